This design comes from an exercise in tuning for small area, a short achievable clock period and few clock cycles per item on the open sky130 flow, not from production work. RTL that was checked went through simulation tests only; none was proved equivalent to the original. Runs are listed by start time; runs that overlapped did not see each other's results, and the first one shown may already differ from the original design. Some runs may be left out. An edit can pass the tests and still lose a function that they never use. Only the layout flow was run in runs 2 and 4; the RTL was not checked for function there. Power is estimated from default activity; no workload was simulated.

**flow/config.mk**
```make
export PLATFORM = sky130hd
export DESIGN_NAME = owpx_arith
export DESIGN_NICKNAME = owpx_arith
export VERILOG_FILES = /design/flow/design.v
export SDC_FILE = /design/flow/constraint.sdc
export NUM_CORES = 4
export LEC_CHECK = 0
export CAP_MARGIN = 20
export CORE_MARGIN = 2
export CORE_UTILIZATION = 40
export SLEW_MARGIN = 20
```
**flow/constraint.sdc**
```tcl
create_clock -name core_clock -period 12.0 [get_ports {clk}]
set_input_delay 2.4000 -clock core_clock [delete_from_list [all_inputs] [get_ports {clk}]]
set_output_delay 2.4000 -clock core_clock [all_outputs]
set_load 0.01 [all_outputs]
```
**flow/design.v**
```verilog
`timescale 1ns/1ps
module owpx_arith (
    input             clk,
    input             rst_n,        
    input             cmd_valid,
    output            cmd_ready,
    input      [31:0] cmd,
    input      [31:0] arg,
    output reg        rsp_valid,
    output reg [3:0]  rsp_status,
    output reg [31:0] rsp_data
);
    localparam MA_MAX    = 64;
    localparam MAX_DUTY  = 1023;
    localparam PERIOD_US = 20000;
    localparam SUM_W     = 39;          
    localparam DIV_STEPS = SUM_W;
    localparam [3:0] ST_OK = 4'd0, ST_ILLEGAL = 4'd2;
    localparam [7:0] OP_SV_ANGLE = 8'h50, OP_SV_PULSE = 8'h51,
                     OP_MA_INIT  = 8'h70, OP_MA_ADD   = 8'h71,
                     OP_MA_AVG   = 8'h72, OP_MA_RESET = 8'h73;
    localparam S_IDLE = 1'b0, S_DIV = 1'b1;
    reg state;
    reg        [31:0]      ma_buf [0:MA_MAX-1];
    reg        [6:0]       ma_size;
    reg        [6:0]       ma_cnt;
    reg        [5:0]       ma_wp;
    reg signed [SUM_W-1:0] ma_sum;
    reg [SUM_W-1:0] dv_num;    
    reg [16:0]      dv_rem;
    reg [15:0]      dv_den;
    reg [5:0]       dv_cnt;
    reg             dv_neg;
    assign cmd_ready = (state == S_IDLE) && !rsp_valid;
    wire accept = cmd_valid && cmd_ready;
    wire [7:0]         op = cmd[31:24];
    wire signed [31:0] x  = arg;
    wire [15:0]        n  = cmd[15:0];
    reg legal;
    always @* begin
        case (op)
            OP_SV_ANGLE, OP_SV_PULSE, OP_MA_ADD,
            OP_MA_AVG, OP_MA_RESET:  legal = (cmd[23:0] == 24'd0);
            OP_MA_INIT:              legal = (cmd[23:16] == 8'd0) && (n <= MA_MAX);
            default:                 legal = 1'b0;
        endcase
    end
    wire [7:0]  angle = x[31] ? 8'd0 : (x > 180) ? 8'd180 : x[7:0];
    wire [14:0] pulse = x[31] ? 15'd0 : (x > PERIOD_US) ? PERIOD_US[14:0] : x[14:0];
    wire [SUM_W-1:0] angle_prod = angle * MAX_DUTY;
    wire [SUM_W-1:0] pulse_prod = pulse * MAX_DUTY;
    wire [SUM_W-1:0] sum_mag = ma_sum[SUM_W-1] ? -ma_sum : ma_sum;
    wire [31:0] ma_old   = ma_buf[ma_wp];
    wire        ma_full  = (ma_cnt == ma_size);
    wire [6:0]  wp_next  = {1'b0, ma_wp} + 7'd1;
    wire [16:0] dv_trial = {dv_rem[15:0], dv_num[SUM_W-1]};
    wire        dv_ge    = (dv_trial >= {1'b0, dv_den});
    wire [31:0] dv_q     = dv_num[31:0];
    always @(posedge clk) begin
        if (accept && legal && op == OP_MA_ADD && ma_size != 7'd0)
            ma_buf[ma_wp] <= x;
    end
    always @(posedge clk) begin
        if (!rst_n) begin
            state      <= S_IDLE;
            rsp_valid  <= 1'b0;
            rsp_status <= 4'd0;
            rsp_data   <= 32'd0;
            ma_size    <= 7'd0;
            ma_cnt     <= 7'd0;
            ma_wp      <= 6'd0;
            ma_sum     <= {SUM_W{1'b0}};
            dv_num     <= {SUM_W{1'b0}};
            dv_rem     <= 17'd0;
            dv_den     <= 16'd0;
            dv_cnt     <= 6'd0;
            dv_neg     <= 1'b0;
        end else begin
            rsp_valid <= 1'b0;
            case (state)
                S_IDLE: if (accept) begin
                    rsp_status <= ST_OK;
                    rsp_data   <= 32'd0;
                    if (!legal) begin
                        rsp_valid  <= 1'b1;
                        rsp_status <= ST_ILLEGAL;
                    end else begin
                        case (op)
                            OP_MA_INIT: begin
                                ma_size   <= n[6:0];
                                ma_cnt    <= 7'd0;
                                ma_wp     <= 6'd0;
                                ma_sum    <= {SUM_W{1'b0}};
                                rsp_valid <= 1'b1;
                            end
                            OP_MA_RESET: begin
                                ma_cnt    <= 7'd0;
                                ma_wp     <= 6'd0;
                                ma_sum    <= {SUM_W{1'b0}};
                                rsp_valid <= 1'b1;
                            end
                            OP_MA_ADD: begin
                                if (ma_size != 7'd0) begin
                                    if (ma_full) begin
                                        ma_sum <= ma_sum - {{(SUM_W-32){ma_old[31]}}, ma_old}
                                                         + {{(SUM_W-32){x[31]}}, x};
                                    end else begin
                                        ma_sum <= ma_sum + {{(SUM_W-32){x[31]}}, x};
                                        ma_cnt <= ma_cnt + 7'd1;
                                    end
                                    ma_wp <= (wp_next == ma_size) ? 6'd0 : wp_next[5:0];
                                end
                                rsp_valid <= 1'b1;
                            end
                            OP_MA_AVG: begin
                                if (ma_cnt == 7'd0) begin
                                    rsp_valid <= 1'b1;
                                end else begin
                                    dv_num <= sum_mag;
                                    dv_den <= {9'd0, ma_cnt};
                                    dv_neg <= ma_sum[SUM_W-1];
                                    dv_rem <= 17'd0;
                                    dv_cnt <= 6'd0;
                                    state  <= S_DIV;
                                end
                            end
                            OP_SV_ANGLE: begin
                                dv_num <= angle_prod;
                                dv_den <= 16'd180;
                                dv_neg <= 1'b0;
                                dv_rem <= 17'd0;
                                dv_cnt <= 6'd0;
                                state  <= S_DIV;
                            end
                            default: begin  
                                dv_num <= pulse_prod;
                                dv_den <= PERIOD_US[15:0];
                                dv_neg <= 1'b0;
                                dv_rem <= 17'd0;
                                dv_cnt <= 6'd0;
                                state  <= S_DIV;
                            end
                        endcase
                    end
                end
                S_DIV: begin
                    dv_num <= {dv_num[SUM_W-2:0], dv_ge};
                    dv_rem <= dv_ge ? (dv_trial - {1'b0, dv_den}) : dv_trial;
                    dv_cnt <= dv_cnt + 6'd1;
                    if (dv_cnt == DIV_STEPS) begin
                        state      <= S_IDLE;
                        rsp_valid  <= 1'b1;
                        rsp_status <= ST_OK;
                        rsp_data   <= dv_neg ? -dv_q : dv_q;
                    end
                end
            endcase
        end
    end
endmodule
```
**flow/run.sh**
```bash
#!/bin/bash
# synth_recipe.tcl (not shown) runs the flow's synth.tcl, then flattens the netlist and writes it again
# the make line also repeats each setting of config.mk as NAME=value (left out here)
make -C /OpenROAD-flow-scripts/flow DESIGN_CONFIG=/design/flow/config.mk WORK_HOME=/design/flow/orfs CLKGATE_MAP_FILE= SYNTH_SCRIPT=/design/flow/synth_recipe.tcl finish
```
==> reports/results.ini, run 1 <==
[outcome]
status = timing/DRC/antenna clean

[clocking]
cts_resized = 0
postCtsHoldBufs = 0
clock_latency_ns = 0.92
cts_made_buffers = 221
cts_sinks = 2219
cts_root_buffer = clkbuf_16
cts_tree = built
max-clock-path-buffers = 3
clk_pin_slew_ns = 0.06
postCtsSetupRepairBufs = 0
htree_levels = 4

[floorplan]
fp.dieH_um = 498.5
rows = 181
fp.dieW_um = 498.5
design.core.area_mm2 = 0.2432
start_util_pct = 40.21
die_area_mm2 = 0.2485
ios = 105

[placed_design]
hpwl_um = 169600
post-place-ws_ns = 1.326
port_buffers = 101
finalWeightedCongestion = 0.9138

[global_route]
grt_pass1_vias = 53130
grt_max_degree = 126
overflow = 0
grt_usage_pct = 21.86
antenna_found_initial = 18
grt_pass1_wl_um = 391100

[sta]
finalSetupTns_ns = 0
worst_slew_pin_slew_ns = 1.076
timing_hold_violations_final = 0
rsz0062_at_grt = false
skew_ns = 0.1087
hold_slack_ns = 0.4522
setup_viol = 0
final.min_clock_period_ns = 9.852
setup_slack_ns = 2.148
fmax_mhz = 101.5
slew_violations = 0
slew_headroom_pct = 28.06
fin_crit_sh_pct = 82.10

[pwr]
leakagePower_nw = 35.96
power_mw = 16.40
irDropWorstVdd_v = 0.0001571
power-per-cell-area_mw_per_mm2 = 147.9

[route]
wl_per_cell_um = 29.80
via_per_inst = 5.810
drt_iter0_markers = 6336
drc = 0
drtAntennaViolNets = 0
first_pass_iters = 6
wirelength_um = 274200
vias = 53460

[final_layout]
syn_to_final_growth_pct = 13.36
nNetsFinal = 6214
reg_top3 = ma_buf x2048, dv_num x39, ma_sum x39
layout_commonest_cell = edfxtp_1
fillCellCount = 20840
layout_common_cells = edfxtp_1 (2,048), mux4_2 (666), inv_1 (355)
largest_reg_flops = 2048
top_register = ma_buf
drive_gt1_share_pct = 21.51

[synth]
ys_seq_area_share_pct = 66.38
ys.flop_type = edfxtp_1
synth_area_mm2 = 0.09780
ys_async_sr_fraction_pct = 0
yosys.cell_types.count = 77
synthCells = 5585
synth-edff-count = 2048
yosys_warnings = 1
avgSynthCellArea_um2 = 17.51
ys_ff_latch = 2219

[setup_path]
crit_type = input port to register
worstSetupStartpointType = input port
end_kind = register
required_ns = 12.72
arrival_ns = 10.57
crit_fanout = 10

[flow_run]
maxCapViolations = 0

[hold_path]
hp-class = register to register

-- synth_stat cells (all sizes together) (74+ instances only) --
cell    instances  area [um2]
edfxtp       2048       61500
mux4          666       15000
inv           357        1340
nor2          250       938.4
nand2         231       867.1
a21oi         195       975.9
clkbuf        191       716.9
ha            190        2377
o21ai         178       890.9
dfxtp         171        3423
fa            142        2843
xnor2         113       989.7
xor2           84       735.7
buf            74       296.5
-- cells by family (layout without fill, tap and decap cells) --
family / after synthesis / after routing / synth area share (%)
xor gates and xnor gates: 197 / 197 / 1.764
and+or+nand+nor: 819 / 819 / 3.961
adders and majority gates: 332 / 332 / 5.337
DFF: 2219 / 2219 / 66.38
buffers and inverters: 622 / 1031 / 2.406
AOI/OAI and AO/OA: 696 / 696 / 4.462
other: 1 / 7 / 0.003834
muxes: 699 / 699 / 15.68
-- metrics by stage --
step | utilization, % | area (um2) | instances
floorplan | - | 97810 | 5587
detailed placement | 42.58 | 103600 | 8794
finish | 45.58 | 110900 | 9202
global route | 45.58 | 110900 | 9198
CTS | 45.57 | 110800 | 9198
global placement | 42.58 | 103600 | 8794
-- worst paths after layout --
path             start    endpoint  slack [ns]  cells after the start
max            arg[10]  dv_num[23]        2.15                     26
min          dv_den[6]   dv_den[6]        0.45                      2
max reg2reg   register  ma_sum[38]        4.33                     19
min reg2reg  dv_den[6]   dv_den[6]        0.45                      2
-- report_power, final --
group	internal, mW	switching (mW)
clock	3.88	3.03
combinational	0.376	0.677
sequential	8.43	0.000243
-- final cells by class --
cell class              count  area [um2]  share of cell area (%)
flip-flops and latches   2219       64940                   58.58
multi-input cells        2746       31040                   28.00
clock buffers             257        5685                   5.128
well taps                3202        4006                   3.614
repair buffers            270        2245                   2.025
clock inverters           147        1589                   1.433
inverters                 357        1341                   1.210
diodes                      4       10.01                0.009029
-- routing by layer --
layer	GRT usage (%)	vias to the layer above	part of all wire, %
met5	0	-	0
met4	5.034	0	2.3
met3	3.900	353	7.9
met2	34.63	2044	47
met1	31.57	28490	43
li1	-	22580	-
-- critical path: stages --
cell	delay (ns)
buf_2	0.10
nand3_1	0.52
o41ai_1	0.54
a41oi_1	0.23
buf_4	0.23
nor3_1	0.17
buf_4	0.23
nand2_1	0.18
inv_1	0.22
fa_1	0.48
fa_1	0.53
fa_1	0.52
fa_1	0.57
inv_1	0.06
fa_1	0.53
inv_1	0.05
ha_1	0.32
a2111oi_0	0.67
nand3b_1	0.14
o221ai_1	0.39
o21a_1	0.21
o21ai_0	0.18
a2111oi_0	0.62
nor4_1	0.11
o21ai_0	0.25
a21oi_1	0.09
Testbench counts, summed over its fixed seeds: cycles 500,600, cmds 24,000.
==> inputs of run 2 (changes only) <==
==> flow/design.v (replaced) <==
`timescale 1ns/1ps
module owpx_arith (
    input             clk,
    input             rst_n,        
    input             cmd_valid,
    output reg        cmd_ready,
    input      [31:0] cmd,
    input      [31:0] arg,
    output reg        rsp_valid,
    output     [3:0]  rsp_status,
    output     [31:0] rsp_data
);
    localparam MA_MAX = 64;
    localparam SUM_W  = 39;
    localparam [7:0] OP_SV_ANGLE = 8'h50, OP_SV_PULSE = 8'h51,
                     OP_MA_INIT  = 8'h70, OP_MA_ADD   = 8'h71,
                     OP_MA_AVG   = 8'h72, OP_MA_RESET = 8'h73;
    reg        rsp_ill;
    reg [31:0] rsp_reg;        
    reg        rsp_dv;         
    reg        avg_wait;       
    reg        pul_wait;       
    reg        add_r;          
    assign rsp_status = {2'b00, rsp_ill, 1'b0};
    wire accept = cmd_valid && cmd_ready;
    wire [7:0]         op = cmd[31:24];
    wire signed [31:0] x  = arg;
    wire [15:0]        n  = cmd[15:0];
    wire low_zero = (cmd[23:0] == 24'd0);
    wire is_angle = (op == OP_SV_ANGLE) && low_zero;
    wire is_pulse = (op == OP_SV_PULSE) && low_zero;
    wire is_init  = (op == OP_MA_INIT) && (cmd[23:16] == 8'd0) && (n <= MA_MAX);
    wire is_add   = (op == OP_MA_ADD) && low_zero;
    wire is_avg   = (op == OP_MA_AVG) && low_zero;
    wire is_reset = (op == OP_MA_RESET) && low_zero;
    wire legal    = is_angle | is_pulse | is_init | is_add | is_avg | is_reset;
    reg [9:0] ang_lut;
    always @* begin
        case (x[7:0])
            8'd0: ang_lut = 10'd0;
            8'd1: ang_lut = 10'd5;
            8'd2: ang_lut = 10'd11;
            8'd3: ang_lut = 10'd17;
            8'd4: ang_lut = 10'd22;
            8'd5: ang_lut = 10'd28;
            8'd6: ang_lut = 10'd34;
            8'd7: ang_lut = 10'd39;
            8'd8: ang_lut = 10'd45;
            8'd9: ang_lut = 10'd51;
            8'd10: ang_lut = 10'd56;
            8'd11: ang_lut = 10'd62;
            8'd12: ang_lut = 10'd68;
            8'd13: ang_lut = 10'd73;
            8'd14: ang_lut = 10'd79;
            8'd15: ang_lut = 10'd85;
            8'd16: ang_lut = 10'd90;
            8'd17: ang_lut = 10'd96;
            8'd18: ang_lut = 10'd102;
            8'd19: ang_lut = 10'd107;
            8'd20: ang_lut = 10'd113;
            8'd21: ang_lut = 10'd119;
            8'd22: ang_lut = 10'd125;
            8'd23: ang_lut = 10'd130;
            8'd24: ang_lut = 10'd136;
            8'd25: ang_lut = 10'd142;
            8'd26: ang_lut = 10'd147;
            8'd27: ang_lut = 10'd153;
            8'd28: ang_lut = 10'd159;
            8'd29: ang_lut = 10'd164;
            8'd30: ang_lut = 10'd170;
            8'd31: ang_lut = 10'd176;
            8'd32: ang_lut = 10'd181;
            8'd33: ang_lut = 10'd187;
            8'd34: ang_lut = 10'd193;
            8'd35: ang_lut = 10'd198;
            8'd36: ang_lut = 10'd204;
            8'd37: ang_lut = 10'd210;
            8'd38: ang_lut = 10'd215;
            8'd39: ang_lut = 10'd221;
            8'd40: ang_lut = 10'd227;
            8'd41: ang_lut = 10'd233;
            8'd42: ang_lut = 10'd238;
            8'd43: ang_lut = 10'd244;
            8'd44: ang_lut = 10'd250;
            8'd45: ang_lut = 10'd255;
            8'd46: ang_lut = 10'd261;
            8'd47: ang_lut = 10'd267;
            8'd48: ang_lut = 10'd272;
            8'd49: ang_lut = 10'd278;
            8'd50: ang_lut = 10'd284;
            8'd51: ang_lut = 10'd289;
            8'd52: ang_lut = 10'd295;
            8'd53: ang_lut = 10'd301;
            8'd54: ang_lut = 10'd306;
            8'd55: ang_lut = 10'd312;
            8'd56: ang_lut = 10'd318;
            8'd57: ang_lut = 10'd323;
            8'd58: ang_lut = 10'd329;
            8'd59: ang_lut = 10'd335;
            8'd60: ang_lut = 10'd341;
            8'd61: ang_lut = 10'd346;
            8'd62: ang_lut = 10'd352;
            8'd63: ang_lut = 10'd358;
            8'd64: ang_lut = 10'd363;
            8'd65: ang_lut = 10'd369;
            8'd66: ang_lut = 10'd375;
            8'd67: ang_lut = 10'd380;
            8'd68: ang_lut = 10'd386;
            8'd69: ang_lut = 10'd392;
            8'd70: ang_lut = 10'd397;
            8'd71: ang_lut = 10'd403;
            8'd72: ang_lut = 10'd409;
            8'd73: ang_lut = 10'd414;
            8'd74: ang_lut = 10'd420;
            8'd75: ang_lut = 10'd426;
            8'd76: ang_lut = 10'd431;
            8'd77: ang_lut = 10'd437;
            8'd78: ang_lut = 10'd443;
            8'd79: ang_lut = 10'd448;
            8'd80: ang_lut = 10'd454;
            8'd81: ang_lut = 10'd460;
            8'd82: ang_lut = 10'd466;
            8'd83: ang_lut = 10'd471;
            8'd84: ang_lut = 10'd477;
            8'd85: ang_lut = 10'd483;
            8'd86: ang_lut = 10'd488;
            8'd87: ang_lut = 10'd494;
            8'd88: ang_lut = 10'd500;
            8'd89: ang_lut = 10'd505;
            8'd90: ang_lut = 10'd511;
            8'd91: ang_lut = 10'd517;
            8'd92: ang_lut = 10'd522;
            8'd93: ang_lut = 10'd528;
            8'd94: ang_lut = 10'd534;
            8'd95: ang_lut = 10'd539;
            8'd96: ang_lut = 10'd545;
            8'd97: ang_lut = 10'd551;
            8'd98: ang_lut = 10'd556;
            8'd99: ang_lut = 10'd562;
            8'd100: ang_lut = 10'd568;
            8'd101: ang_lut = 10'd574;
            8'd102: ang_lut = 10'd579;
            8'd103: ang_lut = 10'd585;
            8'd104: ang_lut = 10'd591;
            8'd105: ang_lut = 10'd596;
            8'd106: ang_lut = 10'd602;
            8'd107: ang_lut = 10'd608;
            8'd108: ang_lut = 10'd613;
            8'd109: ang_lut = 10'd619;
            8'd110: ang_lut = 10'd625;
            8'd111: ang_lut = 10'd630;
            8'd112: ang_lut = 10'd636;
            8'd113: ang_lut = 10'd642;
            8'd114: ang_lut = 10'd647;
            8'd115: ang_lut = 10'd653;
            8'd116: ang_lut = 10'd659;
            8'd117: ang_lut = 10'd664;
            8'd118: ang_lut = 10'd670;
            8'd119: ang_lut = 10'd676;
            8'd120: ang_lut = 10'd682;
            8'd121: ang_lut = 10'd687;
            8'd122: ang_lut = 10'd693;
            8'd123: ang_lut = 10'd699;
            8'd124: ang_lut = 10'd704;
            8'd125: ang_lut = 10'd710;
            8'd126: ang_lut = 10'd716;
            8'd127: ang_lut = 10'd721;
            8'd128: ang_lut = 10'd727;
            8'd129: ang_lut = 10'd733;
            8'd130: ang_lut = 10'd738;
            8'd131: ang_lut = 10'd744;
            8'd132: ang_lut = 10'd750;
            8'd133: ang_lut = 10'd755;
            8'd134: ang_lut = 10'd761;
            8'd135: ang_lut = 10'd767;
            8'd136: ang_lut = 10'd772;
            8'd137: ang_lut = 10'd778;
            8'd138: ang_lut = 10'd784;
            8'd139: ang_lut = 10'd789;
            8'd140: ang_lut = 10'd795;
            8'd141: ang_lut = 10'd801;
            8'd142: ang_lut = 10'd807;
            8'd143: ang_lut = 10'd812;
            8'd144: ang_lut = 10'd818;
            8'd145: ang_lut = 10'd824;
            8'd146: ang_lut = 10'd829;
            8'd147: ang_lut = 10'd835;
            8'd148: ang_lut = 10'd841;
            8'd149: ang_lut = 10'd846;
            8'd150: ang_lut = 10'd852;
            8'd151: ang_lut = 10'd858;
            8'd152: ang_lut = 10'd863;
            8'd153: ang_lut = 10'd869;
            8'd154: ang_lut = 10'd875;
            8'd155: ang_lut = 10'd880;
            8'd156: ang_lut = 10'd886;
            8'd157: ang_lut = 10'd892;
            8'd158: ang_lut = 10'd897;
            8'd159: ang_lut = 10'd903;
            8'd160: ang_lut = 10'd909;
            8'd161: ang_lut = 10'd915;
            8'd162: ang_lut = 10'd920;
            8'd163: ang_lut = 10'd926;
            8'd164: ang_lut = 10'd932;
            8'd165: ang_lut = 10'd937;
            8'd166: ang_lut = 10'd943;
            8'd167: ang_lut = 10'd949;
            8'd168: ang_lut = 10'd954;
            8'd169: ang_lut = 10'd960;
            8'd170: ang_lut = 10'd966;
            8'd171: ang_lut = 10'd971;
            8'd172: ang_lut = 10'd977;
            8'd173: ang_lut = 10'd983;
            8'd174: ang_lut = 10'd988;
            8'd175: ang_lut = 10'd994;
            8'd176: ang_lut = 10'd1000;
            8'd177: ang_lut = 10'd1005;
            8'd178: ang_lut = 10'd1011;
            8'd179: ang_lut = 10'd1017;
            8'd180: ang_lut = 10'd1023;
            8'd181: ang_lut = 10'd1023;
            8'd182: ang_lut = 10'd1023;
            8'd183: ang_lut = 10'd1023;
            8'd184: ang_lut = 10'd1023;
            8'd185: ang_lut = 10'd1023;
            8'd186: ang_lut = 10'd1023;
            8'd187: ang_lut = 10'd1023;
            8'd188: ang_lut = 10'd1023;
            8'd189: ang_lut = 10'd1023;
            8'd190: ang_lut = 10'd1023;
            8'd191: ang_lut = 10'd1023;
            8'd192: ang_lut = 10'd1023;
            8'd193: ang_lut = 10'd1023;
            8'd194: ang_lut = 10'd1023;
            8'd195: ang_lut = 10'd1023;
            8'd196: ang_lut = 10'd1023;
            8'd197: ang_lut = 10'd1023;
            8'd198: ang_lut = 10'd1023;
            8'd199: ang_lut = 10'd1023;
            8'd200: ang_lut = 10'd1023;
            8'd201: ang_lut = 10'd1023;
            8'd202: ang_lut = 10'd1023;
            8'd203: ang_lut = 10'd1023;
            8'd204: ang_lut = 10'd1023;
            8'd205: ang_lut = 10'd1023;
            8'd206: ang_lut = 10'd1023;
            8'd207: ang_lut = 10'd1023;
            8'd208: ang_lut = 10'd1023;
            8'd209: ang_lut = 10'd1023;
            8'd210: ang_lut = 10'd1023;
            8'd211: ang_lut = 10'd1023;
            8'd212: ang_lut = 10'd1023;
            8'd213: ang_lut = 10'd1023;
            8'd214: ang_lut = 10'd1023;
            8'd215: ang_lut = 10'd1023;
            8'd216: ang_lut = 10'd1023;
            8'd217: ang_lut = 10'd1023;
            8'd218: ang_lut = 10'd1023;
            8'd219: ang_lut = 10'd1023;
            8'd220: ang_lut = 10'd1023;
            8'd221: ang_lut = 10'd1023;
            8'd222: ang_lut = 10'd1023;
            8'd223: ang_lut = 10'd1023;
            8'd224: ang_lut = 10'd1023;
            8'd225: ang_lut = 10'd1023;
            8'd226: ang_lut = 10'd1023;
            8'd227: ang_lut = 10'd1023;
            8'd228: ang_lut = 10'd1023;
            8'd229: ang_lut = 10'd1023;
            8'd230: ang_lut = 10'd1023;
            8'd231: ang_lut = 10'd1023;
            8'd232: ang_lut = 10'd1023;
            8'd233: ang_lut = 10'd1023;
            8'd234: ang_lut = 10'd1023;
            8'd235: ang_lut = 10'd1023;
            8'd236: ang_lut = 10'd1023;
            8'd237: ang_lut = 10'd1023;
            8'd238: ang_lut = 10'd1023;
            8'd239: ang_lut = 10'd1023;
            8'd240: ang_lut = 10'd1023;
            8'd241: ang_lut = 10'd1023;
            8'd242: ang_lut = 10'd1023;
            8'd243: ang_lut = 10'd1023;
            8'd244: ang_lut = 10'd1023;
            8'd245: ang_lut = 10'd1023;
            8'd246: ang_lut = 10'd1023;
            8'd247: ang_lut = 10'd1023;
            8'd248: ang_lut = 10'd1023;
            8'd249: ang_lut = 10'd1023;
            8'd250: ang_lut = 10'd1023;
            8'd251: ang_lut = 10'd1023;
            8'd252: ang_lut = 10'd1023;
            8'd253: ang_lut = 10'd1023;
            8'd254: ang_lut = 10'd1023;
            8'd255: ang_lut = 10'd1023;
            default: ang_lut = 10'd0;
        endcase
    end
    wire [9:0]  ang_res  = x[31] ? 10'd0 : (x[30:8] != 23'd0) ? 10'd1023 : ang_lut;
    reg  [31:0] x_r;           
    reg  [24:0] pul_t1;
    reg  [18:0] pul_t2;
    always @* begin
        case (x_r[14:8])
            7'd0: pul_t1 = 25'd0;
            7'd1: pul_t1 = 25'd429078;
            7'd2: pul_t1 = 25'd858155;
            7'd3: pul_t1 = 25'd1287232;
            7'd4: pul_t1 = 25'd1716310;
            7'd5: pul_t1 = 25'd2145387;
            7'd6: pul_t1 = 25'd2574464;
            7'd7: pul_t1 = 25'd3003542;
            7'd8: pul_t1 = 25'd3432619;
            7'd9: pul_t1 = 25'd3861696;
            7'd10: pul_t1 = 25'd4290773;
            7'd11: pul_t1 = 25'd4719851;
            7'd12: pul_t1 = 25'd5148928;
            7'd13: pul_t1 = 25'd5578005;
            7'd14: pul_t1 = 25'd6007083;
            7'd15: pul_t1 = 25'd6436160;
            7'd16: pul_t1 = 25'd6865237;
            7'd17: pul_t1 = 25'd7294315;
            7'd18: pul_t1 = 25'd7723392;
            7'd19: pul_t1 = 25'd8152469;
            7'd20: pul_t1 = 25'd8581546;
            7'd21: pul_t1 = 25'd9010624;
            7'd22: pul_t1 = 25'd9439701;
            7'd23: pul_t1 = 25'd9868778;
            7'd24: pul_t1 = 25'd10297856;
            7'd25: pul_t1 = 25'd10726933;
            7'd26: pul_t1 = 25'd11156010;
            7'd27: pul_t1 = 25'd11585088;
            7'd28: pul_t1 = 25'd12014165;
            7'd29: pul_t1 = 25'd12443242;
            7'd30: pul_t1 = 25'd12872319;
            7'd31: pul_t1 = 25'd13301397;
            7'd32: pul_t1 = 25'd13730474;
            7'd33: pul_t1 = 25'd14159551;
            7'd34: pul_t1 = 25'd14588629;
            7'd35: pul_t1 = 25'd15017706;
            7'd36: pul_t1 = 25'd15446783;
            7'd37: pul_t1 = 25'd15875861;
            7'd38: pul_t1 = 25'd16304938;
            7'd39: pul_t1 = 25'd16734015;
            7'd40: pul_t1 = 25'd17163092;
            7'd41: pul_t1 = 25'd17592170;
            7'd42: pul_t1 = 25'd18021247;
            7'd43: pul_t1 = 25'd18450324;
            7'd44: pul_t1 = 25'd18879402;
            7'd45: pul_t1 = 25'd19308479;
            7'd46: pul_t1 = 25'd19737556;
            7'd47: pul_t1 = 25'd20166634;
            7'd48: pul_t1 = 25'd20595711;
            7'd49: pul_t1 = 25'd21024788;
            7'd50: pul_t1 = 25'd21453865;
            7'd51: pul_t1 = 25'd21882943;
            7'd52: pul_t1 = 25'd22312020;
            7'd53: pul_t1 = 25'd22741097;
            7'd54: pul_t1 = 25'd23170175;
            7'd55: pul_t1 = 25'd23599252;
            7'd56: pul_t1 = 25'd24028329;
            7'd57: pul_t1 = 25'd24457407;
            7'd58: pul_t1 = 25'd24886484;
            7'd59: pul_t1 = 25'd25315561;
            7'd60: pul_t1 = 25'd25744638;
            7'd61: pul_t1 = 25'd26173716;
            7'd62: pul_t1 = 25'd26602793;
            7'd63: pul_t1 = 25'd27031870;
            7'd64: pul_t1 = 25'd27460948;
            7'd65: pul_t1 = 25'd27890025;
            7'd66: pul_t1 = 25'd28319102;
            7'd67: pul_t1 = 25'd28748180;
            7'd68: pul_t1 = 25'd29177257;
            7'd69: pul_t1 = 25'd29606334;
            7'd70: pul_t1 = 25'd30035411;
            7'd71: pul_t1 = 25'd30464489;
            7'd72: pul_t1 = 25'd30893566;
            7'd73: pul_t1 = 25'd31322643;
            7'd74: pul_t1 = 25'd31751721;
            7'd75: pul_t1 = 25'd32180798;
            7'd76: pul_t1 = 25'd32609875;
            7'd77: pul_t1 = 25'd33038953;
            7'd78: pul_t1 = 25'd33468030;
            default: pul_t1 = 25'd0;
        endcase
        case (x_r[7:0])
            8'd0: pul_t2 = 19'd0;
            8'd1: pul_t2 = 19'd1676;
            8'd2: pul_t2 = 19'd3352;
            8'd3: pul_t2 = 19'd5028;
            8'd4: pul_t2 = 19'd6704;
            8'd5: pul_t2 = 19'd8380;
            8'd6: pul_t2 = 19'd10056;
            8'd7: pul_t2 = 19'd11732;
            8'd8: pul_t2 = 19'd13408;
            8'd9: pul_t2 = 19'd15084;
            8'd10: pul_t2 = 19'd16760;
            8'd11: pul_t2 = 19'd18436;
            8'd12: pul_t2 = 19'd20112;
            8'd13: pul_t2 = 19'd21789;
            8'd14: pul_t2 = 19'd23465;
            8'd15: pul_t2 = 19'd25141;
            8'd16: pul_t2 = 19'd26817;
            8'd17: pul_t2 = 19'd28493;
            8'd18: pul_t2 = 19'd30169;
            8'd19: pul_t2 = 19'd31845;
            8'd20: pul_t2 = 19'd33521;
            8'd21: pul_t2 = 19'd35197;
            8'd22: pul_t2 = 19'd36873;
            8'd23: pul_t2 = 19'd38549;
            8'd24: pul_t2 = 19'd40225;
            8'd25: pul_t2 = 19'd41902;
            8'd26: pul_t2 = 19'd43578;
            8'd27: pul_t2 = 19'd45254;
            8'd28: pul_t2 = 19'd46930;
            8'd29: pul_t2 = 19'd48606;
            8'd30: pul_t2 = 19'd50282;
            8'd31: pul_t2 = 19'd51958;
            8'd32: pul_t2 = 19'd53634;
            8'd33: pul_t2 = 19'd55310;
            8'd34: pul_t2 = 19'd56986;
            8'd35: pul_t2 = 19'd58662;
            8'd36: pul_t2 = 19'd60338;
            8'd37: pul_t2 = 19'd62015;
            8'd38: pul_t2 = 19'd63691;
            8'd39: pul_t2 = 19'd65367;
            8'd40: pul_t2 = 19'd67043;
            8'd41: pul_t2 = 19'd68719;
            8'd42: pul_t2 = 19'd70395;
            8'd43: pul_t2 = 19'd72071;
            8'd44: pul_t2 = 19'd73747;
            8'd45: pul_t2 = 19'd75423;
            8'd46: pul_t2 = 19'd77099;
            8'd47: pul_t2 = 19'd78775;
            8'd48: pul_t2 = 19'd80451;
            8'd49: pul_t2 = 19'd82128;
            8'd50: pul_t2 = 19'd83804;
            8'd51: pul_t2 = 19'd85480;
            8'd52: pul_t2 = 19'd87156;
            8'd53: pul_t2 = 19'd88832;
            8'd54: pul_t2 = 19'd90508;
            8'd55: pul_t2 = 19'd92184;
            8'd56: pul_t2 = 19'd93860;
            8'd57: pul_t2 = 19'd95536;
            8'd58: pul_t2 = 19'd97212;
            8'd59: pul_t2 = 19'd98888;
            8'd60: pul_t2 = 19'd100564;
            8'd61: pul_t2 = 19'd102241;
            8'd62: pul_t2 = 19'd103917;
            8'd63: pul_t2 = 19'd105593;
            8'd64: pul_t2 = 19'd107269;
            8'd65: pul_t2 = 19'd108945;
            8'd66: pul_t2 = 19'd110621;
            8'd67: pul_t2 = 19'd112297;
            8'd68: pul_t2 = 19'd113973;
            8'd69: pul_t2 = 19'd115649;
            8'd70: pul_t2 = 19'd117325;
            8'd71: pul_t2 = 19'd119001;
            8'd72: pul_t2 = 19'd120677;
            8'd73: pul_t2 = 19'd122354;
            8'd74: pul_t2 = 19'd124030;
            8'd75: pul_t2 = 19'd125706;
            8'd76: pul_t2 = 19'd127382;
            8'd77: pul_t2 = 19'd129058;
            8'd78: pul_t2 = 19'd130734;
            8'd79: pul_t2 = 19'd132410;
            8'd80: pul_t2 = 19'd134086;
            8'd81: pul_t2 = 19'd135762;
            8'd82: pul_t2 = 19'd137438;
            8'd83: pul_t2 = 19'd139114;
            8'd84: pul_t2 = 19'd140790;
            8'd85: pul_t2 = 19'd142467;
            8'd86: pul_t2 = 19'd144143;
            8'd87: pul_t2 = 19'd145819;
            8'd88: pul_t2 = 19'd147495;
            8'd89: pul_t2 = 19'd149171;
            8'd90: pul_t2 = 19'd150847;
            8'd91: pul_t2 = 19'd152523;
            8'd92: pul_t2 = 19'd154199;
            8'd93: pul_t2 = 19'd155875;
            8'd94: pul_t2 = 19'd157551;
            8'd95: pul_t2 = 19'd159227;
            8'd96: pul_t2 = 19'd160903;
            8'd97: pul_t2 = 19'd162580;
            8'd98: pul_t2 = 19'd164256;
            8'd99: pul_t2 = 19'd165932;
            8'd100: pul_t2 = 19'd167608;
            8'd101: pul_t2 = 19'd169284;
            8'd102: pul_t2 = 19'd170960;
            8'd103: pul_t2 = 19'd172636;
            8'd104: pul_t2 = 19'd174312;
            8'd105: pul_t2 = 19'd175988;
            8'd106: pul_t2 = 19'd177664;
            8'd107: pul_t2 = 19'd179340;
            8'd108: pul_t2 = 19'd181016;
            8'd109: pul_t2 = 19'd182693;
            8'd110: pul_t2 = 19'd184369;
            8'd111: pul_t2 = 19'd186045;
            8'd112: pul_t2 = 19'd187721;
            8'd113: pul_t2 = 19'd189397;
            8'd114: pul_t2 = 19'd191073;
            8'd115: pul_t2 = 19'd192749;
            8'd116: pul_t2 = 19'd194425;
            8'd117: pul_t2 = 19'd196101;
            8'd118: pul_t2 = 19'd197777;
            8'd119: pul_t2 = 19'd199453;
            8'd120: pul_t2 = 19'd201129;
            8'd121: pul_t2 = 19'd202806;
            8'd122: pul_t2 = 19'd204482;
            8'd123: pul_t2 = 19'd206158;
            8'd124: pul_t2 = 19'd207834;
            8'd125: pul_t2 = 19'd209510;
            8'd126: pul_t2 = 19'd211186;
            8'd127: pul_t2 = 19'd212862;
            8'd128: pul_t2 = 19'd214538;
            8'd129: pul_t2 = 19'd216214;
            8'd130: pul_t2 = 19'd217890;
            8'd131: pul_t2 = 19'd219566;
            8'd132: pul_t2 = 19'd221242;
            8'd133: pul_t2 = 19'd222919;
            8'd134: pul_t2 = 19'd224595;
            8'd135: pul_t2 = 19'd226271;
            8'd136: pul_t2 = 19'd227947;
            8'd137: pul_t2 = 19'd229623;
            8'd138: pul_t2 = 19'd231299;
            8'd139: pul_t2 = 19'd232975;
            8'd140: pul_t2 = 19'd234651;
            8'd141: pul_t2 = 19'd236327;
            8'd142: pul_t2 = 19'd238003;
            8'd143: pul_t2 = 19'd239679;
            8'd144: pul_t2 = 19'd241355;
            8'd145: pul_t2 = 19'd243032;
            8'd146: pul_t2 = 19'd244708;
            8'd147: pul_t2 = 19'd246384;
            8'd148: pul_t2 = 19'd248060;
            8'd149: pul_t2 = 19'd249736;
            8'd150: pul_t2 = 19'd251412;
            8'd151: pul_t2 = 19'd253088;
            8'd152: pul_t2 = 19'd254764;
            8'd153: pul_t2 = 19'd256440;
            8'd154: pul_t2 = 19'd258116;
            8'd155: pul_t2 = 19'd259792;
            8'd156: pul_t2 = 19'd261468;
            8'd157: pul_t2 = 19'd263145;
            8'd158: pul_t2 = 19'd264821;
            8'd159: pul_t2 = 19'd266497;
            8'd160: pul_t2 = 19'd268173;
            8'd161: pul_t2 = 19'd269849;
            8'd162: pul_t2 = 19'd271525;
            8'd163: pul_t2 = 19'd273201;
            8'd164: pul_t2 = 19'd274877;
            8'd165: pul_t2 = 19'd276553;
            8'd166: pul_t2 = 19'd278229;
            8'd167: pul_t2 = 19'd279905;
            8'd168: pul_t2 = 19'd281581;
            8'd169: pul_t2 = 19'd283258;
            8'd170: pul_t2 = 19'd284934;
            8'd171: pul_t2 = 19'd286610;
            8'd172: pul_t2 = 19'd288286;
            8'd173: pul_t2 = 19'd289962;
            8'd174: pul_t2 = 19'd291638;
            8'd175: pul_t2 = 19'd293314;
            8'd176: pul_t2 = 19'd294990;
            8'd177: pul_t2 = 19'd296666;
            8'd178: pul_t2 = 19'd298342;
            8'd179: pul_t2 = 19'd300018;
            8'd180: pul_t2 = 19'd301694;
            8'd181: pul_t2 = 19'd303371;
            8'd182: pul_t2 = 19'd305047;
            8'd183: pul_t2 = 19'd306723;
            8'd184: pul_t2 = 19'd308399;
            8'd185: pul_t2 = 19'd310075;
            8'd186: pul_t2 = 19'd311751;
            8'd187: pul_t2 = 19'd313427;
            8'd188: pul_t2 = 19'd315103;
            8'd189: pul_t2 = 19'd316779;
            8'd190: pul_t2 = 19'd318455;
            8'd191: pul_t2 = 19'd320131;
            8'd192: pul_t2 = 19'd321807;
            8'd193: pul_t2 = 19'd323484;
            8'd194: pul_t2 = 19'd325160;
            8'd195: pul_t2 = 19'd326836;
            8'd196: pul_t2 = 19'd328512;
            8'd197: pul_t2 = 19'd330188;
            8'd198: pul_t2 = 19'd331864;
            8'd199: pul_t2 = 19'd333540;
            8'd200: pul_t2 = 19'd335216;
            8'd201: pul_t2 = 19'd336892;
            8'd202: pul_t2 = 19'd338568;
            8'd203: pul_t2 = 19'd340244;
            8'd204: pul_t2 = 19'd341920;
            8'd205: pul_t2 = 19'd343597;
            8'd206: pul_t2 = 19'd345273;
            8'd207: pul_t2 = 19'd346949;
            8'd208: pul_t2 = 19'd348625;
            8'd209: pul_t2 = 19'd350301;
            8'd210: pul_t2 = 19'd351977;
            8'd211: pul_t2 = 19'd353653;
            8'd212: pul_t2 = 19'd355329;
            8'd213: pul_t2 = 19'd357005;
            8'd214: pul_t2 = 19'd358681;
            8'd215: pul_t2 = 19'd360357;
            8'd216: pul_t2 = 19'd362033;
            8'd217: pul_t2 = 19'd363710;
            8'd218: pul_t2 = 19'd365386;
            8'd219: pul_t2 = 19'd367062;
            8'd220: pul_t2 = 19'd368738;
            8'd221: pul_t2 = 19'd370414;
            8'd222: pul_t2 = 19'd372090;
            8'd223: pul_t2 = 19'd373766;
            8'd224: pul_t2 = 19'd375442;
            8'd225: pul_t2 = 19'd377118;
            8'd226: pul_t2 = 19'd378794;
            8'd227: pul_t2 = 19'd380470;
            8'd228: pul_t2 = 19'd382146;
            8'd229: pul_t2 = 19'd383823;
            8'd230: pul_t2 = 19'd385499;
            8'd231: pul_t2 = 19'd387175;
            8'd232: pul_t2 = 19'd388851;
            8'd233: pul_t2 = 19'd390527;
            8'd234: pul_t2 = 19'd392203;
            8'd235: pul_t2 = 19'd393879;
            8'd236: pul_t2 = 19'd395555;
            8'd237: pul_t2 = 19'd397231;
            8'd238: pul_t2 = 19'd398907;
            8'd239: pul_t2 = 19'd400583;
            8'd240: pul_t2 = 19'd402259;
            8'd241: pul_t2 = 19'd403936;
            8'd242: pul_t2 = 19'd405612;
            8'd243: pul_t2 = 19'd407288;
            8'd244: pul_t2 = 19'd408964;
            8'd245: pul_t2 = 19'd410640;
            8'd246: pul_t2 = 19'd412316;
            8'd247: pul_t2 = 19'd413992;
            8'd248: pul_t2 = 19'd415668;
            8'd249: pul_t2 = 19'd417344;
            8'd250: pul_t2 = 19'd419020;
            8'd251: pul_t2 = 19'd420696;
            8'd252: pul_t2 = 19'd422372;
            8'd253: pul_t2 = 19'd424049;
            8'd254: pul_t2 = 19'd425725;
            8'd255: pul_t2 = 19'd427401;
            default: pul_t2 = 19'd0;
        endcase
    end
    wire        pul_big  = (x_r[30:15] != 16'd0) || (x_r[14:0] > 15'd20000);
    wire [24:0] pul_sum  = pul_t1 + {6'd0, pul_t2};
    wire [9:0]  pul_res  = x_r[31] ? 10'd0 : pul_big ? 10'd1023 : pul_sum[24:15];
    reg [31:0] ring [0:MA_MAX-1];
    reg [5:0]  wpos;           
    reg [5:0]  rpos;           
    reg [31:0] h1, h2;         
    reg [31:0] old_r;          
    reg [6:0]  ma_size;
    reg [6:0]  ma_cnt;
    reg signed [SUM_W-1:0] ma_sum;
    wire [31:0] h1e = add_r ? x_r : h1;    
    wire [31:0] h2e = add_r ? h1 : h2;
    reg [31:0] ring_old;
    integer i;
    always @* begin
        ring_old = 32'd0;
        for (i = 0; i < MA_MAX; i = i + 1)
            ring_old = ring_old | (ring[i] & {32{rpos == i}});
    end
    wire        ma_full = (ma_cnt == ma_size);
    wire [6:0]  cnt_add = ma_full ? ma_cnt : ma_cnt + 7'd1;
    wire signed [SUM_W-1:0] sum_add = ma_sum + {{(SUM_W-32){x[31]}}, x}
                                      - (ma_full ? {{(SUM_W-32){old_r[31]}}, old_r} : {SUM_W{1'b0}});
    wire        wr_en  = !wpos[1];
    wire [31:0] wr_bus = wpos[0] ? h2e : h1e;
    always @(posedge clk) begin
        for (i = 0; i < MA_MAX; i = i + 1) begin
            if (i % 4 == 0 && wr_en && wpos[5:2] == i / 4)
                ring[i] <= wr_bus;
            else
                ring[i] <= ring[(i + MA_MAX - 1) % MA_MAX];
        end
        old_r <= (ma_size == 7'd1) ? h1e : (ma_size == 7'd2) ? h2e : ring_old;
        if (add_r) begin
            h1 <= x_r;
            h2 <= h1;
        end
    end
    reg         dv_busy;
    reg [2:0]   dv_cnt;
    reg [31:0]  dv_q;          
    reg [31:0]  dv_qm;         
    reg [5:0]   dv_rem;
    reg [6:0]   dv_d1;
    reg [7:0]   dv_d2, dv_d3;
    reg [5:0]   dv_dm1;        
    reg         dv_neg;
    reg         dv_c;          
    wire [SUM_W-1:0] sum_m = sum_add ^ {SUM_W{sum_add[SUM_W-1]}};
    reg [5:0]  st_r, r1;
    reg [7:0]  st_t;
    reg [8:0]  e1, e2, e3;
    reg [1:0]  g1, g2;
    integer j;
    always @* begin
        st_t = {dv_rem, dv_q[31:30]};
        e1 = {1'b0, st_t} - {2'b0, dv_d1};
        e2 = {1'b0, st_t} - {1'b0, dv_d2};
        e3 = {1'b0, st_t} - {1'b0, dv_d3};
        if (!e3[8])      begin r1 = e3[5:0];   g1 = 2'd3; end
        else if (!e2[8]) begin r1 = e2[5:0];   g1 = 2'd2; end
        else if (!e1[8]) begin r1 = e1[5:0];   g1 = 2'd1; end
        else             begin r1 = st_t[5:0]; g1 = 2'd0; end
        st_t = {r1, dv_q[29:28]};
        e1 = {1'b0, st_t} - {2'b0, dv_d1};
        e2 = {1'b0, st_t} - {1'b0, dv_d2};
        e3 = {1'b0, st_t} - {1'b0, dv_d3};
        if (!e3[8])      begin st_r = e3[5:0];   g2 = 2'd3; end
        else if (!e2[8]) begin st_r = e2[5:0];   g2 = 2'd2; end
        else if (!e1[8]) begin st_r = e1[5:0];   g2 = 2'd1; end
        else             begin st_r = st_t[5:0]; g2 = 2'd0; end
    end
    wire [31:0] st_q  = {dv_q[27:0], g1, g2};
    wire [31:0] st_qm = (g2 != 2'd0) ? {dv_q[27:0], g1, g2 - 2'd1} :
                        (g1 != 2'd0) ? {dv_q[27:0], g1 - 2'd1, 2'b11} :
                                       {dv_qm[27:0], 4'b1111};
    wire        dv_last = dv_busy && (dv_cnt == 3'd7);
    assign rsp_data = !rsp_dv ? rsp_reg : !dv_neg ? dv_q : dv_c ? ~dv_q : ~dv_qm;
    always @(posedge clk) begin
        if (!rst_n) begin
            cmd_ready <= 1'b0;
            rsp_valid <= 1'b0;
            rsp_ill   <= 1'b0;
            rsp_dv    <= 1'b0;
            avg_wait  <= 1'b0;
            pul_wait  <= 1'b0;
            add_r     <= 1'b0;
            ma_size   <= 7'd0;
            ma_cnt    <= 7'd0;
            ma_sum    <= {SUM_W{1'b0}};
            wpos      <= 6'd0;
            rpos      <= 6'd0;
            dv_busy   <= 1'b0;
        end else begin
            rsp_valid <= 1'b0;
            pul_wait  <= 1'b0;
            add_r     <= 1'b0;
            wpos      <= wpos + 6'd1;
            rpos      <= rpos + 6'd1;
            if (rsp_valid) cmd_ready <= 1'b1;
            if (!cmd_ready && !rsp_valid && !avg_wait && !pul_wait && !dv_busy)
                cmd_ready <= 1'b1;    
            if (dv_busy) begin
                dv_rem <= st_r;
                dv_q   <= st_q;
                dv_qm  <= st_qm;
                dv_c   <= (st_r == dv_dm1);
                dv_cnt <= dv_cnt + 3'd1;
            end
            if (dv_last) begin
                dv_busy <= 1'b0;
                if (avg_wait) begin
                    avg_wait  <= 1'b0;
                    rsp_valid <= 1'b1;
                    rsp_dv    <= 1'b1;
                end
            end
            if (pul_wait) begin
                rsp_valid <= 1'b1;
                rsp_reg   <= {22'd0, pul_res};
            end
            if (accept) begin
                cmd_ready <= 1'b0;
                x_r       <= x;
                rsp_valid <= 1'b1;
                rsp_ill   <= !legal;
                rsp_dv    <= 1'b0;
                rsp_reg   <= 32'd0;
                if (is_angle) rsp_reg <= {22'd0, ang_res};
                if (is_avg && ma_cnt != 7'd0) begin
                    rsp_dv <= 1'b1;
                    if (dv_busy && !dv_last) begin
                        rsp_valid <= 1'b0;
                        avg_wait  <= 1'b1;
                    end
                end
                if (is_pulse) begin
                    rsp_valid <= 1'b0;
                    pul_wait  <= 1'b1;
                end
                if (is_init || is_reset) begin
                    if (is_init) begin
                        ma_size <= n[6:0];
                        rpos    <= wpos + 6'd1 - n[5:0];
                    end
                    ma_cnt  <= 7'd0;
                    ma_sum  <= {SUM_W{1'b0}};
                    dv_busy <= 1'b0;
                end
                if (is_add && ma_size != 7'd0) begin
                    add_r   <= 1'b1;
                    wpos    <= wpos + 6'd2;
                    rpos    <= rpos + 6'd2;
                    ma_cnt  <= cnt_add;
                    ma_sum  <= sum_add;
                    dv_busy <= 1'b1;
                    dv_cnt  <= 3'd0;
                    dv_rem  <= sum_m[37:32];
                    dv_q    <= sum_m[31:0];
                    dv_qm   <= 32'hffff_ffff;
                    dv_neg  <= sum_add[SUM_W-1];
                    dv_d1   <= cnt_add;
                    dv_d2   <= {cnt_add, 1'b0};
                    dv_d3   <= {cnt_add, 1'b0} + {1'b0, cnt_add};
                    dv_dm1  <= cnt_add[5:0] - 6'd1;
                end
            end
        end
    end
endmodule
--- a/flow/config.mk
+++ b/flow/config.mk
@@ -10,2 +10,3 @@
 export CORE_UTILIZATION = 40
+export SETUP_SLACK_MARGIN = 5
 export SLEW_MARGIN = 20
==> run 2 against run 1 <==
The flow now stops in 1_2_yosys.
==> reports/results.ini, run 2 <==
[synth]
yosys_warnings = 2

[outcome]
status = stopped before the end
error_line = ERROR: TCL interpreter returned an error: Source files actually used in the design:
lastStage = 1_2_yosys

==> inputs of run 3 (changes only) <==
--- a/flow/design.v
+++ b/flow/design.v
@@ -13,3 +13,3 @@
     localparam MA_MAX = 64;
-    localparam SUM_W  = 39;
+    localparam SUM_W  = 38;
     localparam [7:0] OP_SV_ANGLE = 8'h50, OP_SV_PULSE = 8'h51,
@@ -653,18 +653,22 @@
     reg [31:0] old_r;          
+    reg [31:0] old_n;          
     reg [6:0]  ma_size;
     reg [6:0]  ma_cnt;
-    reg signed [SUM_W-1:0] ma_sum;
-    wire [31:0] h1e = add_r ? x_r : h1;    
+    reg [SUM_W-1:0] ma_sum;    
+    wire [31:0] h1e = add_r ? x_r_u : h1;    
     wire [31:0] h2e = add_r ? h1 : h2;
-    reg [31:0] ring_old;
+    reg [31:0] ring_tap;
+    wire [4:0] tap_row = rpos[5:1] + {4'd0, rpos[0]};
     integer i;
     always @* begin
-        ring_old = 32'd0;
-        for (i = 0; i < MA_MAX; i = i + 1)
-            ring_old = ring_old | (ring[i] & {32{rpos == i}});
+        ring_tap = 32'd0;
+        for (i = 0; i < MA_MAX; i = i + 2)
+            ring_tap = ring_tap | (ring[i] & {32{tap_row == i / 2}});
     end
+    wire [31:0] old_now = (ma_size == 7'd1) ? h1e : (ma_size == 7'd2) ? h2e : old_r;
     wire        ma_full = (ma_cnt == ma_size);
     wire [6:0]  cnt_add = ma_full ? ma_cnt : ma_cnt + 7'd1;
-    wire signed [SUM_W-1:0] sum_add = ma_sum + {{(SUM_W-32){x[31]}}, x}
-                                      - (ma_full ? {{(SUM_W-32){old_r[31]}}, old_r} : {SUM_W{1'b0}});
+    wire [31:0] x_u   = {~x[31], x[30:0]};
+    wire [31:0] x_r_u = {~x_r[31], x_r[30:0]};
+    wire [SUM_W-1:0] sum_add = ma_sum + {6'd0, x_u} - (ma_full ? {6'd0, old_now} : {SUM_W{1'b0}});
     wire        wr_en  = !wpos[1];
@@ -678,5 +682,10 @@
         end
-        old_r <= (ma_size == 7'd1) ? h1e : (ma_size == 7'd2) ? h2e : ring_old;
+        if (accept && is_add && ma_size != 7'd0)
+            old_r <= (ma_size == 7'd3) ? h2e : rpos[0] ? ring_tap : old_n;
+        else if (!rpos[0])
+            old_r <= ring_tap;
+        else
+            old_n <= ring_tap;
         if (add_r) begin
-            h1 <= x_r;
+            h1 <= x_r_u;
             h2 <= h1;
@@ -687,3 +696,3 @@
     reg [31:0]  dv_q;          
-    reg [31:0]  dv_qm;         
+    reg [31:0]  dv_qp;         
     reg [5:0]   dv_rem;
@@ -691,6 +700,3 @@
     reg [7:0]   dv_d2, dv_d3;
-    reg [5:0]   dv_dm1;        
-    reg         dv_neg;
     reg         dv_c;          
-    wire [SUM_W-1:0] sum_m = sum_add ^ {SUM_W{sum_add[SUM_W-1]}};
     reg [5:0]  st_r, r1;
@@ -719,7 +725,7 @@
     wire [31:0] st_q  = {dv_q[27:0], g1, g2};
-    wire [31:0] st_qm = (g2 != 2'd0) ? {dv_q[27:0], g1, g2 - 2'd1} :
-                        (g1 != 2'd0) ? {dv_q[27:0], g1 - 2'd1, 2'b11} :
-                                       {dv_qm[27:0], 4'b1111};
+    wire [31:0] st_qp = (g2 != 2'd3) ? {dv_q[27:0], g1, g2 + 2'd1} :
+                        (g1 != 2'd3) ? {dv_q[27:0], g1 + 2'd1, 2'b00} :
+                                       {dv_qp[27:0], 4'b0000};
     wire        dv_last = dv_busy && (dv_cnt == 3'd7);
-    assign rsp_data = !rsp_dv ? rsp_reg : !dv_neg ? dv_q : dv_c ? ~dv_q : ~dv_qm;
+    assign rsp_data = !rsp_dv ? rsp_reg : {~dv_q[31], 31'd0} ^ ((!dv_q[31] && dv_c) ? dv_qp : {1'b0, dv_q[30:0]});
     always @(posedge clk) begin
@@ -751,4 +757,4 @@
                 dv_q   <= st_q;
-                dv_qm  <= st_qm;
-                dv_c   <= (st_r == dv_dm1);
+                dv_qp  <= st_qp;
+                dv_c   <= (st_r != 6'd0);
                 dv_cnt <= dv_cnt + 3'd1;
@@ -803,6 +809,5 @@
                     dv_cnt  <= 3'd0;
-                    dv_rem  <= sum_m[37:32];
-                    dv_q    <= sum_m[31:0];
-                    dv_qm   <= 32'hffff_ffff;
-                    dv_neg  <= sum_add[SUM_W-1];
+                    dv_rem  <= sum_add[37:32];
+                    dv_q    <= sum_add[31:0];
+                    dv_qp   <= 32'd1;
                     dv_d1   <= cnt_add;
@@ -810,3 +815,2 @@
                     dv_d3   <= {cnt_add, 1'b0} + {1'b0, cnt_add};
-                    dv_dm1  <= cnt_add[5:0] - 6'd1;
                 end
--- a/flow/config.mk
+++ b/flow/config.mk
@@ -12 +12,2 @@
 export SLEW_MARGIN = 20
+export SYNTH_MEMORY_MAX_BITS = 65536
==> run 3 against run 2 <==
Now clean on timing, DRC and antenna.
==> reports/results.ini, run 3 <==
[outcome]
status = timing/DRC/antenna clean

[final_layout]
top_register = ring
syn_to_final_growth_pct = 14.51
reg_top3 = ring x2048, ma_sum x38
layout_common_cells = dfxtp_1 (2,223), nand2_1 (1,028), o21ai_0 (804)
drive_gt1_share_pct = 8.985
layout_commonest_cell = dfxtp_1
nNetsFinal = 8136
largest_reg_flops = 2048

[route]
dr.max_layer_used = met5
route.met2.wl_um = 120500
vias = 61040
drt_iter0_markers = 6352
drtAntennaViolNets = 0
wirelength_um = 262900
via_per_inst = 5.667
m1WireLength_um = 116300
wl_per_cell_um = 24.41
drc = 0
wl_met3_um = 17690
first_pass_iters = 8

[pwr]
irDropWorstVdd_v = 0.0001480
comb_power_share_pct = 8.7
swShare_pct = 24.63
power-per-cell-area_mw_per_mm2 = 192.3
p_seq_share_pct = 50.4
power.internal_mw = 13.61
leakagePower_nw = 36.39
switchingPower_mw = 4.447
clock_power_share_pct = 41.0

[setup_path]
reg2reg_depth = 19
slowest_stage = clkdlybuf4s50_1
end_kind = register
required_ns = 12.71
worstSetupStartpointType = input port
crit_fanout = 39
crit_type = input port to register
cpPeakStageDelay_ns = 0.69
path_cells = clkdlybuf4s50_1, nand3_1, buf_4, inv_2, buf_4, mux2_2, clkinvlp_4, ha_1, o21ai_0, nand2_1, a311oi_1, a21oi_1, o211ai_1, o21ai_0
arrival_ns = 7.32

[sta]
timing_hold_violations_final = 0
skew_ns = 0.04383
slew_headroom_pct = 19.05
final.min_clock_period_ns = 6.604
worst_slew_pin_slew_ns = 1.211
fmax_mhz = 151.4
fin_crit_sh_pct = 55.03
setup_viol = 0
slew_violations = 0
rsz0062_at_grt = false
finalSetupTns_ns = 0
setup_slack_ns = 5.396

[synth]
synth_top_area_share_pct = 54.37
ys_seq_area_share_pct = 61.48
avgSynthCellArea_um2 = 10.33
ys_async_sr_fraction_pct = 0
yosys.cell_types.count = 100
yosysTopAreaCell = dfxtp_1
yosys_warnings = 2
synthCells = 7938
ys_ff_latch = 2421
yosys-top-cells-count = dfxtp_1 (2,227), nand2_1 (1,042), o21ai_0 (833), a22oi_1 (462), nor2_1 (433)
ys.flop_type = dfxtp_1
synth_area_mm2 = 0.08199
synth_area_leaders = dfxtp_1 (54%), edfxtp_1 (7.1%), o21ai_0 (5.1%)
synth.most_common_cell = dfxtp_1
synth-edff-count = 194

[global_route]
antenna_found_initial = 10
grt_pass1_vias = 58170
grt_max_degree = 91
grt_pass1_wl_um = 386200
overflow = 0
grt_usage_pct = 24.35

[clocking]
cts_resized = 0
cts_sinks = 2421
postCtsHoldBufs = 0
clk_pin_slew_ns = 0.07
postCtsSetupRepairBufs = 0
cts_made_buffers = 223
cts_tree = built
htree_levels = 4
cts_root_buffer = clkbuf_16
clock_latency_ns = 0.87
max-clock-path-buffers = 3

[flow_run]
maxCapViolations = 0

[placed_design]
hpwl_um = 159600
port_buffers = 101
post-place-ws_ns = 4.434
finalWeightedCongestion = 0.8761

[floorplan]
ios = 105
die_area_mm2 = 0.2086
rows = 166
start_util_pct = 40.16
fp.dieW_um = 456.8
fp.dieH_um = 456.8
design.core.area_mm2 = 0.2042

[hold_path]
hp-class = register to register
hold_path_depth = 0

==> run 3: power groups by stage <==
stage	sequential [mW]	clock [mW]	combinational, mW
floorplan	9.13	0	1.04
global route	9.14	7.80	1.72
global placement	9.24	0	1.52
finish	9.09	7.40	1.57
CTS	9.08	7.47	1.54
detailed placement	9.25	0	1.53
==> run 3: kinds of logic after synthesis <==
family / after synthesis / share of synthesized area (%)
buf+inv: 768 / 3.661
compound gates: 2344 / 18.06
fa+ha+maj: 183 / 3.168
flops: 2421 / 61.48
simple gates: 1947 / 10.23
xor+xnor: 104 / 1.146
other cells: 1 / 0.004573
mux: 170 / 2.254
==> run 3: worst max-delay path, delay by kind of cell <==
| family | cells | cell delay (ns) |
|---|---|---|
| buf+inv | 5 | 2.29 |
| simple gates | 2 | 0.31 |
| mux | 1 | 0.58 |
| compound gates | 5 | 1.17 |
| fa+ha+maj | 1 | 0.54 |
==> run 3: worst paths after layout <==
path | from | endpoint | slack (ns)
max | cmd_valid | pul_t2[9] | 5.40
min | ring[57][3] | ring[58][3] | 0.30
max reg2reg | dv_q[30] | dv_c | 5.66
min reg2reg | ring[57][3] | ring[58][3] | 0.30
==> run 3: area by class of cell <==
cell class              count  area [um2]
repair buffers            247        2110
well taps                2688        3363
clock buffers             332        6790
clock inverters            87        1040
multi-input cells        4751       29250
fillers                 18840      110300
flip-flops and latches   2421       50420
inverters                 242       912.1
diodes                      3       7.507
==> run 3: per-stage QoR <==
stage	area, um2	power, mW	instances	util (%)	hold slack [ns]
after floorplan	82000	10.18	7940	-	0.3096
after global placement	85990	10.76	10350	42.12	0.3095
after detailed placement	86030	10.78	10350	42.14	0.3121
after CTS	93860	18.10	10770	45.97	0.3020
after global routing	93880	18.66	10770	45.98	0.3087
final	93890	18.06	10770	45.99	0.3025
==> run 3: layer usage <==
layer	up-vias	GRT usage, %
met5	-	0
li1	28000	-
met3	442	3.200
met1	30090	33.62
met2	2494	39.29
met4	4	8.157
Testbench counts for the RTL of run 3, summed over its fixed seeds: cycles 69,581, cmds 24,000.
==> inputs of run 4 (changes only) <==
--- a/flow/design.v
+++ b/flow/design.v
@@ -300,350 +300,5 @@
     reg  [31:0] x_r;           
-    reg  [24:0] pul_t1;
-    reg  [18:0] pul_t2;
-    always @* begin
-        case (x_r[14:8])
-            7'd0: pul_t1 = 25'd0;
-            7'd1: pul_t1 = 25'd429078;
-            7'd2: pul_t1 = 25'd858155;
-            7'd3: pul_t1 = 25'd1287232;
-            7'd4: pul_t1 = 25'd1716310;
-            7'd5: pul_t1 = 25'd2145387;
-            7'd6: pul_t1 = 25'd2574464;
-            7'd7: pul_t1 = 25'd3003542;
-            7'd8: pul_t1 = 25'd3432619;
-            7'd9: pul_t1 = 25'd3861696;
-            7'd10: pul_t1 = 25'd4290773;
-            7'd11: pul_t1 = 25'd4719851;
-            7'd12: pul_t1 = 25'd5148928;
-            7'd13: pul_t1 = 25'd5578005;
-            7'd14: pul_t1 = 25'd6007083;
-            7'd15: pul_t1 = 25'd6436160;
-            7'd16: pul_t1 = 25'd6865237;
-            7'd17: pul_t1 = 25'd7294315;
-            7'd18: pul_t1 = 25'd7723392;
-            7'd19: pul_t1 = 25'd8152469;
-            7'd20: pul_t1 = 25'd8581546;
-            7'd21: pul_t1 = 25'd9010624;
-            7'd22: pul_t1 = 25'd9439701;
-            7'd23: pul_t1 = 25'd9868778;
-            7'd24: pul_t1 = 25'd10297856;
-            7'd25: pul_t1 = 25'd10726933;
-            7'd26: pul_t1 = 25'd11156010;
-            7'd27: pul_t1 = 25'd11585088;
-            7'd28: pul_t1 = 25'd12014165;
-            7'd29: pul_t1 = 25'd12443242;
-            7'd30: pul_t1 = 25'd12872319;
-            7'd31: pul_t1 = 25'd13301397;
-            7'd32: pul_t1 = 25'd13730474;
-            7'd33: pul_t1 = 25'd14159551;
-            7'd34: pul_t1 = 25'd14588629;
-            7'd35: pul_t1 = 25'd15017706;
-            7'd36: pul_t1 = 25'd15446783;
-            7'd37: pul_t1 = 25'd15875861;
-            7'd38: pul_t1 = 25'd16304938;
-            7'd39: pul_t1 = 25'd16734015;
-            7'd40: pul_t1 = 25'd17163092;
-            7'd41: pul_t1 = 25'd17592170;
-            7'd42: pul_t1 = 25'd18021247;
-            7'd43: pul_t1 = 25'd18450324;
-            7'd44: pul_t1 = 25'd18879402;
-            7'd45: pul_t1 = 25'd19308479;
-            7'd46: pul_t1 = 25'd19737556;
-            7'd47: pul_t1 = 25'd20166634;
-            7'd48: pul_t1 = 25'd20595711;
-            7'd49: pul_t1 = 25'd21024788;
-            7'd50: pul_t1 = 25'd21453865;
-            7'd51: pul_t1 = 25'd21882943;
-            7'd52: pul_t1 = 25'd22312020;
-            7'd53: pul_t1 = 25'd22741097;
-            7'd54: pul_t1 = 25'd23170175;
-            7'd55: pul_t1 = 25'd23599252;
-            7'd56: pul_t1 = 25'd24028329;
-            7'd57: pul_t1 = 25'd24457407;
-            7'd58: pul_t1 = 25'd24886484;
-            7'd59: pul_t1 = 25'd25315561;
-            7'd60: pul_t1 = 25'd25744638;
-            7'd61: pul_t1 = 25'd26173716;
-            7'd62: pul_t1 = 25'd26602793;
-            7'd63: pul_t1 = 25'd27031870;
-            7'd64: pul_t1 = 25'd27460948;
-            7'd65: pul_t1 = 25'd27890025;
-            7'd66: pul_t1 = 25'd28319102;
-            7'd67: pul_t1 = 25'd28748180;
-            7'd68: pul_t1 = 25'd29177257;
-            7'd69: pul_t1 = 25'd29606334;
-            7'd70: pul_t1 = 25'd30035411;
-            7'd71: pul_t1 = 25'd30464489;
-            7'd72: pul_t1 = 25'd30893566;
-            7'd73: pul_t1 = 25'd31322643;
-            7'd74: pul_t1 = 25'd31751721;
-            7'd75: pul_t1 = 25'd32180798;
-            7'd76: pul_t1 = 25'd32609875;
-            7'd77: pul_t1 = 25'd33038953;
-            7'd78: pul_t1 = 25'd33468030;
-            default: pul_t1 = 25'd0;
-        endcase
-        case (x_r[7:0])
-            8'd0: pul_t2 = 19'd0;
-            8'd1: pul_t2 = 19'd1676;
-            8'd2: pul_t2 = 19'd3352;
-            8'd3: pul_t2 = 19'd5028;
-            8'd4: pul_t2 = 19'd6704;
-            8'd5: pul_t2 = 19'd8380;
-            8'd6: pul_t2 = 19'd10056;
-            8'd7: pul_t2 = 19'd11732;
-            8'd8: pul_t2 = 19'd13408;
-            8'd9: pul_t2 = 19'd15084;
-            8'd10: pul_t2 = 19'd16760;
-            8'd11: pul_t2 = 19'd18436;
-            8'd12: pul_t2 = 19'd20112;
-            8'd13: pul_t2 = 19'd21789;
-            8'd14: pul_t2 = 19'd23465;
-            8'd15: pul_t2 = 19'd25141;
-            8'd16: pul_t2 = 19'd26817;
-            8'd17: pul_t2 = 19'd28493;
-            8'd18: pul_t2 = 19'd30169;
-            8'd19: pul_t2 = 19'd31845;
-            8'd20: pul_t2 = 19'd33521;
-            8'd21: pul_t2 = 19'd35197;
-            8'd22: pul_t2 = 19'd36873;
-            8'd23: pul_t2 = 19'd38549;
-            8'd24: pul_t2 = 19'd40225;
-            8'd25: pul_t2 = 19'd41902;
-            8'd26: pul_t2 = 19'd43578;
-            8'd27: pul_t2 = 19'd45254;
-            8'd28: pul_t2 = 19'd46930;
-            8'd29: pul_t2 = 19'd48606;
-            8'd30: pul_t2 = 19'd50282;
-            8'd31: pul_t2 = 19'd51958;
-            8'd32: pul_t2 = 19'd53634;
-            8'd33: pul_t2 = 19'd55310;
-            8'd34: pul_t2 = 19'd56986;
-            8'd35: pul_t2 = 19'd58662;
-            8'd36: pul_t2 = 19'd60338;
-            8'd37: pul_t2 = 19'd62015;
-            8'd38: pul_t2 = 19'd63691;
-            8'd39: pul_t2 = 19'd65367;
-            8'd40: pul_t2 = 19'd67043;
-            8'd41: pul_t2 = 19'd68719;
-            8'd42: pul_t2 = 19'd70395;
-            8'd43: pul_t2 = 19'd72071;
-            8'd44: pul_t2 = 19'd73747;
-            8'd45: pul_t2 = 19'd75423;
-            8'd46: pul_t2 = 19'd77099;
-            8'd47: pul_t2 = 19'd78775;
-            8'd48: pul_t2 = 19'd80451;
-            8'd49: pul_t2 = 19'd82128;
-            8'd50: pul_t2 = 19'd83804;
-            8'd51: pul_t2 = 19'd85480;
-            8'd52: pul_t2 = 19'd87156;
-            8'd53: pul_t2 = 19'd88832;
-            8'd54: pul_t2 = 19'd90508;
-            8'd55: pul_t2 = 19'd92184;
-            8'd56: pul_t2 = 19'd93860;
-            8'd57: pul_t2 = 19'd95536;
-            8'd58: pul_t2 = 19'd97212;
-            8'd59: pul_t2 = 19'd98888;
-            8'd60: pul_t2 = 19'd100564;
-            8'd61: pul_t2 = 19'd102241;
-            8'd62: pul_t2 = 19'd103917;
-            8'd63: pul_t2 = 19'd105593;
-            8'd64: pul_t2 = 19'd107269;
-            8'd65: pul_t2 = 19'd108945;
-            8'd66: pul_t2 = 19'd110621;
-            8'd67: pul_t2 = 19'd112297;
-            8'd68: pul_t2 = 19'd113973;
-            8'd69: pul_t2 = 19'd115649;
-            8'd70: pul_t2 = 19'd117325;
-            8'd71: pul_t2 = 19'd119001;
-            8'd72: pul_t2 = 19'd120677;
-            8'd73: pul_t2 = 19'd122354;
-            8'd74: pul_t2 = 19'd124030;
-            8'd75: pul_t2 = 19'd125706;
-            8'd76: pul_t2 = 19'd127382;
-            8'd77: pul_t2 = 19'd129058;
-            8'd78: pul_t2 = 19'd130734;
-            8'd79: pul_t2 = 19'd132410;
-            8'd80: pul_t2 = 19'd134086;
-            8'd81: pul_t2 = 19'd135762;
-            8'd82: pul_t2 = 19'd137438;
-            8'd83: pul_t2 = 19'd139114;
-            8'd84: pul_t2 = 19'd140790;
-            8'd85: pul_t2 = 19'd142467;
-            8'd86: pul_t2 = 19'd144143;
-            8'd87: pul_t2 = 19'd145819;
-            8'd88: pul_t2 = 19'd147495;
-            8'd89: pul_t2 = 19'd149171;
-            8'd90: pul_t2 = 19'd150847;
-            8'd91: pul_t2 = 19'd152523;
-            8'd92: pul_t2 = 19'd154199;
-            8'd93: pul_t2 = 19'd155875;
-            8'd94: pul_t2 = 19'd157551;
-            8'd95: pul_t2 = 19'd159227;
-            8'd96: pul_t2 = 19'd160903;
-            8'd97: pul_t2 = 19'd162580;
-            8'd98: pul_t2 = 19'd164256;
-            8'd99: pul_t2 = 19'd165932;
-            8'd100: pul_t2 = 19'd167608;
-            8'd101: pul_t2 = 19'd169284;
-            8'd102: pul_t2 = 19'd170960;
-            8'd103: pul_t2 = 19'd172636;
-            8'd104: pul_t2 = 19'd174312;
-            8'd105: pul_t2 = 19'd175988;
-            8'd106: pul_t2 = 19'd177664;
-            8'd107: pul_t2 = 19'd179340;
-            8'd108: pul_t2 = 19'd181016;
-            8'd109: pul_t2 = 19'd182693;
-            8'd110: pul_t2 = 19'd184369;
-            8'd111: pul_t2 = 19'd186045;
-            8'd112: pul_t2 = 19'd187721;
-            8'd113: pul_t2 = 19'd189397;
-            8'd114: pul_t2 = 19'd191073;
-            8'd115: pul_t2 = 19'd192749;
-            8'd116: pul_t2 = 19'd194425;
-            8'd117: pul_t2 = 19'd196101;
-            8'd118: pul_t2 = 19'd197777;
-            8'd119: pul_t2 = 19'd199453;
-            8'd120: pul_t2 = 19'd201129;
-            8'd121: pul_t2 = 19'd202806;
-            8'd122: pul_t2 = 19'd204482;
-            8'd123: pul_t2 = 19'd206158;
-            8'd124: pul_t2 = 19'd207834;
-            8'd125: pul_t2 = 19'd209510;
-            8'd126: pul_t2 = 19'd211186;
-            8'd127: pul_t2 = 19'd212862;
-            8'd128: pul_t2 = 19'd214538;
-            8'd129: pul_t2 = 19'd216214;
-            8'd130: pul_t2 = 19'd217890;
-            8'd131: pul_t2 = 19'd219566;
-            8'd132: pul_t2 = 19'd221242;
-            8'd133: pul_t2 = 19'd222919;
-            8'd134: pul_t2 = 19'd224595;
-            8'd135: pul_t2 = 19'd226271;
-            8'd136: pul_t2 = 19'd227947;
-            8'd137: pul_t2 = 19'd229623;
-            8'd138: pul_t2 = 19'd231299;
-            8'd139: pul_t2 = 19'd232975;
-            8'd140: pul_t2 = 19'd234651;
-            8'd141: pul_t2 = 19'd236327;
-            8'd142: pul_t2 = 19'd238003;
-            8'd143: pul_t2 = 19'd239679;
-            8'd144: pul_t2 = 19'd241355;
-            8'd145: pul_t2 = 19'd243032;
-            8'd146: pul_t2 = 19'd244708;
-            8'd147: pul_t2 = 19'd246384;
-            8'd148: pul_t2 = 19'd248060;
-            8'd149: pul_t2 = 19'd249736;
-            8'd150: pul_t2 = 19'd251412;
-            8'd151: pul_t2 = 19'd253088;
-            8'd152: pul_t2 = 19'd254764;
-            8'd153: pul_t2 = 19'd256440;
-            8'd154: pul_t2 = 19'd258116;
-            8'd155: pul_t2 = 19'd259792;
-            8'd156: pul_t2 = 19'd261468;
-            8'd157: pul_t2 = 19'd263145;
-            8'd158: pul_t2 = 19'd264821;
-            8'd159: pul_t2 = 19'd266497;
-            8'd160: pul_t2 = 19'd268173;
-            8'd161: pul_t2 = 19'd269849;
-            8'd162: pul_t2 = 19'd271525;
-            8'd163: pul_t2 = 19'd273201;
-            8'd164: pul_t2 = 19'd274877;
-            8'd165: pul_t2 = 19'd276553;
-            8'd166: pul_t2 = 19'd278229;
-            8'd167: pul_t2 = 19'd279905;
-            8'd168: pul_t2 = 19'd281581;
-            8'd169: pul_t2 = 19'd283258;
-            8'd170: pul_t2 = 19'd284934;
-            8'd171: pul_t2 = 19'd286610;
-            8'd172: pul_t2 = 19'd288286;
-            8'd173: pul_t2 = 19'd289962;
-            8'd174: pul_t2 = 19'd291638;
-            8'd175: pul_t2 = 19'd293314;
-            8'd176: pul_t2 = 19'd294990;
-            8'd177: pul_t2 = 19'd296666;
-            8'd178: pul_t2 = 19'd298342;
-            8'd179: pul_t2 = 19'd300018;
-            8'd180: pul_t2 = 19'd301694;
-            8'd181: pul_t2 = 19'd303371;
-            8'd182: pul_t2 = 19'd305047;
-            8'd183: pul_t2 = 19'd306723;
-            8'd184: pul_t2 = 19'd308399;
-            8'd185: pul_t2 = 19'd310075;
-            8'd186: pul_t2 = 19'd311751;
-            8'd187: pul_t2 = 19'd313427;
-            8'd188: pul_t2 = 19'd315103;
-            8'd189: pul_t2 = 19'd316779;
-            8'd190: pul_t2 = 19'd318455;
-            8'd191: pul_t2 = 19'd320131;
-            8'd192: pul_t2 = 19'd321807;
-            8'd193: pul_t2 = 19'd323484;
-            8'd194: pul_t2 = 19'd325160;
-            8'd195: pul_t2 = 19'd326836;
-            8'd196: pul_t2 = 19'd328512;
-            8'd197: pul_t2 = 19'd330188;
-            8'd198: pul_t2 = 19'd331864;
-            8'd199: pul_t2 = 19'd333540;
-            8'd200: pul_t2 = 19'd335216;
-            8'd201: pul_t2 = 19'd336892;
-            8'd202: pul_t2 = 19'd338568;
-            8'd203: pul_t2 = 19'd340244;
-            8'd204: pul_t2 = 19'd341920;
-            8'd205: pul_t2 = 19'd343597;
-            8'd206: pul_t2 = 19'd345273;
-            8'd207: pul_t2 = 19'd346949;
-            8'd208: pul_t2 = 19'd348625;
-            8'd209: pul_t2 = 19'd350301;
-            8'd210: pul_t2 = 19'd351977;
-            8'd211: pul_t2 = 19'd353653;
-            8'd212: pul_t2 = 19'd355329;
-            8'd213: pul_t2 = 19'd357005;
-            8'd214: pul_t2 = 19'd358681;
-            8'd215: pul_t2 = 19'd360357;
-            8'd216: pul_t2 = 19'd362033;
-            8'd217: pul_t2 = 19'd363710;
-            8'd218: pul_t2 = 19'd365386;
-            8'd219: pul_t2 = 19'd367062;
-            8'd220: pul_t2 = 19'd368738;
-            8'd221: pul_t2 = 19'd370414;
-            8'd222: pul_t2 = 19'd372090;
-            8'd223: pul_t2 = 19'd373766;
-            8'd224: pul_t2 = 19'd375442;
-            8'd225: pul_t2 = 19'd377118;
-            8'd226: pul_t2 = 19'd378794;
-            8'd227: pul_t2 = 19'd380470;
-            8'd228: pul_t2 = 19'd382146;
-            8'd229: pul_t2 = 19'd383823;
-            8'd230: pul_t2 = 19'd385499;
-            8'd231: pul_t2 = 19'd387175;
-            8'd232: pul_t2 = 19'd388851;
-            8'd233: pul_t2 = 19'd390527;
-            8'd234: pul_t2 = 19'd392203;
-            8'd235: pul_t2 = 19'd393879;
-            8'd236: pul_t2 = 19'd395555;
-            8'd237: pul_t2 = 19'd397231;
-            8'd238: pul_t2 = 19'd398907;
-            8'd239: pul_t2 = 19'd400583;
-            8'd240: pul_t2 = 19'd402259;
-            8'd241: pul_t2 = 19'd403936;
-            8'd242: pul_t2 = 19'd405612;
-            8'd243: pul_t2 = 19'd407288;
-            8'd244: pul_t2 = 19'd408964;
-            8'd245: pul_t2 = 19'd410640;
-            8'd246: pul_t2 = 19'd412316;
-            8'd247: pul_t2 = 19'd413992;
-            8'd248: pul_t2 = 19'd415668;
-            8'd249: pul_t2 = 19'd417344;
-            8'd250: pul_t2 = 19'd419020;
-            8'd251: pul_t2 = 19'd420696;
-            8'd252: pul_t2 = 19'd422372;
-            8'd253: pul_t2 = 19'd424049;
-            8'd254: pul_t2 = 19'd425725;
-            8'd255: pul_t2 = 19'd427401;
-            default: pul_t2 = 19'd0;
-        endcase
-    end
     wire        pul_big  = (x_r[30:15] != 16'd0) || (x_r[14:0] > 15'd20000);
-    wire [24:0] pul_sum  = pul_t1 + {6'd0, pul_t2};
-    wire [9:0]  pul_res  = x_r[31] ? 10'd0 : pul_big ? 10'd1023 : pul_sum[24:15];
+    wire [40:0] pul_prod = x_r[14:0] * 26'd3432619;
+    wire [9:0]  pul_res  = x_r[31] ? 10'd0 : pul_big ? 10'd1023 : pul_prod[35:26];
     reg [31:0] ring [0:MA_MAX-1];
==> flow/flow/run.sh (new file) <==
#!/bin/bash
# The standard layout flow (standard.sh, unchanged) with a larger setup-repair
# margin, so that OpenROAD's repair_timing works the paths down towards 4 ns.
# The clock period and all constraints stay the design's.
cp standard.sh standard_sh_copy.txt
export SETUP_SLACK_MARGIN=8
bash standard.sh > standard.log 2>&1
==> flow/standard.sh (new file) <==
#!/bin/bash
# synth_recipe.tcl (not shown) runs the flow's synth.tcl, then flattens the netlist and writes it again
# the make line also repeats each setting of config.mk as NAME=value (left out here)
make -C /OpenROAD-flow-scripts/flow DESIGN_CONFIG=/design/flow/config.mk WORK_HOME=/design/flow/orfs CLKGATE_MAP_FILE= SYNTH_SCRIPT=/design/flow/synth_recipe.tcl "${@:-finish}"
--- a/flow/config.mk
+++ b/flow/config.mk
@@ -10,3 +10,3 @@
 export CORE_UTILIZATION = 40
-export SETUP_SLACK_MARGIN = 5
+export CTS_BUF_LIST = sky130_fd_sc_hd__clkbuf_2 sky130_fd_sc_hd__clkbuf_4 sky130_fd_sc_hd__clkbuf_8
 export SLEW_MARGIN = 20
removed: flow/run.sh
==> run 4 against run 3 <==
Clock skew up 0.051 ns. Global-route usage down 0.25 points. Largest power group unchanged. Synthesized area down 3.0%. Via count down 5.2%. Cell count down 1.0%. Fmax up 11%. Still clean. Sequential share of layout area down 2.8 points.
==> reports/results.ini, run 4 <==
[setup_path]
startpoint = x_r[12]
worstSetupStartpointType = register
r2r_slack_ns = 6.07
cp-endpoint = rsp_reg[5]
crit_fanout = 3
crit_type = register to register
required_ns = 12.69
end_kind = register
regToRegEndpoint = rsp_reg[5]
reg2reg_depth = 20
arrival_ns = 6.62
rr_startpoint = x_r[12]

[synth]
synth_compound_area_share_pct = 14.93
synthCells = 7262
avgSynthCellArea_um2 = 10.95
ys.flop_type = dfxtp_1
synth_comb_area_leader = compound AO/OA/AOI/OAI gates
synth_simple_gate_area_share_pct = 8.900
synth_area_mm2 = 0.07952
synth.most_common_cell = dfxtp_1
yosys.cell_types.count = 86
yosysTopAreaCell = dfxtp_1
ys_seq_area_share_pct = 62.31
yosys-top-cells-count = dfxtp_1 (2,184), nand2_1 (892), o21ai_0 (750), inv_1 (359), nor2_1 (356)
synth-xor-area-share_pct = 1.146
yosys_warnings = 2
synth_top_area_share_pct = 54.99
synth_area_leaders = dfxtp_1 (55%), edfxtp_1 (7.3%), o21ai_0 (4.7%)
synth_fa_ha_area_share_pct = 7.175
synthMuxAreaShare_pct = 1.762
ys_ff_latch = 2378
synth-edff-count = 194
ys_async_sr_fraction_pct = 0

[route]
vias = 57880
drt_iter0_markers = 5342
route.met2.wl_um = 119400
first_pass_iters = 5
via_per_inst = 5.429
wirelength_um = 255700
drc = 0
drtAntennaViolNets = 0
dr.max_layer_used = met4
m1WireLength_um = 109300
wl_met3_um = 17500
wl_per_cell_um = 23.99

[floorplan]
rows = 163
design.core.area_mm2 = 0.1974
die_area_mm2 = 0.2024
fp.dieW_um = 449.9
start_util_pct = 40.28
fp.dieH_um = 449.9
ios = 105

[sta]
rsz0062_at_grt = true
finalSetupTns_ns = 0
slew_violations = 0
slew_headroom_pct = 17.51
worst_slew_pin_slew_ns = 1.237
timing_hold_violations_final = 0
fin_crit_sh_pct = 49.38
skew_ns = 0.09459
setup_viol = 0
fmax_mhz = 168.8
final.min_clock_period_ns = 5.925

[placed_design]
hpwl_um = 142000
finalWeightedCongestion = 0.8742
port_buffers = 101
placed_cells = 9690

[final_layout]
top_register = ring
final_core_util_pct = 49.35
largest_reg_flops = 2048
fin_cells = 10660
reg_top3 = ring x2048, ma_sum x38
drive_gt1_share_pct = 20.82
layout_commonest_cell = dfxtp_1
layout_common_cells = dfxtp_1 (2,175), nand2_1 (829), o21ai_0 (599)
syn_to_final_growth_pct = 22.53
fillCellCount = 17430
nNetsFinal = 8196

[clocking]
max-clock-path-buffers = 4
clk_pin_slew_ns = 0.06
postCtsHoldBufs = 0
htree_levels = 5
cts_made_buffers = 366
cts_root_buffer = clkbuf_8
clock_latency_ns = 1.05
cts_sinks = 2378
cts_tree = built

[pwr]
power.internal_mw = 13.56
irDropWorstVdd_v = 0.0001257
comb_power_share_pct = 12.4
leakagePower_nw = 39.42
clock_power_share_pct = 38.5
power-per-cell-area_mw_per_mm2 = 186.8
p_seq_share_pct = 49.1
swShare_pct = 25.48
switchingPower_mw = 4.638

[flow_run]
maxCapViolations = 0

[global_route]
grt_max_degree = 84
overflow = 0
grt_pass1_wl_um = 369100
grt_usage_pct = 24.10
antenna_found_initial = 6
grt_pass1_vias = 56840

[outcome]
status = timing/DRC/antenna clean

[hold_path]
hp-class = register to register

==> run 4: changes by cell type in the layout (fill, tap and decap cells not counted), moves of 123 or more <==
cell / change
o21ai_0: -205
nor2_1: -123
nand2_1: -199
clkbuf_16: -224
clkbuf_8: +395
a22oi_1: -163
a21oi_1: -237
clkbuf_4: +141
==> run 4: through the flow <==
| step | setup slack [ns] | hold WS, ns | area (um2) | power, mW |
|---|---|---|---|---|
| CTS | 6.119 | 0.2900 | 95280 | 18.03 |
| detailed placement | 4.914 | 0.3121 | 83870 | 10.77 |
| finish | 6.075 | 0.2985 | 97430 | 18.20 |
| global placement | 5.005 | 0.3096 | 83850 | 10.74 |
| floorplan | 6.461 | 0.3096 | 80290 | 10.16 |
| global route | 5.884 | 0.3037 | 97420 | 18.88 |
==> run 4: how the worst min path moves through the flow <==
stage	start	to	slack, ns	cells past startpoint
after CTS	ring[5][22]	ring[6][22]	0.29	0
after global routing	ring[17][23]	ring[18][23]	0.30	0
after floorplan	ring[9][0]	ring[10][0]	0.31	0
final	ring[5][22]	ring[6][22]	0.30	0
after detailed placement	ring[37][11]	ring[38][11]	0.31	0
after global placement	ring[21][26]	ring[22][26]	0.31	0
==> run 4: cells by family after synthesis <==
family	count (synthesis)
flops	2378
compound gates	1845
simple gates	1645
buf+inv	769
fa+ha+maj	387
mux	133
xor+xnor	104
other cells	1
==> run 4: power groups by stage <==
stage	combinational [mW]	sequential (mW)	clock (mW)
after global routing	2.45	8.98	7.45
final	2.26	8.93	7.00
after CTS	2.03	8.92	7.08
after floorplan	1.19	8.97	0
after detailed placement	1.69	9.08	0
after global placement	1.67	9.07	0
==> run 4: metal layers <==
| metal | track usage [%] | up-vias |
|---|---|---|
| met5 | 0 | - |
| met4 | 8.882 | 0 |
| met3 | 3.825 | 564 |
| met2 | 39.40 | 2397 |
| met1 | 32.15 | 28580 |
| li1 | - | 26340 |
==> run 4: area by class of cell <==
class / instances / area (um2) / share of cell area (%)
timing repair buffer: 506 / 5216 / 5.354
clock inverter: 40 / 340.3 / 0.3493
tap: 2640 / 3303 / 3.390
timing repair inverter: 1 / 5.005 / 0.005137
sequential: 2378 / 49570 / 50.88
clock buffer: 598 / 7348 / 7.542
multi-input combinational: 4126 / 30180 / 30.98
antenna: 8 / 20.02 / 0.02055
inverter: 363 / 1444 / 1.482
==> run 4: repair_timing <==
action                                  CTS  global route
endpoints found under the setup margin  308           284
cloned                                   23             9
setup buffers                           195            97
resized for setup                       571           317
pin swaps                               187           220
==> run 4: critical path, stage by stage (launching register included) <==
cell,delay [ns]
edfxtp_1,0.52
ha_4,0.33
inv_2,0.03
fa_1,0.52
fa_1,0.46
fa_1,0.53
inv_1,0.05
fa_1,0.49
fa_2,0.62
ha_4,0.21
a21o_1,0.16
a31o_2,0.22
a211oi_2,0.23
nor4_2,0.10
o31ai_2,0.23
buf_4,0.18
nand2_4,0.05
o21a_1,0.21
or3_4,0.33
nand3_2,0.09
o211ai_1,0.09
==> inputs of run 5 (changes only) <==
==> flow/design.v: back to that of run 3 <==
==> flow/flow/run.sh (replaced) <==
#!/bin/bash
# The standard layout flow (standard.sh, unchanged) with a larger setup-repair
# margin, so that OpenROAD's repair_timing works the paths down towards 5 ns.
# The clock period and all constraints stay the design's.
cp standard.sh standard_sh_copy.txt
export SETUP_SLACK_MARGIN=7
bash standard.sh > standard.log 2>&1
--- a/flow/config.mk
+++ b/flow/config.mk
@@ -10,3 +10,2 @@
 export CORE_UTILIZATION = 40
-export CTS_BUF_LIST = sky130_fd_sc_hd__clkbuf_2 sky130_fd_sc_hd__clkbuf_4 sky130_fd_sc_hd__clkbuf_8
 export SLEW_MARGIN = 20
==> run 5 against run 4 <==
Critical path type unchanged. Design area is 0.37% lower. Power is 2.2% higher. Sequential share of layout area is 1.1 points higher. Register-to-register slack better by 0.84 ns.
==> reports/results.ini, run 5 <==
[outcome]
status = timing/DRC/antenna clean

[pwr]
irDropWorstVdd_v = 0.0001335
leakagePower_nw = 37.69
power-per-cell-area_mw_per_mm2 = 191.7

[final_layout]
largest_reg_flops = 2048
fillCellCount = 18450
reg_top3 = ring x2048, ma_sum x38
regArea_mm2 = 0.05042
drive_gt1_share_pct = 13.13
top_register = ring
syn_to_final_growth_pct = 18.38
nNetsFinal = 8271
layout_commonest_cell = dfxtp_1
layout_common_cells = dfxtp_1 (2,221), nand2_1 (1,020), o21ai_0 (789)
multi_input_area_mm2 = 0.03047

[setup_path]
crit_fanout = 6
reg2reg_depth = 20
end_kind = register
crit_type = register to register
required_ns = 12.60
rr_startpoint = dv_q[30]
startpoint = dv_q[30]
r2r_slack_ns = 6.92
cp-endpoint = dv_c
arrival_ns = 5.68
regToRegEndpoint = dv_c
worstSetupStartpointType = register

[floorplan]
ios = 105
rows = 166
die_area_mm2 = 0.2086
start_util_pct = 40.16
design.core.area_mm2 = 0.2042
fp.dieW_um = 456.8
fp.dieH_um = 456.8

[sta]
slew_headroom_pct = 19.85
rsz0062_at_grt = true
fmax_mhz = 196.7
fin_crit_sh_pct = 42.37
final.min_clock_period_ns = 5.084
setup_viol = 0
worst_slew_pin_slew_ns = 1.202
skew_ns = 0.06096
setup_slack_ns = 6.916
slew_violations = 0
finalSetupTns_ns = 0
timing_hold_violations_final = 0

[route]
drc = 0
wl_per_cell_um = 24.92
drt_iter0_markers = 6262
drtAntennaViolNets = 0
via_per_inst = 5.704
vias = 62270
wirelength_um = 272000
first_pass_iters = 9

[placed_design]
finalWeightedCongestion = 0.8953
hpwl_um = 159400
post-place-ws_ns = 5.189
port_buffers = 101

[clocking]
clk_pin_slew_ns = 0.06
cts_tree = built
cts_sinks = 2421
cts_made_buffers = 228
clock_latency_ns = 0.90
cts_root_buffer = clkbuf_16
max-clock-path-buffers = 3
htree_levels = 4

[synth]
ys.flop_type = dfxtp_1
ys_ff_latch = 2421
synth_area_mm2 = 0.08199
synth.most_common_cell = dfxtp_1
yosys_warnings = 2
yosys.cell_types.count = 100
ys_seq_area_share_pct = 61.48
yosysTopAreaCell = dfxtp_1
synth_top_area_share_pct = 54.37
synthCells = 7938
ys_async_sr_fraction_pct = 0
yosys-top-cells-count = dfxtp_1 (2,227), nand2_1 (1,042), o21ai_0 (833), a22oi_1 (462), nor2_1 (433)
synth-edff-count = 194
avgSynthCellArea_um2 = 10.33
synth_area_leaders = dfxtp_1 (54%), edfxtp_1 (7.1%), o21ai_0 (5.1%)

[global_route]
grt_usage_pct = 24.83
grt_max_degree = 81
grt_pass1_vias = 59230
grt_pass1_wl_um = 392500
overflow = 0
antenna_found_initial = 9

[flow_run]
maxCapViolations = 0

[hold_path]
hp-start = ring[29][28]
hp-class = register to register

-- run 5: changes by cell type in the layout (fill, tap and decap cells not counted), sizes merged, moves of 88 or more --
cell / change
nand2: +147
a21oi: +176
clkbuf: -278
ha: -130
o21ai: +88
inv: -118
a22oi: +162
buf: -167
-- run 5: where the power goes --
group          internal (mW)  switching [mW]
sequential              8.80           0.295
clock                   4.47            3.23
combinational          0.688            1.12
-- run 5: logic make-up (layout without fill, tap and decap cells) --
group / Yosys count / in the layout / share of synthesized area, %
other cells: 1 / 5 / 0.004573
compound gates: 2344 / 2346 / 18.06
flops: 2421 / 2421 / 61.48
mux: 170 / 171 / 2.254
fa+ha+maj: 183 / 183 / 3.168
buf+inv: 768 / 1048 / 3.661
xor+xnor: 104 / 104 / 1.146
simple gates: 1947 / 1950 / 10.23
-- run 5: worst min path at each step --
stage                               to  cells after the start
after floorplan            ring[10][0]                      0
after global placement      ring[2][8]                      0
after detailed placement   ring[2][25]                      0
after CTS                 ring[30][28]                      0
after global routing      ring[30][28]                      0
final                     ring[30][28]                      0
-- run 5: metal layers --
metal	wire length [um]	vias up	GRT usage (%)
li1	-	28330	-
met1	117800	30810	33.82
met2	125900	2630	40.42
met3	20440	501	4.011
met4	7815	2	7.447
met5	13	-	0
-- run 5: timing repair --
action | in CTS | in global routing
endpoints found under the hold margin | 0 | 0
gates cloned | 13 | 8
gates resized for setup | 217 | 202
hold buffers | 0 | 0
pin swaps | 18 | 54
setup buffers | 32 | 73
endpoints found under the setup margin | 215 | 196
-- run 5: worst max-delay path: stages (launching register included) --
cell	delay [ns]
edfxtp_1	0.43
inv_2	0.11
ha_1	0.19
inv_1	0.09
fa_2	0.39
a211oi_2	0.28
o21a_1	0.18
or2_4	0.19
mux2i_1	0.20
nor2_1	0.08
or2_2	0.34
ha_1	0.32
or2_2	0.30
a21oi_1	0.16
a21oi_1	0.09
a211oi_4	0.38
buf_6	0.19
mux2i_1	0.18
a21oi_1	0.11
nand3b_1	0.17
or4_4	0.43
-- run 5: area by class of cell --
class	count	share of cell area [%]
Clock inverter	120	1.658
Sequential cell	2421	51.95
Clock buffer	315	6.819
Timing Repair inverter	2	0.01289
Inverter	242	1.004
Multi-Input combinational cell	4757	31.40
Timing Repair Buffer	369	3.692
Tap cell	2688	3.465
Antenna cell	2	0.005156
-- run 5: per-stage QoR --
step                util [%]  area (um2)  hold WS, ns  instances  total power [mW]
finish                 47.54       97060       0.2971      10920             18.60
global route           47.54       97060       0.2992      10910             19.20
CTS                    46.79       95530       0.2938      10830             18.49
detailed placement     42.26       86270       0.3121      10350             10.82
global placement       42.22       86200       0.3098      10350             10.79
floorplan                  -       82330       0.3096       7940             10.21
Testbench counts for the RTL of run 5, summed over its fixed seeds: cycles 69,581, cmds 24,000.
==> inputs of run 6 (changes only) <==
--- a/flow/design.v
+++ b/flow/design.v
@@ -700,3 +700,3 @@
     reg [7:0]   dv_d2, dv_d3;
-    reg         dv_c;          
+    reg         dv_up;         
     reg [5:0]  st_r, r1;
@@ -729,3 +729,5 @@
     wire        dv_last = dv_busy && (dv_cnt == 3'd7);
-    assign rsp_data = !rsp_dv ? rsp_reg : {~dv_q[31], 31'd0} ^ ((!dv_q[31] && dv_c) ? dv_qp : {1'b0, dv_q[30:0]});
+    wire [7:0]  t2      = {r1, dv_q[29:28]};
+    wire        nz2     = !(t2 == 8'd0 || t2 == {1'b0, dv_d1} || t2 == dv_d2 || t2 == dv_d3);
+    assign rsp_data = !rsp_dv ? rsp_reg : dv_up ? {~dv_qp[31], dv_qp[30:0]} : {~dv_q[31], dv_q[30:0]};
     always @(posedge clk) begin
@@ -758,3 +760,3 @@
                 dv_qp  <= st_qp;
-                dv_c   <= (st_r != 6'd0);
+                dv_up  <= !dv_q[27] && nz2;
                 dv_cnt <= dv_cnt + 3'd1;
==> flow/flow/run.sh (replaced) <==
#!/bin/bash
# The standard layout flow (standard.sh, unchanged) with a larger setup-repair
# margin, so that OpenROAD's repair_timing works the paths down towards 4.5 ns.
# The clock period and all constraints stay the design's.
cp standard.sh standard_sh_copy.txt
export SETUP_SLACK_MARGIN=7.5
bash standard.sh > standard.log 2>&1
--- a/flow/config.mk
+++ b/flow/config.mk
@@ -10,2 +10,4 @@
 export CORE_UTILIZATION = 40
+export CTS_CLUSTER_DIAMETER = 80
+export CTS_CLUSTER_SIZE = 20
 export SLEW_MARGIN = 20
==> run 6 against run 5 <==
Still clean. Highest routed layer unchanged. Flip-flop and latch count did not move. Clock power fell by 33%. Synthesized area fell by 0.54%. Power fell by 13%. Clock skew rose by 0.0024 ns. Largest cell class unchanged. Via count fell by 2.0%. Hold slack improved by 0.0094 ns. Core utilization fell by 0.52 points.
==> reports/results.ini, run 6 <==
[synth]
synth_top_area_share_pct = 54.67
avgSynthCellArea_um2 = 10.52
ys.flop_type = dfxtp_1
yosysTopAreaCell = dfxtp_1
ys_async_sr_fraction_pct = 0
ys_seq_area_share_pct = 61.81
synth-edff-count = 194
synthCells = 7751
synth.most_common_cell = dfxtp_1
yosys_warnings = 2
yosys.cell_types.count = 92
ys_ff_latch = 2421
synth_area_leaders = dfxtp_1 (55%), edfxtp_1 (7.1%), o21ai_0 (4.9%)
yosys-top-cells-count = dfxtp_1 (2,227), nand2_1 (960), o21ai_0 (804), clkbuf_1 (422), nor2_1 (356)
synth_area_mm2 = 0.08155

[sta]
fmax_mhz = 191.5
hold_slack_ns = 0.3065
rsz0062_at_grt = true
timing_hold_violations_final = 0
slew_violations = 0
skew_ns = 0.06341
worst_slew_pin_slew_ns = 1.171
fin_crit_sh_pct = 43.52
finalSetupTns_ns = 0
setup_viol = 0
final.min_clock_period_ns = 5.222
setup_slack_ns = 6.778
slew_headroom_pct = 21.92

[clocking]
cts_root_buffer = clkbuf_16
htree_levels = 4
cts_made_buffers = 149
clk_pin_slew_ns = 0.08
max-clock-path-buffers = 3
cts_tree = built
clock_latency_ns = 0.85
cts_sinks = 2421

[floorplan]
start_util_pct = 40.31
rows = 165
fp.dieH_um = 455.5
die_area_mm2 = 0.2075
ios = 105
fp.dieW_um = 455.5
design.core.area_mm2 = 0.2023

[pwr]
power-per-cell-area_mw_per_mm2 = 169.2
leakagePower_nw = 36.87
irDropWorstVdd_v = 0.0001417
power_mw = 16.10

[placed_design]
placed_area_mm2 = 0.08620
post-place-ws_ns = 4.485
finalWeightedCongestion = 0.9061
port_buffers = 101
hpwl_um = 156000

[setup_path]
crit_fanout = 15
arrival_ns = 5.82
crit_type = input port to register
end_kind = register
worstSetupStartpointType = input port
required_ns = 12.60

[final_layout]
regArea_mm2 = 0.05043
layout_common_cells = dfxtp_1 (2,220), nand2_1 (924), o21ai_0 (683)
design_area_mm2 = 0.09514
largest_reg_flops = 2048
nNetsFinal = 8121
reg_top3 = ring x2048, ma_sum x38
multi_input_area_mm2 = 0.03125
layout_commonest_cell = dfxtp_1
drive_gt1_share_pct = 14.73
fillCellCount = 18520
syn_to_final_growth_pct = 16.66
top_register = ring

[flow_run]
maxCapViolations = 0

[route]
wl_per_cell_um = 25.34
drc = 0
drt_iter0_markers = 6600
drtAntennaViolNets = 0
vias = 61010
first_pass_iters = 8
via_per_inst = 5.754
wirelength_um = 268600

[outcome]
status = timing/DRC/antenna clean

[global_route]
grt_pass1_vias = 57740
grt_max_degree = 72
antenna_found_initial = 13
grt_usage_pct = 24.61
grt_pass1_wl_um = 387400
overflow = 0

[hold_path]
hp-class = register to register

run 6: cell types whose count changed in the layout (fill, tap and decap cells not counted), moves of 70 or more:
cell       before  now
clkbuf_16     238  161
a22oi_1       462  323
nand2_1      1020  924
nor2_1        382  312
a21oi_1       360  280
o21ai_0       789  683
run 6: final cells by class:
class / instances / share of cell area, %
Sequential cell: 2421 / 53.00
Antenna cell: 12 / 0.03156
Clock inverter: 31 / 0.5353
Inverter: 242 / 1.057
Multi-Input combinational cell: 4585 / 32.85
Clock buffer: 167 / 4.056
Timing Repair Buffer: 469 / 4.925
Tap cell: 2672 / 3.514
Timing Repair inverter: 3 / 0.02762
run 6: final timing paths:
kind	from	slack, ns	endpoint	cells past startpoint
hold reg to reg	ring[61][22]	0.31	ring[62][22]	0
hold / removal	ring[61][22]	0.31	ring[62][22]	0
setup / recovery	arg[1]	6.78	dv_rem[0]	16
setup reg to reg	ma_size[6]	6.85	dv_rem[0]	20
run 6: timing repair:
action / CTS / global route
hold buffers: 0 / 0
endpoints found under the setup margin: 359 / 252
setup buffers: 106 / 96
gates resized for setup: 475 / 287
hold endpoints to repair: 0 / 0
pin swaps: 72 / 109
cloned: 26 / 10
run 6: critical path, stage by stage:
cell and delay [ns]:
buf_6 0.16, clkinvlp_4 0.14, fa_1 0.56, inv_2 0.06
fa_2 0.39, a211oi_4 0.30, nor3_4 0.09, o41ai_4 0.27
buf_4 0.19, a221oi_4 0.08, a41o_1 0.32, buf_4 0.16
buf_6 0.12, a211o_1 0.30, xnor2_2 0.17, mux2i_1 0.09
run 6: cells by family (layout without fill, tap and decap cells):
group           count (synthesis)  in the layout  synth area share [%]
flops                        2421           2421                 61.81
compound gates               2224           2225                 17.67
simple gates                 1857           1862                 9.981
buf+inv                       754            912                 3.527
mux                           207            208                 2.688
fa+ha+maj                     184            184                 3.197
xor+xnor                      103            103                 1.123
other cells                     1             15              0.004598
run 6: power by group:
| part | total, mW | internal, mW | switching [mW] | leakage, nW |
|---|---|---|---|---|
| Combinational | 1.88 | 0.757 | 1.12 | 14.5 |
| Sequential | 9.09 | 8.79 | 0.294 | 20.3 |
| Clock | 5.13 | 2.37 | 2.76 | 2.11 |
| Total | 16.1 | 11.9 | 4.18 | 36.9 |
run 6: per-stage QoR:
stage | instances | utilization [%]
floorplan | 7753 | -
global placement | 10150 | 42.59
detailed placement | 10150 | 42.60
CTS | 10480 | 45.95
global route | 10600 | 47.02
finish | 10600 | 47.02
run 6: layer usage:
layer,vias up,global-route usage (%),wire [um]
li1,27710,-,-
met1,30220,33.66,117400
met2,2568,39.96,123800
met3,508,3.253,17300
met4,2,8.585,10220
met5,-,0,11
Testbench counts for the RTL of run 6, summed over its fixed seeds: cycles 69,581, cmds 24,000.
==> inputs of run 7 (changes only) <==
--- a/flow/config.mk
+++ b/flow/config.mk
@@ -10,4 +10,2 @@
 export CORE_UTILIZATION = 40
-export CTS_CLUSTER_DIAMETER = 80
-export CTS_CLUSTER_SIZE = 20
 export SLEW_MARGIN = 20
==> run 7 against run 6 <==
Clock power increased by 45%. Hold slack improved by 0.0048 ns. Non-clock buffer count decreased by 6. Critical endpoint is now dv_q[30]. Largest cell class unchanged. Largest power group unchanged.
==> reports/results.ini, run 7 <==
[synth]
synth-edff-count = 194
yosys.cell_types.count = 92
synth.most_common_cell = dfxtp_1
yosys_warnings = 2
ys_ff_latch = 2421
ys_async_sr_fraction_pct = 0
ys_seq_area_share_pct = 61.81
yosysTopAreaCell = dfxtp_1
avgSynthCellArea_um2 = 10.52
ys.flop_type = dfxtp_1
synth_top_area_share_pct = 54.67
synthCells = 7751
synth_area_leaders = dfxtp_1 (55%), edfxtp_1 (7.1%), o21ai_0 (4.9%)
synth_area_mm2 = 0.08155
yosys-top-cells-count = dfxtp_1 (2,227), nand2_1 (960), o21ai_0 (804), clkbuf_1 (422), nor2_1 (356)

[sta]
setup_viol = 0
final.min_clock_period_ns = 5.147
setup_slack_ns = 6.853
rsz0062_at_grt = true
skew_ns = 0.06333
timing_hold_violations_final = 0
fin_crit_sh_pct = 42.89
slew_headroom_pct = 21.56
fmax_mhz = 194.3
worst_slew_pin_slew_ns = 1.177
slew_violations = 0
hold_slack_ns = 0.3113
finalSetupTns_ns = 0

[clocking]
cts_sinks = 2421
cts_root_buffer = clkbuf_16
htree_levels = 4
max-clock-path-buffers = 3
clock_latency_ns = 0.87
clk_pin_slew_ns = 0.07
cts_tree = built
cts_made_buffers = 221
postCtsHoldBufs = 0

[final_layout]
drive_gt1_share_pct = 16.87
syn_to_final_growth_pct = 21.10
multi_input_area_mm2 = 0.03139
top_register = ring
reg_top3 = ring x2048, ma_sum x38
layout_common_cells = dfxtp_1 (2,220), nand2_1 (920), o21ai_0 (688)
fin_cells = 10810
fillCellCount = 18160
regArea_mm2 = 0.05043
nNetsFinal = 8187
layout_commonest_cell = dfxtp_1
largest_reg_flops = 2048

[hold_path]
hold_path_depth = 0
hp-class = register to register
hold_path_end = ring[42][11]
hp-start = ring[41][11]

[route]
wirelength_um = 272600
drtAntennaViolNets = 0
wl_per_cell_um = 25.21
drc = 0
first_pass_iters = 6
drt_iter0_markers = 6563
via_per_inst = 5.720
vias = 61840

[setup_path]
worstSetupStartpointType = input port
required_ns = 12.61
r2r_slack_ns = 6.90
arrival_ns = 5.75
crit_fanout = 15
rr_startpoint = ma_size[4]
crit_type = input port to register
regToRegEndpoint = dv_rem[5]
end_kind = register
reg2reg_depth = 21

[global_route]
grt_pass1_vias = 58790
grt_usage_pct = 24.91
grt_pass1_wl_um = 392900
grt_max_degree = 72
use_met1_pct = 33.73
met2_usage_pct = 40.37
grt_busiest_layer = met2
overflow = 0
antenna_found_initial = 10
grt_use_met3_pct = 3.508

[pwr]
power-per-cell-area_mw_per_mm2 = 186.6
irDropWorstVdd_v = 0.0001255
leakagePower_nw = 38.64
switchingPower_mw = 4.614
comb_power_share_pct = 10.2
swShare_pct = 25.03
p_seq_share_pct = 49.4
clock_power_share_pct = 40.4
power.internal_mw = 13.82
power_mw = 18.43

[floorplan]
ios = 105
start_util_pct = 40.31
design.core.area_mm2 = 0.2023
die_area_mm2 = 0.2075
fp.dieH_um = 455.5
fp.dieW_um = 455.5
rows = 165

[placed_design]
hpwl_um = 156000
post-place-ws_ns = 4.485
finalWeightedCongestion = 0.9061
port_buffers = 101
placed_cells = 10150

[outcome]
status = timing/DRC/antenna clean

[flow_run]
maxCapViolations = 0

-- run 7: per-stage QoR --
stage	cell area, um2	util [%]
final	98760	48.82
after global routing	98750	48.81
after CTS	96660	47.77
after detailed placement	86200	42.60
after global placement	86180	42.59
after floorplan	82680	-
-- run 7: layout make-up --
class / count / area share, %
sequential: 2421 / 51.06
multi-input combinational: 4585 / 31.78
clock buffer: 296 / 6.452
timing repair buffer: 463 / 4.781
tap: 2672 / 3.385
clock inverter: 117 / 1.459
inverter: 242 / 1.024
antenna: 12 / 0.03040
timing repair inverter: 3 / 0.02660
-- run 7: timing repair --
action / CTS / global route
pin swaps: 93 / 146
endpoints found under the setup margin: 358 / 248
setup buffers: 120 / 74
cloned: 25 / 15
gates resized for setup: 478 / 318
-- run 7: cells by family (layout without fill, tap and decap cells) --
kind of cell | count (synthesis) | in the layout | synth area share [%]
XOR/XNOR | 103 | 103 | 1.123
flip-flops | 2421 | 2421 | 61.81
multiplexers | 207 | 208 | 2.688
adder cells (fa/ha/maj) | 184 | 184 | 3.197
buffers and inverters | 754 | 1121 | 3.527
AO/OA/AOI/OAI | 2224 | 2225 | 17.67
other | 1 | 15 | 0.004598
AND/OR/NAND/NOR | 1857 | 1862 | 9.981
-- run 7: worst max-delay path by stage --
stage | endpoint | start
after global routing | dv_q[30] | ma_size[4]
final | dv_q[30] | arg[1]
after floorplan | dv_q[30] | arg[3]
after global placement | dv_q[30] | arg[6]
after detailed placement | dv_q[30] | arg[6]
after CTS | dv_rem[4] | ma_size[6]
-- run 7: worst max-delay path, cell delays in order --
cell        delay (ns)
buf_6             0.16
clkinvlp_4        0.14
fa_1              0.56
inv_2             0.06
fa_2              0.37
a211oi_4          0.29
nor3_4            0.07
o41ai_4           0.27
buf_4             0.19
a221oi_4          0.08
a221o_1           0.39
and4_4            0.22
a2111oi_4         0.22
xor2_1            0.23
o21ai_1           0.08
-- run 7: routing by layer --
metal / part of all wire [%] / vias to the layer above
met5: 0 / -
met4: 4.1 / 0
met3: 6.5 / 573
met2: 46 / 2577
met1: 43 / 30660
li1: - / 28030
-- run 7: power by group through the flow --
stage                     clock network, mW  logic [mW]  registers [mW]
after global routing                   7.85        2.03            9.15
after CTS                              7.52        1.67            9.09
after floorplan                           0        1.04            9.14
final                                  7.45        1.89            9.10
after detailed placement                  0        1.49            9.26
after global placement                    0        1.48            9.25
==> inputs of run 8 (changes only) <==
--- a/flow/design.v
+++ b/flow/design.v
@@ -700,3 +700,3 @@
     reg [7:0]   dv_d2, dv_d3;
-    reg         dv_up;         
+    reg         dv_c;          
     reg [5:0]  st_r, r1;
@@ -729,5 +729,3 @@
     wire        dv_last = dv_busy && (dv_cnt == 3'd7);
-    wire [7:0]  t2      = {r1, dv_q[29:28]};
-    wire        nz2     = !(t2 == 8'd0 || t2 == {1'b0, dv_d1} || t2 == dv_d2 || t2 == dv_d3);
-    assign rsp_data = !rsp_dv ? rsp_reg : dv_up ? {~dv_qp[31], dv_qp[30:0]} : {~dv_q[31], dv_q[30:0]};
+    assign rsp_data = !rsp_dv ? rsp_reg : {~dv_q[31], 31'd0} ^ ((!dv_q[31] && dv_c) ? dv_qp : {1'b0, dv_q[30:0]});
     always @(posedge clk) begin
@@ -760,3 +758,3 @@
                 dv_qp  <= st_qp;
-                dv_up  <= !dv_q[27] && nz2;
+                dv_c   <= (st_r != 6'd0);
                 dv_cnt <= dv_cnt + 3'd1;
==> flow/flow/run.sh (replaced) <==
#!/bin/bash
# The standard layout flow (standard.sh, unchanged) with a larger setup-repair
# margin, so that OpenROAD's repair_timing works the paths down towards 5 ns.
# The clock period and all constraints stay the design's.
cp standard.sh standard_sh_copy.txt
export SETUP_SLACK_MARGIN=7
bash standard.sh > standard.log 2>&1
--- a/flow/config.mk
+++ b/flow/config.mk
@@ -10,2 +10,4 @@
 export CORE_UTILIZATION = 40
+export CTS_CLUSTER_DIAMETER = 80
+export CTS_CLUSTER_SIZE = 20
 export SLEW_MARGIN = 20
==> run 8 against run 7 <==
Routed wire length shrank 1.4%. Sequential power hardly changed. Non-clock buffer count fell by 117. Hold slack gained 0.0032 ns. Core utilization fell by 3.4 points. Largest power group unchanged. Flip-flop and latch count unchanged. Design area down 6.0%. Clock skew down 0.013 ns. Combinational power fell by 6%. Die area rose by 0.54%.
==> reports/results.ini, run 8 <==
[synth]
yosysTopAreaCell = dfxtp_1
yosys_warnings = 2
synth_top_area_share_pct = 54.37
ys_seq_area_share_pct = 61.48
synth.most_common_cell = dfxtp_1
synth-edff-count = 194
ys_async_sr_fraction_pct = 0
yosys-top-cells-count = dfxtp_1 (2,227), nand2_1 (1,042), o21ai_0 (833), a22oi_1 (462), nor2_1 (433)
avgSynthCellArea_um2 = 10.33
synth_area_leaders = dfxtp_1 (54%), edfxtp_1 (7.1%), o21ai_0 (5.1%)
synth_area_mm2 = 0.08199
ys_ff_latch = 2421
yosys.cell_types.count = 100
synthCells = 7938
ys.flop_type = dfxtp_1

[route]
vias = 61480
first_pass_iters = 8
wirelength_um = 268700
via_per_inst = 5.771
drc = 0
drtAntennaViolNets = 0
wl_per_cell_um = 25.22
drt_iter0_markers = 6342

[placed_design]
port_buffers = 101
finalWeightedCongestion = 0.8953
hpwl_um = 159400
placed_cells = 10350
post-place-ws_ns = 5.189

[sta]
slew_headroom_pct = 21.16
setup_slack_ns = 6.950
skew_ns = 0.05025
setup_viol = 0
finalSetupTns_ns = 0
timing_hold_violations_final = 0
final.min_clock_period_ns = 5.050
fmax_mhz = 198.0
rsz0062_at_grt = true
slew_violations = 0
fin_crit_sh_pct = 42.08
worst_slew_pin_slew_ns = 1.183

[hold_path]
hold_path_end = ring[30][28]
hp-class = register to register
hold_path_depth = 0
hp-start = ring[29][28]

[pwr]
comb_power_share_pct = 11.2
power_mw = 15.87
swShare_pct = 25.90
power.internal_mw = 11.76
clock_power_share_pct = 31.5
irDropWorstVdd_v = 0.0001303
leakagePower_nw = 35.53
switchingPower_mw = 4.111
p_seq_share_pct = 57.2
power-per-cell-area_mw_per_mm2 = 171.0

[clocking]
clock_latency_ns = 0.84
cts_made_buffers = 146
cts_sinks = 2421
clk_pin_slew_ns = 0.09
max-clock-path-buffers = 3
htree_levels = 4
cts_root_buffer = clkbuf_16
cts_tree = built

[global_route]
grt_pass1_vias = 57990
use_met1_pct = 33.72
overflow = 0
grt_busiest_layer = met2
met2_usage_pct = 39.93
grt_pass1_wl_um = 387100
grt_max_degree = 81
grt_use_met3_pct = 3.686
antenna_found_initial = 11
grt_usage_pct = 24.51

[flow_run]
maxCapViolations = 0

[setup_path]
cpPeakStageDelay_ns = 0.52
crit_type = register to register
regToRegEndpoint = dv_c
rr_startpoint = dv_q[30]
slowest_stage = or4_1
r2r_slack_ns = 6.95
reg2reg_depth = 20
startpoint = dv_q[30]
required_ns = 12.57
end_kind = register
crit_fanout = 7
worstSetupStartpointType = register
path_cells = inv_2, ha_1, inv_1, fa_2, a211oi_4, o21a_1, or2_4, mux2i_1, nor2_1, or2_2, ha_1, or2_2, a21oi_1, a21oi_1, a211oi_4, buf_4, o21ai_2, o2bb2ai_1, nand2_1, or4_1
arrival_ns = 5.62

[final_layout]
nNetsFinal = 8167
drive_gt1_share_pct = 10.52
syn_to_final_growth_pct = 13.19
regArea_mm2 = 0.05042
top_register = ring
largest_reg_flops = 2048
layout_common_cells = dfxtp_1 (2,221), nand2_1 (1,018), o21ai_0 (790)
layout_commonest_cell = dfxtp_1
final_core_util_pct = 45.46
multi_input_area_mm2 = 0.03044
fillCellCount = 18900
reg_top3 = ring x2048, ma_sum x38
fin_cells = 10650

[floorplan]
die_area_mm2 = 0.2086
start_util_pct = 40.16
ios = 105
design.core.area_mm2 = 0.2042
rows = 166
fp.dieW_um = 456.8
fp.dieH_um = 456.8

[outcome]
status = timing/DRC/antenna clean

==> run 8: power by group through the flow <==
| stage | Combinational (mW) | Sequential [mW] | Clock (mW) |
|---|---|---|---|
| 2_1_floorplan | 1.08 | 9.13 | 0 |
| 3_3_place_gp | 1.55 | 9.24 | 0 |
| 3_5_place_dp | 1.57 | 9.25 | 0 |
| 4_1_cts | 1.64 | 9.07 | 5.07 |
| 5_1_grt | 1.93 | 9.14 | 5.36 |
| 6_report | 1.78 | 9.08 | 5.01 |
==> run 8: worst max-delay path: cells and delay by family (launching register included) <==
family	cells	cell delay (ns)
buffers and inverters	3	0.39
AO/OA/AOI/OAI	7	1.31
multiplexers	1	0.21
adder cells (fa/ha/maj)	3	0.91
flip-flops	1	0.45
AND/OR/NAND/NOR	6	1.51
==> run 8: routing by layer <==
layer	routed length, um	vias up	part of all wire (%)
met2	124400	2507	46
met3	18260	448	6.8
li1	-	27950	-
met1	118400	30570	44
met5	21	-	0.0078
met4	7637	4	2.8
==> run 8: layout make-up <==
cell class | instances | share of cell area [%]
Sequential cell | 2421 | 54.33
Antenna cell | 2 | 0.005392
Timing Repair Buffer | 346 | 3.696
Clock inverter | 31 | 0.4476
Inverter | 242 | 1.050
Multi-Input combinational cell | 4758 | 32.79
Tap cell | 2688 | 3.624
Timing Repair inverter | 2 | 0.01348
Clock buffer | 164 | 4.043
==> run 8: how the worst max path moves through the flow <==
stage | to | slack (ns) | depth (start not counted)
after floorplan | dv_rem[5] | 6.76 | 15
after global routing | dv_c | 6.65 | 19
after detailed placement | dv_rem[2] | 5.19 | 14
after global placement | dv_rem[4] | 5.19 | 14
after CTS | dv_q[6] | 6.64 | 8
final | dv_c | 6.95 | 20
==> run 8: logic make-up after synthesis <==
family / synth area share, %
buffers and inverters: 3.661
other: 0.004573
AO/OA/AOI/OAI: 18.06
AND/OR/NAND/NOR: 10.23
XOR/XNOR: 1.146
flip-flops: 61.48
multiplexers: 2.254
adder cells (fa/ha/maj): 3.168
==> run 8: through the flow <==
stage,cell area [um2],hold slack (ns)
6_report,92810,0.3145
5_1_grt,92810,0.3119
4_1_cts,91470,0.3111
3_5_place_dp,86270,0.3121
3_3_place_gp,86200,0.3098
2_1_floorplan,82330,0.3096
==> run 8: timing repair <==
action	4_1_cts	5_1_grt
setup buffers	29	51
resized for setup	232	210
endpoints found under the setup margin	225	245
hold buffers	0	0
gates cloned	12	12
pin swaps	18	51
Testbench counts for the RTL of run 8, summed over its fixed seeds: cycles 69,581, cmds 24,000.
==> inputs of run 9 (changes only) <==
--- a/flow/design.v
+++ b/flow/design.v
@@ -700,3 +700,3 @@
     reg [7:0]   dv_d2, dv_d3;
-    reg         dv_c;          
+    reg         dv_up;         
     reg [5:0]  st_r, r1;
@@ -729,3 +729,5 @@
     wire        dv_last = dv_busy && (dv_cnt == 3'd7);
-    assign rsp_data = !rsp_dv ? rsp_reg : {~dv_q[31], 31'd0} ^ ((!dv_q[31] && dv_c) ? dv_qp : {1'b0, dv_q[30:0]});
+    wire [7:0]  t2      = {r1, dv_q[29:28]};
+    wire        nz2     = !(t2 == 8'd0 || t2 == {1'b0, dv_d1} || t2 == dv_d2 || t2 == dv_d3);
+    assign rsp_data = !rsp_dv ? rsp_reg : dv_up ? {~dv_qp[31], dv_qp[30:0]} : {~dv_q[31], dv_q[30:0]};
     always @(posedge clk) begin
@@ -758,3 +760,3 @@
                 dv_qp  <= st_qp;
-                dv_c   <= (st_r != 6'd0);
+                dv_up  <= !dv_q[27] && nz2;
                 dv_cnt <= dv_cnt + 3'd1;
==> run 9 against run 8 <==
Register-to-register slack got worse by 0.19 ns. Flip-flop and latch count did not move. Worst setup slack got worse by 0.20 ns. Clock skew increased by 0.0022 ns. Critical path depth decreased by 4. Critical path type is now input port to register.
==> reports/results.ini, run 9 <==
[synth]
ys.flop_type = dfxtp_1
synth_top_area_share_pct = 54.67
ys_async_sr_fraction_pct = 0
synth_simple_gate_area_share_pct = 9.981
synth_area_mm2 = 0.08155
synth_compound_area_share_pct = 17.67
synthMuxAreaShare_pct = 2.688
synth-xor-area-share_pct = 1.123
synth-edff-count = 194
synth_area_leaders = dfxtp_1 (55%), edfxtp_1 (7.1%), o21ai_0 (4.9%)
yosysTopAreaCell = dfxtp_1
ys_seq_area_share_pct = 61.81
yosys.cell_types.count = 92
synth.most_common_cell = dfxtp_1
synthCells = 7751
synth_fa_ha_area_share_pct = 3.197
ys_ff_latch = 2421
avgSynthCellArea_um2 = 10.52
yosys_warnings = 2
synth_comb_area_leader = compound AO/OA/AOI/OAI gates
yosys-top-cells-count = dfxtp_1 (2,227), nand2_1 (960), o21ai_0 (804), clkbuf_1 (422), nor2_1 (356)

[final_layout]
final_core_util_pct = 45.82
largest_reg_flops = 2048
layout_commonest_cell = dfxtp_1
nNetsFinal = 8000
reg_top3 = ring x2048, ma_sum x38
top_register = ring
fin_cells = 10470
layout_common_cells = dfxtp_1 (2,220), nand2_1 (938), o21ai_0 (740)
drive_gt1_share_pct = 11.06
fillCellCount = 18800
syn_to_final_growth_pct = 13.68

[setup_path]
cpPeakStageDelay_ns = 0.56
reg2reg_depth = 21
r2r_slack_ns = 6.76
crit_type = input port to register
slowest_stage = fa_1
worstSetupStartpointType = input port
path_cells = buf_2, buf_12, clkinvlp_4, fa_1, inv_2, ha_4, a211oi_4, nor3_4, o41ai_4, buf_4, a221oi_4, a41o_1, buf_6, a221oi_4, xor2_1, o21ai_1
rr_startpoint = ma_size[5]
arrival_ns = 5.80
cp-endpoint = dv_rem[4]
regToRegEndpoint = dv_rem[4]
required_ns = 12.55
cp_common_cell = a221oi_4
crit_fanout = 5
startpoint = arg[2]
end_kind = register

[pwr]
leakagePower_nw = 35.69
clock_power_share_pct = 31.7
power.internal_mw = 11.76
irDropWorstVdd_v = 0.0001292
power-per-cell-area_mw_per_mm2 = 171.2
p_seq_share_pct = 57.2
comb_power_share_pct = 11.1
swShare_pct = 25.90
switchingPower_mw = 4.111

[placed_design]
finalWeightedCongestion = 0.9244
post-place-ws_ns = 4.471
port_buffers = 101
hpwl_um = 161600
placed_cells = 10170

[floorplan]
die_area_mm2 = 0.2075
fp.dieW_um = 455.5
rows = 165
start_util_pct = 40.31
ios = 105
design.core.area_mm2 = 0.2023
fp.dieH_um = 455.5

[sta]
hold_slack_ns = 0.2981
finalSetupTns_ns = 0
fin_crit_sh_pct = 43.74
skew_ns = 0.05242
rsz0062_at_grt = true
slew_violations = 0
timing_hold_violations_final = 0
final.min_clock_period_ns = 5.248
fmax_mhz = 190.5
worst_slew_pin_slew_ns = 1.172
slew_headroom_pct = 21.89
setup_slack_ns = 6.752
setup_viol = 0

[hold_path]
hp-class = register to register

[route]
via_per_inst = 5.761
first_pass_iters = 6
drc = 0
wl_per_cell_um = 25.43
wirelength_um = 266100
drtAntennaViolNets = 0
drt_iter0_markers = 6909
vias = 60300

[clocking]
cts_tree = built
cts_sinks = 2421
clock_latency_ns = 0.85
postCtsHoldBufs = 0
cts_root_buffer = clkbuf_16
max-clock-path-buffers = 3
cts_made_buffers = 146
clk_pin_slew_ns = 0.08
htree_levels = 4

[global_route]
met2_usage_pct = 39.54
grt_max_degree = 87
grt_busiest_layer = met2
grt_usage_pct = 24.35
grt_use_met3_pct = 3.157
antenna_found_initial = 6
overflow = 0
grt_pass1_wl_um = 382600
use_met1_pct = 33.26
grt_pass1_vias = 57120

[flow_run]
maxCapViolations = 0

[outcome]
status = timing/DRC/antenna clean

run 9: cell count changes after synthesis, sizes merged, moves of 20 or more:
cell,before,now
nor2,433,356
nand2,1042,961
a31oi,60,37
nor2b,17,37
o211a,4,36
mux2i,119,147
a222oi,2,27
a22oi,462,323
a21oi,387,332
o21ai,841,810
a221oi,51,103
a22o,50,84
o211ai,65,41
run 9: how the worst min path moves through the flow:
stage	start	cells past startpoint	end	slack, ns
after detailed placement	ring[17][8]	0	ring[18][8]	0.31
after global routing	ring[29][24]	0	ring[30][24]	0.31
after floorplan	ring[9][0]	0	ring[10][0]	0.31
after CTS	ring[29][24]	0	ring[30][24]	0.30
after global placement	ring[1][10]	0	ring[2][10]	0.31
final	ring[41][24]	0	ring[42][24]	0.30
run 9: critical path: cells and delay by family:
| kind | cells | cell delay [ns] |
|---|---|---|
| AOI/OAI and AO/OA | 6 | 1.42 |
| buffers and inverters | 6 | 0.83 |
| adders and majority gates | 2 | 0.82 |
| xor gates and xnor gates | 1 | 0.24 |
| and+or+nand+nor | 1 | 0.09 |
run 9: power by group through the flow:
| stage | Combinational, mW | Sequential (mW) | Clock (mW) |
|---|---|---|---|
| 3_3_place_gp | 1.47 | 9.25 | 0 |
| 6_report | 1.76 | 9.09 | 5.03 |
| 5_1_grt | 1.90 | 9.14 | 5.37 |
| 3_5_place_dp | 1.48 | 9.26 | 0 |
| 4_1_cts | 1.59 | 9.08 | 5.10 |
| 2_1_floorplan | 1.01 | 9.14 | 0 |
run 9: repair_timing:
item,CTS,global route
pin swaps,36,98
endpoints found under the setup margin,302,198
cloned,13,9
setup buffers,46,36
gates resized for setup,197,206
run 9: layout make-up:
class	instances	area, um2	area share [%]
inverters	242	977.2	1.054
repair inverters	1	7.507	0.008098
repair buffers	354	3407	3.675
clock inverters	28	412.9	0.4454
flip-flops and latches	2421	50430	54.39
clock buffers	161	3762	4.058
multi-input cells	4584	30360	32.75
diodes	4	10.01	0.01080
well taps	2672	3343	3.606
run 9: cells by family after synthesis:
logic type                 count (synthesis)
other                                      1
and+or+nand+nor                         1857
DFF                                     2421
xor gates and xnor gates                 103
AOI/OAI and AO/OA                       2224
muxes                                    207
adders and majority gates                184
buffers and inverters                    754
run 9: layer usage:
metal,up-vias,share of wire (%)
li1,27460,-
met1,29790,44
met2,2511,46
met3,528,6.7
met4,0,3.7
met5,-,0
run 9: per-stage QoR:
step           cell area [um2]  power [mW]
2_1_floorplan            81940       10.15
5_1_grt                  92700       16.41
3_3_place_gp             85930       10.72
4_1_cts                  91390       15.76
3_5_place_dp             85950       10.74
6_report                 92710       15.87
Testbench counts for the RTL of run 9, summed over its fixed seeds: cycles 69,581, cmds 24,000.

==> separate check: timing with driven ports <==
In the flow no input, the clock included, has a driving cell. The finished layouts below were timed again as built, in two steps.
Step 1 assumes that a clkbuf_16 drives the clock port and a buf_2 every other input.
Step 2, shift: input delay + t, output delay - t, t = (earliest + latest rising clock arrival at the registers) / 2. This alone moves slack from input paths to output paths.
Slacks: ideal / step 1 / step 2; pairs: ideal / step 1.
run | t, ns | slack for setup (ns) | worst setup path at the end | slew at the worst register clock pin (ns)
run 1 | 0.954 | 2.148 / 2.215 / 1.261 | input to register | 0.07 / 0.07
run 3 | 0.929 | 5.396 / 5.455 / 4.526 | input to register | 0.07 / 0.07
run 4 | 1.070 | 6.075 / 6.075 / 5.595 | input to register | 0.07 / 0.07
run 5 | 0.959 | 6.916 / 6.916 / 6.078 | input to register | 0.07 / 0.07
run 6 | 0.902 | 6.778 / 6.756 / 5.854 | input to register | 0.09 / 0.09
run 7 | 0.922 | 6.853 / 6.840 / 5.918 | input to register | 0.07 / 0.07
run 8 | 0.900 | 6.950 / 6.950 / 6.129 | input to register | 0.09 / 0.09
run 9 | 0.907 | 6.752 / 6.759 / 5.905 | input to register | 0.10 / 0.10
After both steps every run listed still meets setup and hold. For run 7, which loses most, drivers alone change the setup slack by -0.013 ns; drivers and shift together by -0.935 ns.
